Background: an optimization exercise with open tools, aiming at small area, a short achievable clock period and few clock cycles. Do not read the settings as production practice. The RTL was checked by simulation tests, not by an equivalence proof against the original design. Order is by start time. A run may have started before the one above it ended, and the first run may already hold edits. Not every run is shown, and edits may drop behaviour that the tests do not exercise. Power and IR drop assume default switching activity.

### flow/constraint.sdc
create_clock -name core_clock -period 8.0 [get_ports {clk}]
set_input_delay 1.6000 -clock core_clock [delete_from_list [all_inputs] [get_ports {clk}]]
set_output_delay 1.6000 -clock core_clock [all_outputs]
set_load 0.01 [all_outputs]
### flow/run.sh
#!/bin/bash
# synth_recipe.tcl (not shown) runs the flow's synth.tcl, then flattens the netlist and writes it again
# the make line also repeats each setting of config.mk as NAME=value (left out here)
make -C /OpenROAD-flow-scripts/flow DESIGN_CONFIG=/design/flow/config.mk WORK_HOME=/design/flow/orfs CLKGATE_MAP_FILE= SYNTH_SCRIPT=/design/flow/synth_recipe.tcl finish
### flow/config.mk
export PLATFORM = sky130hd
export DESIGN_NAME = rio_fbdec
export DESIGN_NICKNAME = rio_fbdec
export VERILOG_FILES = /design/flow/design.v
export SDC_FILE = /design/flow/constraint.sdc
export NUM_CORES = 4
export LEC_CHECK = 0
export CAP_MARGIN = 20
export CORE_MARGIN = 2
export CORE_UTILIZATION = 40
export SLEW_MARGIN = 20
### flow/design.v
module rio_fbdec (
    input  wire         clk,
    input  wire         rst,         
    input  wire         in_valid,
    output wire         in_ready,
    input  wire         fb_type,     
    input  wire [31:0]  raw,         
    input  wire [127:0] scale,       
    output reg          out_valid,
    output reg  [127:0] pos_fb,      
    output reg  [63:0]  count,       
    output reg  [31:0]  old_count    
);
    localparam [127:0] FX_ONE = 128'h1_0000_0000_0000_0000;
    localparam [127:0] FX_MAX = {1'b0, {127{1'b1}}};
    localparam [127:0] FX_MIN = {1'b1, 127'd0};
    localparam S_IDLE = 2'd0;
    localparam S_DIV  = 2'd1;
    localparam S_FIN  = 2'd2;
    reg [1:0]   state;
    reg [7:0]   iter;
    reg [127:0] dmag;        
    reg [128:0] rem;         
    reg [191:0] quo;         
    reg         neg;         
    assign in_ready = (state == S_IDLE);
    wire accept = in_valid && in_ready;
    wire [31:0]  diff      = raw - old_count;                  
    wire [63:0]  count_new = count + {{32{diff[31]}}, diff};   
    wire [127:0] num_a = fb_type ? {count_new, 1'b1, 63'd0}
                                 : {{32{raw[31]}}, raw, 64'd0};
    wire [127:0] num_mag = num_a[127] ? (~num_a + 128'd1) : num_a;
    wire [127:0] div_s   = (scale == 128'd0) ? FX_ONE : scale;   
    wire [127:0] div_mag = div_s[127] ? (~div_s + 128'd1) : div_s;
    wire [128:0] rem_sh = {rem[127:0], quo[191]};
    wire [129:0] trial  = {1'b0, rem_sh} - {2'b00, dmag};
    wire         q_bit  = ~trial[129];
    wire [191:0] q = quo;
    reg  [127:0] result;
    always @(*) begin
        if (!neg) begin
            if (q[191:127] != 65'd0) result = FX_MAX;
            else                     result = q[127:0];
        end else begin
            if (q[191:128] != 64'd0 || (q[127] && q[126:0] != 127'd0))
                result = FX_MIN;
            else
                result = ~q[127:0] + 128'd1;
        end
    end
    always @(posedge clk) begin
        if (rst) begin
            state     <= S_IDLE;
            out_valid <= 1'b0;
            pos_fb    <= 128'd0;
            count     <= 64'd0;
            old_count <= 32'd0;
        end else begin
            out_valid <= 1'b0;
            case (state)
                S_IDLE: begin
                    if (accept) begin
                        if (fb_type) begin
                            count     <= count_new;
                            old_count <= raw;
                        end
                        dmag  <= div_mag;
                        neg   <= num_a[127] ^ div_s[127];
                        rem   <= 129'd0;
                        quo   <= {num_mag, 64'd0};
                        iter  <= 8'd0;
                        state <= S_DIV;
                    end
                end
                S_DIV: begin
                    rem  <= q_bit ? trial[128:0] : rem_sh;
                    quo  <= {quo[190:0], q_bit};
                    iter <= iter + 8'd1;
                    if (iter == 8'd191)
                        state <= S_FIN;
                end
                S_FIN: begin
                    pos_fb    <= result;
                    out_valid <= 1'b1;
                    state     <= S_IDLE;
                end
                default: state <= S_IDLE;
            endcase
        end
    end
endmodule
==> results of run 1 <==
==> flip-flops by register name (all words and copies together), names as in the netlist <==
name	cells
quo	192
dmag	128
pos_fb	128
rem	128
count	64
old_count	32
iter	8
state	2
neg	1
out_valid	1
==> area by class of cell <==
cell class | count | area share [%]
multi-input combinational | 4275 | 47.1
sequential | 684 | 32.3
timing repair buffer | 654 | 10.6
clock buffer | 114 | 4.24
tap | 1524 | 3.37
inverter | 227 | 1.51
clock inverter | 41 | 0.881
antenna | 7 | 0.0310
==> worst max path at each step <==
stage	start	end	cells after the start	slack (ns)
3_3_place_gp	raw[0]	quo[189]$_DFFE_PP_	32	-0.85
3_5_place_dp	raw[0]	quo[189]$_DFFE_PP_	32	-0.99
6_report	raw[5]	quo[143]$_DFFE_PP_	31	0.40
4_1_cts	raw[0]	quo[136]$_DFFE_PP_	33	0.05
2_1_floorplan	raw[0]	quo[169]$_DFFE_PP_	28	0.005
5_1_grt	raw[5]	quo[189]$_DFFE_PP_	29	0.02
==> synthesized netlist by cell type (all sizes together), types with 10 or more instances <==
cell type  count
xor2          94
or2           30
inv          226
clkbuf       289
nor2b         19
o31ai         70
nand2        682
buf           17
nand2b        35
and2         136
a31oi         27
a221oi        57
o211ai        24
nand3         65
a211oi       102
mux2i         10
a311oi        34
o21ai        339
xnor2        309
edfxtp       457
dfxtp        227
nand3b        40
nand4         89
and3          26
a21oi        496
o41ai         31
nor3         228
a21o         164
ha           230
or4           49
nor2         526
nor3b         15
nor4          52
o21a          33
o21bai        53
or3           75
==> worst reg2reg max path: cells and delay by family, from the launching register on <==
family          cells  cell delay (ns)
mux                 1             0.13
compound gates     14             3.07
xor+xnor            3             0.48
flops               1             0.37
simple gates        6             0.99
buf+inv             6             0.87
fa+ha+maj           2             0.62
==> metal layers <==
metal	global-route usage, %	up-vias
met1	34.3	20500
met5	0	-
met3	3.29	228
met4	7.91	4
met2	39.5	1324
li1	-	20800
==> where the power goes <==
group / leakage [nW] / internal, mW / total, mW / switching (mW)
registers: 6.21 / 4.15 / 4.36 / 0.207
clock network: 1.41 / 2.35 / 4.00 / 1.65
logic: 13.5 / 1.63 / 3.82 / 2.19
==> cells by family after synthesis <==
kind of cell             Yosys count
AO/OA/AOI/OAI                   1525
XOR/XNOR                         404
AND/OR/NAND/NOR                 2098
adder cells (fa/ha/maj)          233
buffers and inverters            533
flip-flops                       684
multiplexers                      15
==> stage by stage <==
step / setup slack [ns] / util (%) / hold WS [ns] / TNS, ns
2_1_floorplan: 0.00537 / - / 0.476 / 0
3_3_place_gp: -0.854 / 46.0 / 0.456 / -49.45
3_5_place_dp: -0.990 / 46.0 / 0.458 / -62.61
4_1_cts: 0.0531 / 48.5 / 0.471 / 0
5_1_grt: 0.0220 / 48.8 / 0.482 / 0
6_report: 0.396 / 48.8 / 0.467 / 0
==> what timing repair did <==
action	CTS	global route
gates resized for setup	6	41
gates cloned	0	1
pin swaps	4	27
setup endpoints to repair	65	77
setup buffers	3	12
==> layout by cell type, fill, tap and decap left out, types with 29 or more instances in the layout <==
cell type and n:
nand2_1 677, nor2_1 518, a21oi_1 491, edfxtp_1 457
clkdlybuf4s50_1 383, o21ai_0 329, xnor2_1 307, buf_4 258
ha_1 229, dfxtp_1 227, nor3_1 224, inv_1 221
a21o_1 163, and2_1 136, a211oi_1 102, xor2_1 93
nand4_1 89, clkbuf_16 88, or3_1 70, o31ai_1 68
nand3_1 63, a221oi_1 57, o21bai_1 53, nor4_1 52
or4_1 45, nand3b_1 40, a311oi_1 34, nand2b_1 34
o21a_1 33, o41ai_1 29
==> flow_metrics.tcl, run 1 <==
set metrics [dict create \
    path_clk_slew_ns 0.06 \
    synth_nets 5889 \
    met3_length_um 9340 \
    fmax_mhz 132 \
    grt_max_degree 178 \
    rows 125 \
    synth.area.top_cells "edfxtp_1, dfxtp_1, ha_1, xnor2_1, nand2_1" \
    synth_cell_types 89 \
    synth_warnings 1 \
    startpoint_type "primary input" \
    maxSlewViolCount 0 \
    nets 6323 \
    synthToLayoutAreaGrowth_pct 21.4 \
    initial_utilization_pct 40.2 \
    core-area_mm2 0.116 \
    path_common_cell "buf_4" \
    total_power_mw 12.2 \
    synth_seq_cells 684 \
    ys_seq_area_share_pct 39.2 \
    fp.dieArea_mm2 0.119 \
    grt_pass1_wl_um 236000 \
    ys.flop_type "edfxtp_1" \
    tightest_slew_ns 1.08 \
    num_vias 42900 \
    yosysTopAreaCell "edfxtp_1" \
    hold_violations 0 \
    htreeDepth 3 \
    ir_drop_mv 0.148 \
    cp.arrival_ns 8.01 \
    drt_wl_total_um 151000 \
    cts_sinks 684 \
    drt_iter0_drc 3750 \
    synth_comb_area_leader "simple AND/OR/NAND/NOR gates" \
    synth_adder_area_share_pct 6.31 \
    vias_per_cell 5.70 \
    placedCellCount 7348 \
    gr-total-overflow 0 \
    wl_per_cell_um 20.1 \
    port_buffers 389 \
    cts_buffer_depth 3 \
    syn_area_mm2 0.0466 \
    place_area_mm2 0.0533 \
    design_area_mm2 0.0565 \
    critPathRequiredTime_ns 8.40 \
    end_kind "flop" \
    routabilityCongestion 0.915 \
    r2r_end "quo[143]$_DFFE_PP_" \
    setup_viol 0 \
    critPathMaxStageDelay_ns 0.44 \
    criticalPathCategory "primary input to flop" \
    seqCellArea_mm2 0.0183 \
    ff2ff_setup_slack_ns 1.21 \
    met2_length_um 68400 \
    fillCellCount 11100 \
    drive_above_1_share_pct 8.52 \
    status "finished clean" \
    multi_input_area_mm2 0.0266 \
    wl_met1_um 68900 \
    fin_skew_ns 0.0582 \
    reg2reg_depth 32 \
    hold_class "flop to flop" \
    holdPathStages 2 \
    clk_latency_ns 0.69 \
    numCtsBuffers 84 \
    fin_crit_sh_pct 95.1 \
    synth_top_area_share_pct 29.5 \
    syn_area_per_cell_um2 8.48 \
    synth_xor_area_share_pct 7.63 \
    top_layer "met5" \
    synth_cells 5492 \
    grt_setup_unrepaired "no" \
    die_w_um 345 \
    post-dp-hpwl_um 109000 \
    min_from "pos_fb[127]$_SDFFE_PP0P_" \
    finalCriticalPeriod_ns 7.60 \
    slew_headroom_pct 27.9 \
    crit_slowest_cell "or3_4" \
    critPathMaxFanout 8 \
    synthMuxAreaShare_pct 0.336 \
    antenna_found_initial 7 \
    grt_use_total_pct 24.6 \
    num_io_pins 390 \
    cap_violations 0 \
    drc 0 \
    holdBufCountCts 0 \
    synth_edf_count 457 \
    p_leak_nw 21.1 \
    die_h_um 345 \
    postRouteAntennaNets 0 \
    ys_async_sr_fraction_pct 0 \
    r2r-start "old_count[2]$_SDFFE_PP0P_" \
    root_buffer "clkbuf_16" \
    grt_pass1_vias 41000 \
    synthSimpleGateAreaFrac_pct 21.5 \
    powerDensity_mw_per_mm2 216 \
    whs_endpoint "pos_fb[127]$_SDFFE_PP0P_" \
    crit_family "compound AO/OA/AOI/OAI gates" \
    cts_tree "built" \
    dr.pass1.iters 6 \
    final_cell_count_no_fill 7526 \
    critPathBufInv 7 \
    synth-compound-area-share_pct 20.7 \
]
Testbench counts, summed over its fixed seeds: cycles 74,496.
==> run 2: changes to the inputs <==
==> flow/design.v (replaced) <==
module rio_fbdec (
    input  wire         clk,
    input  wire         rst,         
    input  wire         in_valid,
    output wire         in_ready,
    input  wire         fb_type,     
    input  wire [31:0]  raw,         
    input  wire [127:0] scale,       
    output reg          out_valid,
    output wire [127:0] pos_fb,      
    output reg  [63:0]  count,       
    output reg  [31:0]  old_count    
);
    localparam S_IDLE = 2'd0;
    localparam S_PREP = 2'd1;
    localparam S_DIV  = 2'd2;
    reg [1:0]   state;
    reg [7:0]   left;        
    reg         first;       
    reg         started;     
    reg         typ;         
    reg         dsign;       
    reg [127:0] dreg;        
    reg [126:0] rem;         
    reg [126:0] q;           
    reg         neg;         
    reg         sat;         
    wire last_step = (state == S_DIV) && !first && (left == 8'd1);
    assign in_ready = (state == S_IDLE) || last_step;
    wire accept = in_valid && in_ready;
    wire [31:0] opnd   = rem[31:0];              
    wire [63:0] add_a  = typ ? count : 64'd0;
    wire [63:0] add_b  = typ ? {{32{opnd[31]}}, opnd}
                             : {32'd0, opnd ^ {32{opnd[31]}}};
    wire [63:0] sum    = add_a + add_b + {63'd0, ~typ & opnd[31]};
    wire [62:0] m      = sum[62:0] ^ {63{sum[63]}};    
    wire        dzero  = ~dsign && (dreg == 128'd0);
    wire         shin   = first & typ;
    wire [127:0] rem_sh = {rem, shin};
    wire [128:0] trial  = {1'b0, rem_sh} + {1'b0, ~dreg} + {128'd0, ~dsign};
    wire         qbit   = trial[128];
    wire [127:0] remx = {1'b0, rem};
    wire [31:0]  rnz, dnz;
    genvar g;
    generate
        for (g = 0; g < 32; g = g + 1) begin : g_nz
            assign rnz[g] = |remx[4*g+3:4*g];
            assign dnz[g] = |dreg[4*g+3:4*g];
        end
    endgenerate
    wire [34:0] dab;         
    assign dab[34:32] = 3'b000;
    generate
        for (g = 31; g >= 0; g = g - 1) begin : g_dab
            assign dab[g] = dab[g+1] | dnz[g];
        end
    endgenerate
    wire skip_ok = ~|(rnz & ~dab[34:3]);
    wire skip = !first && !started && skip_ok && (left > 8'd8);
    wire [127:0] qmag = {1'b0, q};
    wire [127:0] qneg = (qmag ^ {128{neg}}) + {127'd0, neg};
    assign pos_fb = sat ? {neg, {127{~neg}}} : qneg;
    always @(posedge clk) begin
        if (rst) begin
            state     <= S_IDLE;
            out_valid <= 1'b0;
            count     <= 64'd0;
            old_count <= 32'd0;
            q         <= 127'd0;
            neg       <= 1'b0;
            sat       <= 1'b0;
        end else begin
            out_valid <= 1'b0;
            case (state)
                S_PREP: begin
                    if (typ) begin
                        count     <= sum;
                        old_count <= rem[63:32];
                    end
                    rem     <= {64'd0, m};
                    neg     <= (typ ? sum[63] : opnd[31]) ^ dsign;
                    sat     <= 1'b0;
                    q       <= 127'd0;
                    dreg[64] <= dreg[64] | dzero;
                    left    <= 8'd127;
                    first   <= 1'b1;
                    started <= 1'b0;
                    state   <= S_DIV;
                end
                S_DIV: begin
                    first <= 1'b0;
                    if (first) begin
                        rem <= rem_sh[126:0];
                        if (qbit) begin
                            sat       <= 1'b1;
                            out_valid <= 1'b1;
                            state     <= S_IDLE;
                        end
                    end else if (skip) begin
                        rem  <= {rem[118:0], 8'd0};
                        left <= left - 8'd8;
                    end else begin
                        rem     <= qbit ? trial[126:0] : rem_sh[126:0];
                        q       <= {q[125:0], qbit};
                        started <= started | qbit;
                        left    <= left - 8'd1;
                        if (left == 8'd1) begin
                            out_valid <= 1'b1;
                            state     <= S_IDLE;
                        end
                    end
                end
                default: state <= S_IDLE;
            endcase
            if (accept) begin
                dreg      <= scale ^ {128{scale[127]}};
                dsign     <= scale[127];
                typ       <= fb_type;
                rem[31:0] <= fb_type ? raw - old_count : raw;
                rem[63:32] <= raw;
                state     <= S_PREP;
            end
        end
    end
endmodule
==> run 2 against run 1 <==
  * Still clean on timing, DRC and antenna
  * Critical path depth down 16
  * Die area down 6.0%
  * Combinational power down 33%
  * Critical endpoint is now pos_fb[121]
  * Largest power group is now clock
==> flow_metrics.tcl, run 2 <==
set metrics [dict create \
    status "finished clean" \
    nets 6144 \
    criticalPathCategory "flop to output pin" \
    port_buffers 389 \
    drc 0 \
    p_leak_nw 19.2 \
    synth_common_cells "nand2_1, a21oi_1, nor2_1" \
    slew_headroom_pct 15.9 \
    synth_warnings 1 \
    num_io_pins 390 \
    cap_violations 0 \
    grt_setup_unrepaired "no" \
    layout_common_cells "nand2_1, a21oi_1, clkdlybuf4s50_1" \
    grt_pass1_wl_um 266000 \
    finalCriticalPeriod_ns 7.61 \
    maxSlewViolCount 0 \
    startpoint_type "flop" \
    post_cts_resized 0 \
    fin_crit_sh_pct 95.1 \
    synth_seq_cells 494 \
    postRouteAntennaNets 0 \
    post-dp-hpwl_um 137000 \
    gr-total-overflow 0 \
    fin_util_pct 46.7 \
    initial_utilization_pct 40.2 \
    htreeDepth 3 \
    syn_area_mm2 0.0437 \
    setup.worst_path.start "neg$_SDFFE_PP0P_" \
    wl_per_cell_um 24.9 \
    fillCellCount 10900 \
    cts_buffer_depth 3 \
    routabilityCongestion 0.995 \
    ys_seq_area_share_pct 28.7 \
    die_w_um 335 \
    num_vias 43800 \
    tightest_slew_ns 1.25 \
    seqCellArea_mm2 0.0126 \
    die_h_um 335 \
    ir_drop_mv 0.165 \
    place_area_mm2 0.0485 \
    antenna_found_initial 11 \
    cp.arrival_ns 6.01 \
    drive_above_1_share_pct 4.53 \
    holdBufCountCts 0 \
    synth_cells 5633 \
    end_kind "output pin" \
    design_area_mm2 0.0508 \
    path_clk_slew_ns 0.06 \
    critPathMaxFanout 67 \
    cts_sinks 494 \
    fin_tns_setup_ns 0 \
    total_power_mw 8.77 \
    drt_wl_total_um 180000 \
    core-area_mm2 0.109 \
    ys.flop_type "edfxtp_1" \
    fmax_mhz 131 \
    mostFrequentLayoutCell "nand2_1" \
    ys_async_sr_fraction_pct 0 \
    dr.pass1.iters 5 \
    reg.largest.list "dreg (127), q (127), rem (127)" \
    synth_top_area_share_pct 18.3 \
    numCtsBuffers 67 \
    setup_ws_ns 0.395 \
    hold_class "flop to flop" \
    pre_cts_slack_ns 1.12 \
    clk_latency_ns 0.66 \
    root_buffer "clkbuf_16" \
    drt_iter0_drc 4402 \
    synth_cell_types 101 \
    fin_skew_ns 0.0351 \
    r2r-start "rem[37]$_DFFE_PP_" \
    synth_nets 6030 \
    cts_setup_buffers 0 \
    setup_viol 0 \
    min_from "count[50]$_SDFFE_PP0P_" \
    powerDensity_mw_per_mm2 173 \
    rows 121 \
    cts_tree "built" \
    grt_max_degree 161 \
    yosysMostFrequentCell "nand2_1" \
    hold_violations 0 \
    vias_per_cell 6.06 \
    critPathRequiredTime_ns 6.40 \
    synthToLayoutAreaGrowth_pct 16.2 \
    yosysTopAreaCell "edfxtp_1" \
    grt_use_total_pct 31.0 \
    syn_area_per_cell_um2 7.76 \
    grt_pass1_vias 41500 \
    synth_edf_count 266 \
    multi_input_area_mm2 0.0289 \
    synth.area.top_cells "edfxtp_1, dfxtp_1, a21oi_1, ha_1, xnor2_1" \
    fp.dieArea_mm2 0.112 \
]
-- run 2: changes by cell type after synthesis, moves of 55 or more --
cell,previous run,this run
edfxtp_1,457,266
xor2_1,94,284
a21oi_1,496,672
nor2_1,526,390
nor3_1,227,104
nand3_1,64,161
a211oi_1,102,39
clkbuf_1,289,344
-- run 2: metal layers --
layer	up-vias	GRT usage, %	share of wire (%)
met5	-	0	0.026
met4	8	13.8	5.2
met3	408	5.13	8.3
met2	1960	50.1	45
met1	20900	40.7	42
li1	20500	-	-
-- run 2: through the flow --
stage | std cells | hold WS, ns
after floorplan | 5633 | 0.465
final | 7221 | 0.465
after CTS | 7215 | 0.467
after detailed placement | 7091 | 0.459
after global routing | 7216 | 0.486
after global placement | 7091 | 0.451
-- run 2: cell families after synthesis --
| family | share of synthesized area (%) |
|---|---|
| flops | 28.7 |
| buf+inv | 5.63 |
| mux | 1.73 |
| xor+xnor | 11.8 |
| compound gates | 24.3 |
| simple gates | 21.1 |
| fa+ha+maj | 6.75 |
-- run 2: final timing paths --
| check | to | slack, ns | depth (start not counted) |
|---|---|---|---|
| worst min-delay path | count[50]$_SDFFE_PP0P_ | 0.46 | 2 |
| worst max register to register | rem[27]$_DFFE_PP_ | 1.84 | 14 |
| worst max-delay path | pos_fb[121] | 0.39 | 15 |
| worst min register to register | count[50]$_SDFFE_PP0P_ | 0.46 | 2 |
-- run 2: cell type report --
| type | instances | share of cell area, % |
|---|---|---|
| Timing Repair Buffer | 445 | 8.65 |
| Antenna cell | 5 | 0.0246 |
| Sequential cell | 494 | 24.7 |
| Tap cell | 1414 | 3.48 |
| Inverter | 243 | 1.80 |
| Clock inverter | 30 | 0.660 |
| Clock buffer | 94 | 3.86 |
| Multi-Input combinational cell | 4496 | 56.8 |
-- run 2: critical path: stages, from the launching register on --
cell and delay, ns:
dfxtp_4 0.89, buf_4 0.45, nor4b_1 0.33, a2bb2o_1 0.28, nand4_1 0.20, nor3_1 0.33, nand4b_1 0.21, nor4_1 0.63
and4_1 0.34, nand3_1 0.20, nor3b_1 0.36, nand3_1 0.14, xor2_1 0.16, nand2b_1 0.09, xnor2_1 0.16, clkdlybuf4s50_1 0.56
-- run 2: where the power goes --
part           internal (mW)  switching, mW  total [mW]
sequential              2.82          0.199        3.02
clock                   1.89           1.29        3.18
combinational           1.01           1.56        2.57
total                   5.72           3.05        8.77
Testbench counts for the RTL of run 2, summed over its fixed seeds: cycles 35,719.
==> run 3: changes to the inputs <==
==> flow/design.v (replaced) <==
module rio_fbdec (
    input  wire         clk,
    input  wire         rst,         
    input  wire         in_valid,
    output wire         in_ready,
    input  wire         fb_type,     
    input  wire [31:0]  raw,         
    input  wire [127:0] scale,       
    output reg          out_valid,
    output wire [127:0] pos_fb,      
    output reg  [63:0]  count,       
    output reg  [31:0]  old_count    
);
    localparam S_IDLE  = 3'd0;
    localparam S_PREP  = 3'd1;
    localparam S_PREP2 = 3'd2;
    localparam S_DIV   = 3'd3;
    localparam S_FIN   = 3'd4;
    function automatic [128:0] bk_carry128(input [127:0] a, input [127:0] b, input cin);
        reg [127:0] g, p;
        integer i, l;
        begin
            g = a & b;
            p = a ^ b;
            g[0] = g[0] | (p[0] & cin);
            for (l = 1; l < 128; l = l * 2)
                for (i = 2 * l - 1; i < 128; i = i + 2 * l) begin
                    g[i] = g[i] | (p[i] & g[i - l]);
                    p[i] = p[i] & p[i - l];
                end
            for (l = 32; l >= 1; l = l / 2)
                for (i = 3 * l - 1; i < 128; i = i + 2 * l) begin
                    g[i] = g[i] | (p[i] & g[i - l]);
                    p[i] = p[i] & p[i - l];
                end
            bk_carry128 = {g, cin};
        end
    endfunction
    function automatic [64:0] bk_carry64(input [63:0] a, input [63:0] b, input cin);
        reg [63:0] g, p;
        integer i, l;
        begin
            g = a & b;
            p = a ^ b;
            g[0] = g[0] | (p[0] & cin);
            for (l = 1; l < 64; l = l * 2)
                for (i = 2 * l - 1; i < 64; i = i + 2 * l) begin
                    g[i] = g[i] | (p[i] & g[i - l]);
                    p[i] = p[i] & p[i - l];
                end
            for (l = 16; l >= 1; l = l / 2)
                for (i = 3 * l - 1; i < 64; i = i + 2 * l) begin
                    g[i] = g[i] | (p[i] & g[i - l]);
                    p[i] = p[i] & p[i - l];
                end
            bk_carry64 = {g, cin};
        end
    endfunction
    function automatic [127:0] bk_below128(input [127:0] x);
        reg [127:0] p;
        integer i, l;
        begin
            p = x;
            for (l = 1; l < 128; l = l * 2)
                for (i = 2 * l - 1; i < 128; i = i + 2 * l)
                    p[i] = p[i] | p[i - l];
            for (l = 32; l >= 1; l = l / 2)
                for (i = 3 * l - 1; i < 128; i = i + 2 * l)
                    p[i] = p[i] | p[i - l];
            bk_below128 = {p[126:0], 1'b0};
        end
    endfunction
    reg [2:0]   state;
    reg [7:0]   left;        
    reg         first;       
    reg         started;     
    reg         typ;         
    reg         dsign;       
    reg [127:0] dreg;        
    reg [126:0] rem;         
    reg [127:0] q;           
    reg         neg;         
    reg         shin_r;      
    assign pos_fb = q;
    assign in_ready = (state == S_IDLE) || (state == S_FIN);
    wire accept = in_valid && in_ready;
    wire [31:0]  opnd  = rem[31:0];
    wire [63:0]  add_b = {{32{opnd[31]}}, opnd};
    wire [64:0]  add_c = bk_carry64(count, add_b, 1'b0);
    wire [63:0]  sum   = count ^ add_b ^ add_c[63:0];
    wire [62:0]  m     = typ ? (count[62:0] ^ {63{count[63]}})     
                             : {31'd0, opnd};
    wire         dzero = ~dsign && (dreg == 128'd0);
    wire         shin   = shin_r;
    wire [127:0] rem_sh = {rem, shin};
    wire [127:0] nd     = ~dreg;
    wire [128:0] tc     = bk_carry128(rem_sh, nd, ~dsign);
    wire [126:0] trial  = rem_sh[126:0] ^ nd[126:0] ^ tc[126:0];
    wire         qbit   = tc[128];
    wire [127:0] remx = {1'b0, rem};
    wire [31:0]  rnz, dnz;
    genvar g;
    generate
        for (g = 0; g < 32; g = g + 1) begin : g_nz
            assign rnz[g] = |remx[4*g+3:4*g];
            assign dnz[g] = |dreg[4*g+3:4*g];
        end
    endgenerate
    wire [34:0] dab;         
    assign dab[34:32] = 3'b000;
    generate
        for (g = 31; g >= 0; g = g - 1) begin : g_dab
            assign dab[g] = dab[g+1] | dnz[g];
        end
    endgenerate
    wire skip_ok = ~|(rnz & ~dab[34:3]);
    wire skip = !started && skip_ok && (left > 8'd8);
    wire [127:0] qfin = q ^ ({128{neg}} & bk_below128(q));
    always @(posedge clk) begin
        if (rst) begin
            state     <= S_IDLE;
            out_valid <= 1'b0;
            count     <= 64'd0;
            old_count <= 32'd0;
            q         <= 128'd0;
        end else begin
            out_valid <= 1'b0;
            case (state)
                S_PREP: begin
                    if (typ) begin
                        count     <= sum;
                        old_count <= rem[63:32];
                    end
                    dreg[64] <= dreg[64] | dzero;
                    state    <= S_PREP2;
                end
                S_PREP2: begin
                    rem      <= {64'd0, m};
                    neg      <= (typ ? count[63] : rem[63]) ^ dsign;
                    shin_r   <= typ;
                    q        <= 128'd0;
                    left     <= 8'd127;
                    first    <= 1'b1;
                    started  <= 1'b0;
                    state    <= S_DIV;
                end
                S_DIV: begin
                    first  <= 1'b0;
                    shin_r <= 1'b0;
                    if (first) begin
                        rem <= rem_sh[126:0];
                        if (qbit) begin
                            q     <= {neg, {127{~neg}}};
                            state <= S_FIN;
                        end
                    end else if (skip) begin
                        rem  <= {rem[118:0], 8'd0};
                        left <= left - 8'd8;
                    end else begin
                        rem     <= qbit ? trial : rem_sh[126:0];
                        q       <= {q[126:0], qbit};
                        started <= started | qbit;
                        left    <= left - 8'd1;
                        if (left == 8'd1)
                            state <= S_FIN;
                    end
                end
                S_FIN: begin
                    q         <= qfin;
                    out_valid <= 1'b1;
                    state     <= S_IDLE;
                end
                default: state <= S_IDLE;
            endcase
            if (in_ready) begin
                dreg       <= scale ^ {128{scale[127]}};
                dsign      <= scale[127];
                typ        <= fb_type;
                rem[31:0]  <= fb_type ? raw - old_count : (raw[31] ? 32'd0 - raw : raw);
                rem[63:32] <= raw;
            end
            if (accept)
                state <= S_PREP;
        end
    end
endmodule
--- a/flow/config.mk
+++ b/flow/config.mk
@@ -8,4 +8,5 @@
 export CAP_MARGIN = 20
 export CORE_MARGIN = 2
 export CORE_UTILIZATION = 40
+export SETUP_SLACK_MARGIN = 4
 export SLEW_MARGIN = 20
==> run 3 against run 2 <==
  * Utilization up 8.0 points
  * Power rose by 15%
  * First-iteration DRC count is 8.0% lower
  * Combinational power increased by 52%
  * Die area shrank 14%
  * Global-route usage shrank 0.091 points
  * Register-to-register slack gained 1.7 ns
  * Critical path depth increased by 1
  * Area after synthesis decreased by 14%
  * Via count fell by 13%
  * Worst hold slack improved by 0.025 ns
  * Final cell count is 14% lower
  * Critical path type is now flop to flop
  * Critical endpoint is now rem[94]$_SDFFCE_PN0P_
  * Largest power group is now combinational cells
==> flow_metrics.tcl, run 3 <==
set metrics [dict create \
    cap_violations 0 \
    synth_top_area_share_pct 21.3 \
    criticalPathCategory "flop to flop" \
    cts_buffer_depth 3 \
    synth_cell_types 83 \
    grt_use_total_pct 31.0 \
    path_clk_slew_ns 0.06 \
    synth_warnings 1 \
    slew_headroom_pct 26.2 \
    place_area_mm2 0.0431 \
    design_area_mm2 0.0512 \
    fmax_mhz 224 \
    top_register "q" \
    finalCriticalPeriod_ns 4.47 \
    core-area_mm2 0.0935 \
    mostFrequentLayoutCell "clkdlybuf4s50_1" \
    syn_area_mm2 0.0378 \
    tightest_slew_ns 1.11 \
    synth_cells 4400 \
    ys_async_sr_fraction_pct 0 \
    yosysTopAreaCell "edfxtp_1" \
    worst_hold_slack_ns 0.490 \
    critPathMaxFanout 6 \
    ys.flop_type "edfxtp_1" \
    die_w_um 311 \
    post-dp-hpwl_um 102000 \
    synth_common_cells "o21ai_0, a21oi_1, nand2_1" \
    syn_area_per_cell_um2 8.58 \
    reg.largest.list "q (128), dreg (127), rem (127)" \
    ys_seq_area_share_pct 33.4 \
    port_buffers 389 \
    synth_nets 4883 \
    rows 112 \
    fin_skew_ns 0.0162 \
    fin_util_pct 54.7 \
    layout_common_cells "clkdlybuf4s50_1, o21ai_0, nand2_1" \
    reg2reg_depth 16 \
    setup_viol 0 \
    ir_drop_mv 0.161 \
    end_kind "flop" \
    grt_setup_unrepaired "yes" \
    status "finished clean" \
    nets 5397 \
    startpoint_type "flop" \
    drc 0 \
    cts_sinks 496 \
    grt_pass1_vias 35900 \
    routabilityCongestion 0.939 \
    root_buffer "clkbuf_16" \
    critPathRequiredTime_ns 8.37 \
    dr.pass1.iters 8 \
    die_h_um 311 \
    clk_latency_ns 0.66 \
    fin_crit_sh_pct 55.9 \
    largest_reg_flops 128 \
    synthToLayoutAreaGrowth_pct 35.5 \
    numCtsBuffers 60 \
    cts_tree "built" \
    htreeDepth 2 \
    num_io_pins 390 \
    powerDensity_mw_per_mm2 197 \
    fin_tns_setup_ns 0 \
    drive_above_1_share_pct 19.5 \
    synth_seq_cells 496 \
    p_leak_nw 19.8 \
    drt_wl_total_um 158000 \
    maxSlewViolCount 0 \
    drt_iter0_drc 4048 \
    total_power_mw 10.1 \
    fp.dieArea_mm2 0.0969 \
    synth_edf_count 268 \
    gr-total-overflow 0 \
    initial_utilization_pct 40.4 \
    vias_per_cell 6.09 \
    yosysMostFrequentCell "o21ai_0" \
    grt_max_degree 115 \
    hold_violations 0 \
    cp.arrival_ns 4.84 \
    grt_pass1_wl_um 232000 \
    synth.area.top_cells "edfxtp_1, dfxtp_1, ha_1, o21ai_0, fa_1" \
    holdPathStages 2 \
    postRouteAntennaNets 0 \
    num_vias 37900 \
    wl_per_cell_um 25.4 \
    antenna_found_initial 12 \
    hold_class "flop to flop" \
]
-- run 3: stage by stage --
step / instances / setup slack, ns
2_1_floorplan: 4400 / 2.97
3_3_place_gp: 5823 / 2.18
3_5_place_dp: 5823 / 2.09
4_1_cts: 6139 / 3.54
5_1_grt: 6219 / 3.35
6_report: 6225 / 3.53
-- run 3: routing by layer --
layer  wire (um)  share of wire, %  GRT usage (%)  up-vias
met5          78             0.049              0        -
met4        9860               6.2           16.1       14
met3       13700               8.7           5.42      457
met2       73800                47           50.7     1856
met1       60800                38           39.1    18400
li1            -                 -              -    17200
-- run 3: worst max-delay path, cell delays in order (launching register included) --
cell,delay [ns]
edfxtp_1,0.56
ha_4,0.36
nand4_1,0.09
or4_4,0.55
or2_4,0.30
nor2b_1,0.34
o31ai_4,0.14
nand2_4,0.17
and3_4,0.21
a21oi_4,0.08
o31ai_4,0.23
a21oi_2,0.11
o21ba_4,0.23
fa_2,0.53
nand3_1,0.06
o21ai_1,0.12
a221oi_2,0.07
-- run 3: area by class of cell --
cell class | count | area, um2
Multi-Input combinational cell | 3348 | 26100
Tap cell | 1254 | 1570
Sequential cell | 496 | 12600
Timing Repair Buffer | 716 | 7730
Clock inverter | 20 | 188
Fill cell | 8388 | 42300
Inverter | 292 | 1100
Antenna cell | 7 | 17.5
Clock buffer | 92 | 1820
-- run 3: cells by family (layout without fill, tap and decap cells) --
logic type / Yosys count / count (layout) / synth area share, %
AND/OR/NAND/NOR: 1115 / 1124 / 14.0
AO/OA/AOI/OAI: 1520 / 1522 / 25.4
flip-flops: 496 / 496 / 33.4
XOR/XNOR: 351 / 351 / 8.14
multiplexers: 32 / 32 / 0.918
buffers and inverters: 567 / 1120 / 5.66
adder cells (fa/ha/maj): 319 / 319 / 12.5
other: 0 / 7 / 0
-- run 3: path summary, 6_finish.rpt --
path,startpoint,to,slack [ns]
max,rem[33]$_DFFE_PP_,rem[94]$_SDFFCE_PN0P_,3.53
min,old_count[9]$_SDFFE_PP0P_,old_count[9]$_SDFFE_PP0P_,0.49
max reg2reg,rem[33]$_DFFE_PP_,rem[94]$_SDFFCE_PN0P_,3.53
min reg2reg,old_count[9]$_SDFFE_PP0P_,old_count[9]$_SDFFE_PP0P_,0.49
-- run 3: power breakdown --
part / total, mW / switching, mW / internal, mW
sequential: 3.29 / 0.327 / 2.96
combinational: 3.90 / 2.12 / 1.78
clock: 2.87 / 1.22 / 1.65
total: 10.1 / 3.67 / 6.39
-- run 3: repair_timing --
item	CTS	global route
endpoints found under the setup margin	281	278
gates cloned	33	10
resized for setup	417	324
hold buffers	0	0
pin swaps	178	185
setup buffers	171	67
Testbench counts for the RTL of run 3, summed over its fixed seeds: cycles 36,487.
==> run 4: changes to the inputs <==
--- a/flow/design.v
+++ b/flow/design.v
@@ -16,24 +16,24 @@
     localparam S_PREP2 = 3'd2;
     localparam S_DIV   = 3'd3;
     localparam S_FIN   = 3'd4;
-    function automatic [128:0] bk_carry128(input [127:0] a, input [127:0] b, input cin);
-        reg [127:0] g, p;
+    function automatic [130:0] bk_carry130(input [129:0] a, input [129:0] b, input cin);
+        reg [129:0] g, p;
         integer i, l;
         begin
             g = a & b;
             p = a ^ b;
             g[0] = g[0] | (p[0] & cin);
-            for (l = 1; l < 128; l = l * 2)
-                for (i = 2 * l - 1; i < 128; i = i + 2 * l) begin
+            for (l = 1; l < 130; l = l * 2)
+                for (i = 2 * l - 1; i < 130; i = i + 2 * l) begin
                     g[i] = g[i] | (p[i] & g[i - l]);
                     p[i] = p[i] & p[i - l];
                 end
-            for (l = 32; l >= 1; l = l / 2)
-                for (i = 3 * l - 1; i < 128; i = i + 2 * l) begin
+            for (l = 64; l >= 1; l = l / 2)
+                for (i = 3 * l - 1; i < 130; i = i + 2 * l) begin
                     g[i] = g[i] | (p[i] & g[i - l]);
                     p[i] = p[i] & p[i - l];
                 end
-            bk_carry128 = {g, cin};
+            bk_carry130 = {g, cin};
         end
     endfunction
     function automatic [64:0] bk_carry64(input [63:0] a, input [63:0] b, input cin);
@@ -77,6 +77,7 @@
     reg         typ;         
     reg         dsign;       
     reg [127:0] dreg;        
+    reg [129:0] t3;          
     reg [126:0] rem;         
     reg [127:0] q;           
     reg         neg;         
@@ -91,12 +92,26 @@
     wire [62:0]  m     = typ ? (count[62:0] ^ {63{count[63]}})     
                              : {31'd0, opnd};
     wire         dzero = ~dsign && (dreg == 128'd0);
-    wire         shin   = shin_r;
-    wire [127:0] rem_sh = {rem, shin};
-    wire [127:0] nd     = ~dreg;
-    wire [128:0] tc     = bk_carry128(rem_sh, nd, ~dsign);
-    wire [126:0] trial  = rem_sh[126:0] ^ nd[126:0] ^ tc[126:0];
-    wire         qbit   = tc[128];
+    wire [129:0] t3a   = {2'b00, dreg};
+    wire [129:0] t3b   = {1'b0, dreg, dsign};
+    wire [130:0] t3c   = bk_carry130(t3a, t3b, dsign);
+    wire [129:0] t3sum = t3a ^ t3b ^ t3c[129:0];
+    wire [129:0] x4  = {1'b0, rem, shin_r, 1'b0};        
+    wire [129:0] nd1 = {2'b11, ~dreg};                    
+    wire [129:0] nd2 = {1'b1, ~dreg, ~dsign};             
+    wire [129:0] nd3 = ~t3;                               
+    wire [130:0] c1  = bk_carry130(x4, nd1, ~dsign);
+    wire [130:0] c2  = bk_carry130(x4, nd2, ~dsign);
+    wire [130:0] c3  = bk_carry130(x4, nd3, ~dsign);
+    wire [126:0] s1  = x4[126:0] ^ nd1[126:0] ^ c1[126:0];
+    wire [126:0] s2  = x4[126:0] ^ nd2[126:0] ^ c2[126:0];
+    wire [126:0] s3  = x4[126:0] ^ nd3[126:0] ^ c3[126:0];
+    wire         ge1 = c1[130];
+    wire         ge2 = c2[130];
+    wire         ge3 = c3[130];
+    wire         qh  = ge2;                   
+    wire         ql  = ge2 ? ge3 : ge1;       
+    wire [126:0] rnext = ge2 ? (ge3 ? s3 : s2) : (ge1 ? s1 : x4[126:0]);
     wire [127:0] remx = {1'b0, rem};
     wire [31:0]  rnz, dnz;
     genvar g;
@@ -136,10 +151,11 @@
                 end
                 S_PREP2: begin
                     rem      <= {64'd0, m};
+                    t3       <= t3sum;
                     neg      <= (typ ? count[63] : rem[63]) ^ dsign;
                     shin_r   <= typ;
                     q        <= 128'd0;
-                    left     <= 8'd127;
+                    left     <= 8'd128;
                     first    <= 1'b1;
                     started  <= 1'b0;
                     state    <= S_DIV;
@@ -147,21 +163,18 @@
                 S_DIV: begin
                     first  <= 1'b0;
                     shin_r <= 1'b0;
-                    if (first) begin
-                        rem <= rem_sh[126:0];
-                        if (qbit) begin
-                            q     <= {neg, {127{~neg}}};
-                            state <= S_FIN;
-                        end
-                    end else if (skip) begin
+                    if (first && qh) begin
+                        q     <= {neg, {127{~neg}}};
+                        state <= S_FIN;
+                    end else if (!first && skip) begin
                         rem  <= {rem[118:0], 8'd0};
                         left <= left - 8'd8;
                     end else begin
-                        rem     <= qbit ? trial : rem_sh[126:0];
-                        q       <= {q[126:0], qbit};
-                        started <= started | qbit;
-                        left    <= left - 8'd1;
-                        if (left == 8'd1)
+                        rem     <= rnext;
+                        q       <= {q[125:0], qh, ql};
+                        started <= started | qh | ql;
+                        left    <= left - 8'd2;
+                        if (left == 8'd2)
                             state <= S_FIN;
                     end
                 end
==> run 4 against run 3 <==
  * Still clean
  * Via count increased by 52%
  * Clock skew increased by 0.064 ns
  * First-iteration DRC count increased by 61%
  * Area after synthesis increased by 56%
  * Routed wire length increased by 62%
  * Largest power group unchanged
  * Highest routed layer unchanged
==> flow_metrics.tcl, run 4 <==
set metrics [dict create \
    status "finished clean" \
    synth_edf_count 396 \
    fin_crit_sh_pct 64.2 \
    syn_area_mm2 0.0589 \
    fin_tns_setup_ns 0 \
    synth_common_cells "ha_1, nand2_1, o21ai_0" \
    nets 8511 \
    place_area_mm2 0.0651 \
    top_register "t3" \
    maxSlewViolCount 0 \
    cp.arrival_ns 5.65 \
    fin_util_pct 53.8 \
    largest_reg_flops 129 \
    p_leak_nw 33.2 \
    htreeDepth 3 \
    cts_tree "built" \
    synth_top_area_share_pct 20.2 \
    holdPathStages 2 \
    synthToLayoutAreaGrowth_pct 33.2 \
    num_io_pins 390 \
    cts_sinks 624 \
    vias_per_cell 6.13 \
    numCtsBuffers 85 \
    ir_drop_mv 0.168 \
    dr.pass1.iters 8 \
    yosysMostFrequentCell "ha_1" \
    fin_skew_ns 0.0807 \
    die_h_um 388 \
    drive_above_1_share_pct 19.2 \
    critPathMaxFanout 7 \
    grt_setup_unrepaired "yes" \
    yosysTopAreaCell "edfxtp_1" \
    gr-total-overflow 0 \
    synth_seq_cells 624 \
    grt_use_total_pct 32.5 \
    ys.flop_type "edfxtp_1" \
    die_w_um 388 \
    fp.dieArea_mm2 0.150 \
    rows 140 \
    startpoint_type "flop" \
    root_buffer "clkbuf_16" \
    synth_cells 6529 \
    routabilityCongestion 1.01 \
    met3_usage_pct 7.70 \
    clk_latency_ns 0.77 \
    grt_use_met1_pct 43.9 \
    end_kind "flop" \
    path_clk_slew_ns 0.06 \
    tightest_slew_ns 1.38 \
    synth_warnings 1 \
    placedCellCount 8645 \
    num_vias 57600 \
    cap_violations 0 \
    synth_nets 7646 \
    postRouteAntennaNets 0 \
    mostFrequentLayoutCell "ha_1" \
    grt_pass1_vias 55400 \
    hold_violations 0 \
    grt_pass1_wl_um 370000 \
    met2_usage_pct 48.5 \
    cts_buffer_depth 3 \
    initial_utilization_pct 40.4 \
    powerDensity_mw_per_mm2 197 \
    core-area_mm2 0.146 \
    grt_max_degree 131 \
    antenna_found_initial 16 \
    ys_seq_area_share_pct 27.9 \
    fmax_mhz 195 \
    design_area_mm2 0.0785 \
    port_buffers 389 \
    reg.largest.list "t3 (129), q (128)" \
    wl_per_cell_um 27.3 \
    ys_async_sr_fraction_pct 0 \
    fillCellCount 12900 \
    hold_class "flop to flop" \
    drc 0 \
    top_usage_layer "met2" \
    drt_wl_total_um 256000 \
    post-dp-hpwl_um 169000 \
    finalCriticalPeriod_ns 5.14 \
    critPathRequiredTime_ns 8.51 \
    drt_iter0_drc 6522 \
    holdBufCountCts 0 \
    slew_headroom_pct 7.72 \
    synth_cell_types 77 \
    setup_viol 0 \
    criticalPathCategory "flop to flop" \
    synth.area.top_cells "edfxtp_1, ha_1, fa_1, dfxtp_1, xor2_1" \
    syn_area_per_cell_um2 9.03 \
    final_cell_count_no_fill 9392 \
    layout_common_cells "ha_1, nand2_1, inv_1" \
    reg2reg_depth 18 \
]
## run 4: changes by cell type after synthesis, moves of 60 or more
cell | previous run | this run
inv_1 | 288 | 501
a21oi_1 | 377 | 503
fa_1 | 97 | 286
edfxtp_1 | 268 | 396
xor2_1 | 221 | 325
nand3_1 | 69 | 129
xnor2_1 | 130 | 217
o211ai_1 | 38 | 122
nand4_1 | 32 | 92
ha_1 | 222 | 667
a221oi_1 | 86 | 23
nand2_1 | 377 | 612
a21o_1 | 73 | 263
## run 4: metrics by stage
stage	worst slack, ns	total power [mW]	hold slack [ns]
floorplan	2.39	7.84	0.492
global placement	0.756	9.62	0.472
detailed placement	1.36	9.67	0.478
CTS	2.85	15.0	0.487
global route	2.81	16.2	0.516
finish	2.86	15.5	0.488
## run 4: what timing repair did
action / 4_1_cts / 5_1_grt
endpoints found under the setup margin: 612 / 551
gates cloned: 70 / 9
endpoints found under the hold margin: 0 / 0
pin swaps: 304 / 215
gates resized for setup: 938 / 241
setup buffers: 350 / 149
## run 4: kinds of logic after synthesis
family	count (synthesis)	synth area share [%]
multiplexers	69	1.18
flip-flops	624	27.9
AND/OR/NAND/NOR	1578	12.6
AO/OA/AOI/OAI	2007	21.6
XOR/XNOR	542	8.05
buffers and inverters	756	4.83
adder cells (fa/ha/maj)	953	23.9
## run 4: worst max-delay path: stages, from the launching register on
cell and delay [ns]:
edfxtp_1 0.55, ha_1 0.37, nand4_1 0.18, or3_4 0.48, nor2_4 0.15, nand2_2 0.07
or4_4 0.42, a211o_4 0.32, a2111o_1 0.45, nand2_2 0.14, nand2b_4 0.08, o41a_1 0.37
o21bai_1 0.21, a21oi_2 0.10, o21ba_4 0.20, fa_2 0.52, mux2i_1 0.06, a22oi_1 0.16
nand2_1 0.07
## run 4: worst paths after layout
| check | startpoint | slack, ns | end |
|---|---|---|---|
| hold / removal | old_count[11]$_SDFFE_PP0P_ | 0.49 | old_count[11]$_SDFFE_PP0P_ |
| hold reg to reg | old_count[11]$_SDFFE_PP0P_ | 0.49 | old_count[11]$_SDFFE_PP0P_ |
| setup / recovery | rem[42]$_DFFE_PP_ | 2.86 | rem[118]$_SDFFCE_PN0P_ |
| setup reg to reg | rem[42]$_DFFE_PP_ | 2.86 | rem[118]$_SDFFCE_PN0P_ |
## run 4: power breakdown
part	switching (mW)	internal, mW
logic	4.01	3.06
clock network	1.76	2.40
registers	0.460	3.82
## run 4: metal layers
metal  vias up  routed length (um)
met5         -                  68
met4        10               15000
met3       719               27500
met2      3297              109000
met1     28100              105000
li1      25500                   -
## run 4: area by class of cell
type / instances / area [um2] / area share [%]
antenna: 10 / 25.0 / 0.0319
clock buffer: 113 / 2360 / 3.01
clock inverter: 45 / 633 / 0.806
inverter: 505 / 1900 / 2.42
multi-input combinational: 5164 / 43300 / 55.1
sequential: 624 / 16500 / 21.0
tap: 1917 / 2400 / 3.05
timing repair buffer: 1014 / 11500 / 14.6
Testbench counts for the RTL of run 4, summed over its fixed seeds: cycles 19,976.
==> run 5: changes to the inputs <==
--- a/flow/design.v
+++ b/flow/design.v
@@ -16,24 +16,24 @@
     localparam S_PREP2 = 3'd2;
     localparam S_DIV   = 3'd3;
     localparam S_FIN   = 3'd4;
-    function automatic [130:0] bk_carry130(input [129:0] a, input [129:0] b, input cin);
-        reg [129:0] g, p;
+    function automatic [128:0] bk_carry128(input [127:0] a, input [127:0] b, input cin);
+        reg [127:0] g, p;
         integer i, l;
         begin
             g = a & b;
             p = a ^ b;
             g[0] = g[0] | (p[0] & cin);
-            for (l = 1; l < 130; l = l * 2)
-                for (i = 2 * l - 1; i < 130; i = i + 2 * l) begin
+            for (l = 1; l < 128; l = l * 2)
+                for (i = 2 * l - 1; i < 128; i = i + 2 * l) begin
                     g[i] = g[i] | (p[i] & g[i - l]);
                     p[i] = p[i] & p[i - l];
                 end
-            for (l = 64; l >= 1; l = l / 2)
-                for (i = 3 * l - 1; i < 130; i = i + 2 * l) begin
+            for (l = 32; l >= 1; l = l / 2)
+                for (i = 3 * l - 1; i < 128; i = i + 2 * l) begin
                     g[i] = g[i] | (p[i] & g[i - l]);
                     p[i] = p[i] & p[i - l];
                 end
-            bk_carry130 = {g, cin};
+            bk_carry128 = {g, cin};
         end
     endfunction
     function automatic [64:0] bk_carry64(input [63:0] a, input [63:0] b, input cin);
@@ -72,15 +72,14 @@
     endfunction
     reg [2:0]   state;
     reg [7:0]   left;        
-    reg         first;       
-    reg         started;     
+    reg         skipping;    
     reg         typ;         
     reg         dsign;       
     reg [127:0] dreg;        
-    reg [129:0] t3;          
-    reg [126:0] rem;         
+    reg [127:0] rem;         
     reg [127:0] q;           
     reg         neg;         
+    reg         sat;         
     reg         shin_r;      
     assign pos_fb = q;
     assign in_ready = (state == S_IDLE) || (state == S_FIN);
@@ -92,27 +91,13 @@
     wire [62:0]  m     = typ ? (count[62:0] ^ {63{count[63]}})     
                              : {31'd0, opnd};
     wire         dzero = ~dsign && (dreg == 128'd0);
-    wire [129:0] t3a   = {2'b00, dreg};
-    wire [129:0] t3b   = {1'b0, dreg, dsign};
-    wire [130:0] t3c   = bk_carry130(t3a, t3b, dsign);
-    wire [129:0] t3sum = t3a ^ t3b ^ t3c[129:0];
-    wire [129:0] x4  = {1'b0, rem, shin_r, 1'b0};        
-    wire [129:0] nd1 = {2'b11, ~dreg};                    
-    wire [129:0] nd2 = {1'b1, ~dreg, ~dsign};             
-    wire [129:0] nd3 = ~t3;                               
-    wire [130:0] c1  = bk_carry130(x4, nd1, ~dsign);
-    wire [130:0] c2  = bk_carry130(x4, nd2, ~dsign);
-    wire [130:0] c3  = bk_carry130(x4, nd3, ~dsign);
-    wire [126:0] s1  = x4[126:0] ^ nd1[126:0] ^ c1[126:0];
-    wire [126:0] s2  = x4[126:0] ^ nd2[126:0] ^ c2[126:0];
-    wire [126:0] s3  = x4[126:0] ^ nd3[126:0] ^ c3[126:0];
-    wire         ge1 = c1[130];
-    wire         ge2 = c2[130];
-    wire         ge3 = c3[130];
-    wire         qh  = ge2;                   
-    wire         ql  = ge2 ? ge3 : ge1;       
-    wire [126:0] rnext = ge2 ? (ge3 ? s3 : s2) : (ge1 ? s1 : x4[126:0]);
-    wire [127:0] remx = {1'b0, rem};
+    wire         rneg   = rem[127];
+    wire [127:0] rem_sh = {rem[126:0], shin_r};
+    wire [127:0] opd    = dreg ^ {128{~rneg}};
+    wire [128:0] tc     = bk_carry128(rem_sh, opd, dsign ^ ~rneg);
+    wire [127:0] rnew   = rem_sh ^ opd ^ tc[127:0];
+    wire         qbit   = ~rnew[127];
+    wire [127:0] remx = rem_sh;
     wire [31:0]  rnz, dnz;
     genvar g;
     generate
@@ -129,7 +114,7 @@
         end
     endgenerate
     wire skip_ok = ~|(rnz & ~dab[34:3]);
-    wire skip = !started && skip_ok && (left > 8'd8);
+    wire skip = skipping && skip_ok && (left > 8'd8);
     wire [127:0] qfin = q ^ ({128{neg}} & bk_below128(q));
     always @(posedge clk) begin
         if (rst) begin
@@ -150,36 +135,34 @@
                     state    <= S_PREP2;
                 end
                 S_PREP2: begin
-                    rem      <= {64'd0, m};
-                    t3       <= t3sum;
+                    rem      <= {65'd0, m};
                     neg      <= (typ ? count[63] : rem[63]) ^ dsign;
                     shin_r   <= typ;
                     q        <= 128'd0;
                     left     <= 8'd128;
-                    first    <= 1'b1;
-                    started  <= 1'b0;
+                    skipping <= 1'b1;
+                    sat      <= 1'b0;
                     state    <= S_DIV;
                 end
                 S_DIV: begin
-                    first  <= 1'b0;
                     shin_r <= 1'b0;
-                    if (first && qh) begin
-                        q     <= {neg, {127{~neg}}};
+                    if (sat) begin
                         state <= S_FIN;
-                    end else if (!first && skip) begin
-                        rem  <= {rem[118:0], 8'd0};
+                    end else if (skip) begin
+                        rem  <= {rem[118:0], shin_r, 7'd0};
                         left <= left - 8'd8;
                     end else begin
-                        rem     <= rnext;
-                        q       <= {q[125:0], qh, ql};
-                        started <= started | qh | ql;
-                        left    <= left - 8'd2;
-                        if (left == 8'd2)
+                        rem      <= rnew;
+                        q        <= {q[126:0], qbit};
+                        skipping <= 1'b0;
+                        left     <= left - 8'd1;
+                        sat      <= left[7] & qbit;
+                        if (left == 8'd1)
                             state <= S_FIN;
                     end
                 end
                 S_FIN: begin
-                    q         <= qfin;
+                    q         <= sat ? {neg, {127{~neg}}} : qfin;
                     out_valid <= 1'b1;
                     state     <= S_IDLE;
                 end
==> run 5 against run 4 <==
  * Still clean on timing, DRC and antenna
  * Global-route usage is 5.3 points lower
  * Register-to-register slack better by 0.23 ns
  * Flip-flop and latch count is 127 lower
  * Non-clock buffer count is 412 lower
  * Worst hold slack worse by 0.0050 ns
  * Clock power is 29% lower
  * Maximum frequency is 4.6% higher
  * Sequential power is 18% lower
  * Via count is 39% lower
  * Power is 33% lower
  * First-iteration DRC count is 47% lower
  * Critical endpoint is now rem[122]$_SDFFCE_PN0P_
  * Largest power group unchanged
==> flow_metrics.tcl, run 5 <==
set metrics [dict create \
    mostFrequentLayoutCell "nor2_1" \
    synthToLayoutAreaGrowth_pct 28.5 \
    setup.worst_path.start "rem[127]$_SDFFCE_PP0P_" \
    status "finished clean" \
    slew_headroom_pct 21.8 \
    grt_use_total_pct 27.2 \
    nets 5147 \
    syn_area_per_cell_um2 8.75 \
    grt_setup_unrepaired "yes" \
    startpoint_type "flop" \
    tightest_slew_ns 1.17 \
    vias_per_cell 5.88 \
    root_buffer "clkbuf_16" \
    drt_iter0_drc 3435 \
    port_buffers 389 \
    synth_warnings 1 \
    top_usage_layer "met2" \
    routabilityCongestion 0.912 \
    htreeDepth 2 \
    wl_per_cell_um 22.8 \
    grt_pass1_vias 33200 \
    min_from "old_count[4]$_SDFFE_PP0P_" \
    layout_common_cells "nor2_1, clkdlybuf4s50_1, a21oi_1" \
    grt_max_degree 90 \
    synth_common_cells "nor2_1, a21oi_1, xnor2_1" \
    holdPathStages 2 \
    met2_usage_pct 43.3 \
    path_clk_slew_ns 0.06 \
    r2r_end "rem[122]$_SDFFCE_PN0P_" \
    cts_tree "built" \
    reg.largest.list "q (128), rem (128), dreg (127)" \
    fin_tns_setup_ns 0 \
    antenna_found_initial 4 \
    synth_cells 4283 \
    drc 0 \
    setup.worst_path.end "rem[122]$_SDFFCE_PN0P_" \
    yosysMostFrequentCell "nor2_1" \
    r2r-start "rem[127]$_SDFFCE_PP0P_" \
    finalCriticalPeriod_ns 4.91 \
    ff2ff_setup_slack_ns 3.09 \
    fin_crit_sh_pct 61.4 \
    cts_buffer_depth 3 \
    synth_comb_area_leader "compound AO/OA/AOI/OAI gates" \
    num_io_pins 390 \
    cts_sinks 497 \
    critPathRequiredTime_ns 8.48 \
    cp.arrival_ns 5.39 \
    clk_latency_ns 0.68 \
    synth_top_area_share_pct 21.6 \
    drive_above_1_share_pct 15.5 \
    synth_xor_area_share_pct 11.1 \
    die_h_um 310 \
    core-area_mm2 0.0930 \
    dr.pass1.iters 5 \
    gr-total-overflow 0 \
    rows 112 \
    ys_seq_area_share_pct 33.7 \
    end_kind "flop" \
    maxSlewViolCount 0 \
    final_cell_count_no_fill 5973 \
    fin_skew_ns 0.0412 \
    p_leak_nw 17.9 \
    synthSimpleGateAreaFrac_pct 15.6 \
    synth_edf_count 269 \
    hold_violations 0 \
    fmax_mhz 204 \
    ir_drop_mv 0.168 \
    setup_viol 0 \
    synth.area.top_cells "edfxtp_1, dfxtp_1, ha_1, xnor2_1, fa_1" \
    placedCellCount 5682 \
    initial_utilization_pct 40.3 \
    synth_adder_area_share_pct 12.6 \
    critPathMaxFanout 8 \
    met3_usage_pct 4.31 \
    powerDensity_mw_per_mm2 216 \
    post-dp-hpwl_um 90500 \
    synth_cell_types 80 \
    reg2reg_depth 22 \
    grt_pass1_wl_um 203000 \
    synthMuxAreaShare_pct 0.190 \
    numCtsBuffers 61 \
    fp.dieArea_mm2 0.0961 \
    ys.flop_type "edfxtp_1" \
    hold_class "flop to flop" \
    ys_async_sr_fraction_pct 0 \
    drt_wl_total_um 136000 \
    die_w_um 310 \
    synth_nets 4766 \
    cap_violations 0 \
    postRouteAntennaNets 0 \
    num_vias 35100 \
    syn_area_mm2 0.0375 \
    yosysTopAreaCell "edfxtp_1" \
    grt_use_met1_pct 37.1 \
    synth-compound-area-share_pct 21.6 \
    synth_seq_cells 497 \
    criticalPathCategory "flop to flop" \
]
## run 5: per-stage QoR
step	power (mW)	setup WS [ns]	cell area (um2)	utilization [%]	hold WS (ns)
floorplan	5.73	1.43	38000	-	0.492
global route	11.0	2.93	48200	51.8	0.515
finish	10.4	3.09	48200	51.8	0.483
detailed placement	6.91	2.27	42700	45.9	0.476
CTS	10.2	3.13	46900	50.4	0.486
global placement	6.87	2.39	42700	45.9	0.466
## run 5: layout make-up
class | count | area [um2]
fill | 8656 | 44900
antenna | 3 | 7.51
tap | 1254 | 1570
multi-input combinational | 3288 | 25100
timing repair buffer | 602 | 5980
inverter | 214 | 808
clock inverter | 27 | 297
sequential | 497 | 12700
clock buffer | 88 | 1800
## run 5: per-layer routing
metal	routed length (um)	vias to the layer above
li1	-	16400
met1	58000	17000
met2	62400	1413
met3	10200	283
met4	5440	2
met5	20	-
## run 5: where the power goes
group          leakage [nW]  switching, mW  internal, mW
sequential             4.42          0.482          3.04
combinational          12.5           2.13          1.81
clock                  1.02           1.22          1.72
total                  17.9           3.83          6.57
## run 5: worst min-delay path by stage
stage | endpoint | slack (ns)
after CTS | old_count[4]$_SDFFE_PP0P_ | 0.49
after floorplan | old_count[10]$_SDFFE_PP0P_ | 0.49
final | old_count[4]$_SDFFE_PP0P_ | 0.48
after global routing | old_count[9]$_SDFFE_PP0P_ | 0.52
after global placement | old_count[4]$_SDFFE_PP0P_ | 0.47
after detailed placement | old_count[4]$_SDFFE_PP0P_ | 0.48
## run 5: critical path, cell delays in order, from the launching register on
cell      delay [ns]
edfxtp_1        0.47
buf_12          0.19
xnor2_4         0.12
fa_2            0.36
fa_2            0.36
a211oi_2        0.22
o21ai_2         0.11
o21ai_2         0.18
nand2_2         0.11
a21boi_4        0.32
o21ai_4         0.09
o211a_1         0.28
o31a_1          0.32
o41ai_2         0.32
buf_4           0.17
buf_6           0.08
buf_6           0.08
buf_6           0.08
buf_6           0.08
buf_6           0.08
buf_6           0.08
fa_2            0.42
a211oi_2        0.18
## run 5: what timing repair did
item                                    CTS  global route
gates resized for setup                 245           189
cloned                                   13             1
setup buffers                           105            54
hold buffers                              0             0
endpoints found under the setup margin  357           333
pin swaps                               144           151
## run 5: logic make-up (layout without fill, tap and decap cells)
group / Yosys count / in the layout
AND/OR/NAND/NOR: 1243 / 1245
AO/OA/AOI/OAI: 1239 / 1242
buffers and inverters: 503 / 931
flip-flops: 497 / 497
XOR/XNOR: 475 / 475
adder cells (fa/ha/maj): 319 / 319
multiplexers: 7 / 7
other: 0 / 3
Testbench counts for the RTL of run 5, summed over its fixed seeds: cycles 36,487.
==> run 6: changes to the inputs <==
--- a/flow/design.v
+++ b/flow/design.v
@@ -16,24 +16,24 @@
     localparam S_PREP2 = 3'd2;
     localparam S_DIV   = 3'd3;
     localparam S_FIN   = 3'd4;
-    function automatic [128:0] bk_carry128(input [127:0] a, input [127:0] b, input cin);
-        reg [127:0] g, p;
+    function automatic [130:0] bk_carry130(input [129:0] a, input [129:0] b, input cin);
+        reg [129:0] g, p;
         integer i, l;
         begin
             g = a & b;
             p = a ^ b;
             g[0] = g[0] | (p[0] & cin);
-            for (l = 1; l < 128; l = l * 2)
-                for (i = 2 * l - 1; i < 128; i = i + 2 * l) begin
-                    g[i] = g[i] | (p[i] & g[i - l]);
-                    p[i] = p[i] & p[i - l];
-                end
-            for (l = 32; l >= 1; l = l / 2)
-                for (i = 3 * l - 1; i < 128; i = i + 2 * l) begin
-                    g[i] = g[i] | (p[i] & g[i - l]);
-                    p[i] = p[i] & p[i - l];
-                end
-            bk_carry128 = {g, cin};
+            for (l = 1; l < 130; l = l * 2)
+                for (i = 2 * l - 1; i < 130; i = i + 2 * l) begin
+                    g[i] = g[i] | (p[i] & g[i - l]);
+                    p[i] = p[i] & p[i - l];
+                end
+            for (l = 64; l >= 1; l = l / 2)
+                for (i = 3 * l - 1; i < 130; i = i + 2 * l) begin
+                    g[i] = g[i] | (p[i] & g[i - l]);
+                    p[i] = p[i] & p[i - l];
+                end
+            bk_carry130 = {g, cin};
         end
     endfunction
     function automatic [64:0] bk_carry64(input [63:0] a, input [63:0] b, input cin);
@@ -72,11 +72,13 @@
     endfunction
     reg [2:0]   state;
     reg [7:0]   left;        
-    reg         skipping;    
+    reg         first;       
+    reg         started;     
     reg         typ;         
     reg         dsign;       
     reg [127:0] dreg;        
-    reg [127:0] rem;         
+    reg [129:0] t3;          
+    reg [126:0] rem;         
     reg [127:0] q;           
     reg         neg;         
     reg         sat;         
@@ -91,13 +93,27 @@
     wire [62:0]  m     = typ ? (count[62:0] ^ {63{count[63]}})     
                              : {31'd0, opnd};
     wire         dzero = ~dsign && (dreg == 128'd0);
-    wire         rneg   = rem[127];
-    wire [127:0] rem_sh = {rem[126:0], shin_r};
-    wire [127:0] opd    = dreg ^ {128{~rneg}};
-    wire [128:0] tc     = bk_carry128(rem_sh, opd, dsign ^ ~rneg);
-    wire [127:0] rnew   = rem_sh ^ opd ^ tc[127:0];
-    wire         qbit   = ~rnew[127];
-    wire [127:0] remx = rem_sh;
+    wire [129:0] t3a   = {2'b00, dreg};
+    wire [129:0] t3b   = {1'b0, dreg, dsign};
+    wire [130:0] t3c   = bk_carry130(t3a, t3b, dsign);
+    wire [129:0] t3sum = t3a ^ t3b ^ t3c[129:0];
+    wire [129:0] x4  = {1'b0, rem, shin_r, 1'b0};        
+    wire [129:0] nd1 = {2'b11, ~dreg};                    
+    wire [129:0] nd2 = {1'b1, ~dreg, ~dsign};             
+    wire [129:0] nd3 = ~t3;                               
+    wire [130:0] c1  = bk_carry130(x4, nd1, ~dsign);
+    wire [130:0] c2  = bk_carry130(x4, nd2, ~dsign);
+    wire [130:0] c3  = bk_carry130(x4, nd3, ~dsign);
+    wire [126:0] s1  = x4[126:0] ^ nd1[126:0] ^ c1[126:0];
+    wire [126:0] s2  = x4[126:0] ^ nd2[126:0] ^ c2[126:0];
+    wire [126:0] s3  = x4[126:0] ^ nd3[126:0] ^ c3[126:0];
+    wire         ge1 = c1[130];
+    wire         ge2 = c2[130];
+    wire         ge3 = c3[130];
+    wire         qh  = ge2;                   
+    wire         ql  = ge2 ? ge3 : ge1;       
+    wire [126:0] rnext = ge2 ? (ge3 ? s3 : s2) : (ge1 ? s1 : x4[126:0]);
+    wire [127:0] remx = {1'b0, rem};
     wire [31:0]  rnz, dnz;
     genvar g;
     generate
@@ -114,7 +130,7 @@
         end
     endgenerate
     wire skip_ok = ~|(rnz & ~dab[34:3]);
-    wire skip = skipping && skip_ok && (left > 8'd8);
+    wire skip = !started && skip_ok && (left > 8'd8);
     wire [127:0] qfin = q ^ ({128{neg}} & bk_below128(q));
     always @(posedge clk) begin
         if (rst) begin
@@ -135,29 +151,33 @@
                     state    <= S_PREP2;
                 end
                 S_PREP2: begin
-                    rem      <= {65'd0, m};
+                    rem      <= {64'd0, m};
+                    t3       <= t3sum;
                     neg      <= (typ ? count[63] : rem[63]) ^ dsign;
                     shin_r   <= typ;
                     q        <= 128'd0;
                     left     <= 8'd128;
-                    skipping <= 1'b1;
+                    first    <= 1'b1;
                     sat      <= 1'b0;
+                    started  <= 1'b0;
                     state    <= S_DIV;
                 end
                 S_DIV: begin
+                    first  <= 1'b0;
                     shin_r <= 1'b0;
+                    if (first)
+                        sat <= qh;
                     if (sat) begin
                         state <= S_FIN;
-                    end else if (skip) begin
-                        rem  <= {rem[118:0], shin_r, 7'd0};
+                    end else if (!first && skip) begin
+                        rem  <= {rem[118:0], 8'd0};
                         left <= left - 8'd8;
                     end else begin
-                        rem      <= rnew;
-                        q        <= {q[126:0], qbit};
-                        skipping <= 1'b0;
-                        left     <= left - 8'd1;
-                        sat      <= left[7] & qbit;
-                        if (left == 8'd1)
+                        rem     <= rnext;
+                        q       <= {q[125:0], qh, ql};
+                        started <= started | qh | ql;
+                        left    <= left - 8'd2;
+                        if (left == 8'd2)
                             state <= S_FIN;
                     end
                 end
--- a/flow/config.mk
+++ b/flow/config.mk
@@ -5,8 +5,9 @@
 export SDC_FILE = /design/flow/constraint.sdc
 export NUM_CORES = 4
 export LEC_CHECK = 0
+export ABC_AREA = 1
 export CAP_MARGIN = 20
 export CORE_MARGIN = 2
-export CORE_UTILIZATION = 40
+export CORE_UTILIZATION = 60
 export SETUP_SLACK_MARGIN = 4
 export SLEW_MARGIN = 20
==> run 6 against run 5 <==
  * Sequential power is 19% higher
  * Critical path type unchanged
  * Critical endpoint is now rem[55]$_DFFE_PP_
  * Worst setup slack better by 0.67 ns
  * Still clean
  * Clock skew is 0.0038 ns higher
  * Largest cell class unchanged
  * Utilization is 22 points higher
==> flow_metrics.tcl, run 6 <==
set metrics [dict create \
    status "finished clean" \
    syn_area_per_cell_um2 7.95 \
    routabilityCongestion 1.03 \
    top_register "t3" \
    cts_buffer_depth 3 \
    numCtsBuffers 78 \
    rows 117 \
    startpoint_type "flop" \
    hold_class "flop to flop" \
    yosysMostFrequentCell "nand2_1" \
    fin_util_pct 73.9 \
    ys_async_sr_fraction_pct 0 \
    synth_nets 8801 \
    grt_max_degree 131 \
    port_buffers 389 \
    grt_pass1_wl_um 345000 \
    hold_violations 0 \
    cts_sinks 625 \
    ir_drop_mv 0.149 \
    criticalPathCategory "flop to flop" \
    die_w_um 323 \
    drive_above_1_share_pct 13.3 \
    synth_edf_count 397 \
    finalCriticalPeriod_ns 4.24 \
    maxSlewViolCount 0 \
    placedCellCount 9192 \
    die_h_um 323 \
    path_clk_slew_ns 0.06 \
    nets 9434 \
    grt_use_total_pct 43.4 \
    synth_cells 7684 \
    worst_hold_slack_ns 0.488 \
    yosysTopAreaCell "edfxtp_1" \
    fp.dieArea_mm2 0.104 \
    total_power_mw 14.1 \
    drt_iter0_drc 7919 \
    synth_seq_cells 625 \
    grt_pass1_vias 57700 \
    htreeDepth 3 \
    reg2reg_depth 27 \
    setup.worst_path.end "rem[55]$_DFFE_PP_" \
    grt_setup_unrepaired "yes" \
    wl_per_cell_um 25.1 \
    p_leak_nw 34.5 \
    powerDensity_mw_per_mm2 189 \
    fin_tns_setup_ns 0 \
    root_buffer "clkbuf_16" \
    initial_utilization_pct 60.2 \
    ff2ff_setup_slack_ns 3.76 \
    fin_skew_ns 0.0450 \
    cts_tree "built" \
    postRouteAntennaNets 0 \
    drt_wl_total_um 244000 \
    post-dp-hpwl_um 157000 \
    synth_warnings 1 \
    synth_cell_types 68 \
    r2r-start "dsign$_DFFE_PP_" \
    ys.flop_type "edfxtp_1" \
    syn_area_mm2 0.0611 \
    slew_headroom_pct 19.7 \
    synth.area.top_cells "edfxtp_1, ha_1, fa_1, nand2_1, dfxtp_1" \
    vias_per_cell 6.34 \
    fmax_mhz 236 \
    synth_common_cells "nand2_1, inv_1, a21oi_1" \
    reg.largest.list "t3 (129), q (128)" \
    ys_seq_area_share_pct 27.0 \
    fin_crit_sh_pct 53.0 \
    critPathMaxFanout 4 \
    drc 0 \
    synth_top_area_share_pct 19.5 \
    setup_viol 0 \
    num_vias 61800 \
    antenna_found_initial 8 \
    gr-total-overflow 0 \
    cap_violations 0 \
    mostFrequentLayoutCell "nand2_1" \
    cp.arrival_ns 4.68 \
    r2r_end "rem[55]$_DFFE_PP_" \
    num_io_pins 390 \
    critPathRequiredTime_ns 8.44 \
    largest_reg_flops 129 \
    core-area_mm2 0.101 \
    dr.pass1.iters 10 \
    final_cell_count_no_fill 9751 \
    synthToLayoutAreaGrowth_pct 22.7 \
    clk_latency_ns 0.73 \
    layout_common_cells "nand2_1, inv_1, ha_1" \
    tightest_slew_ns 1.20 \
    end_kind "flop" \
    setup.worst_path.start "dsign$_DFFE_PP_" \
    fillCellCount 7639 \
]
-- run 6: changes by cell type in the layout (fill, tap and decap cells not counted), sizes merged, moves of 98 or more --
cell,change
xnor2,-163
buf,+222
nand3,+399
ha,+446
fa,+188
inv,+736
nand4,+146
nor3,-98
nand2,+1023
xor2,+205
a21oi,+322
nor2,+99
o21ai,+275
edfxtp,+128
-- run 6: area by class of cell --
cell class / instances / area, um2 / area share, %
antenna: 3 / 7.51 / 0.0100
multi-input combinational: 5815 / 42100 / 56.2
sequential: 625 / 16500 / 22.0
tap: 1368 / 1710 / 2.28
clock inverter: 51 / 592 / 0.789
timing repair inverter: 4 / 42.5 / 0.0567
timing repair buffer: 843 / 8280 / 11.0
clock buffer: 92 / 2100 / 2.80
inverter: 950 / 3650 / 4.86
-- run 6: worst max-delay path: stages, from the launching register on --
cell and delay, ns:
edfxtp_1 0.46, inv_2 0.18, ha_4 0.15, inv_2 0.04, fa_2 0.38, inv_2 0.07
nand3_2 0.08, nand2_2 0.11, nand2_4 0.06, nand2_4 0.08, nand2_4 0.07, nand2_8 0.09
nand2_4 0.06, nand2_4 0.11, nand2_2 0.06, inv_2 0.08, a21oi_4 0.08, inv_2 0.13
buf_6 0.12, buf_6 0.11, a21oi_4 0.05, o211a_1 0.26, fa_2 0.42, xnor2_2 0.17
nand2_1 0.07, nand4_1 0.24, nand2_1 0.14, a21oi_1 0.06
-- run 6: cell families after synthesis --
| kind of cell | Yosys count | share of synthesized area (%) |
|---|---|---|
| xor+xnor | 517 | 7.41 |
| flops | 625 | 27.0 |
| compound gates | 1677 | 15.6 |
| simple gates | 2663 | 19.0 |
| fa+ha+maj | 953 | 23.0 |
| buf+inv | 1249 | 7.93 |
-- run 6: what timing repair did --
item / 4_1_cts / 5_1_grt
hold buffers: 0 / 0
setup buffers: 158 / 211
resized for setup: 268 / 317
setup endpoints to repair: 406 / 300
gates cloned: 19 / 25
pin swaps: 50 / 128
-- run 6: report_power, final --
group          leakage (nW)  total (mW)  internal, mW  switching (mW)
Combinational          27.7        6.09          2.39            3.70
Sequential             5.58        4.20          3.80           0.397
Clock                  1.30        3.85          2.22            1.63
-- run 6: worst min path at each step --
stage          depth (start not counted)                        from                          to
3_5_place_dp                           2   old_count[7]$_SDFFE_PP0P_   old_count[7]$_SDFFE_PP0P_
5_1_grt                                2  old_count[11]$_SDFFE_PP0P_  old_count[11]$_SDFFE_PP0P_
6_report                               2   old_count[9]$_SDFFE_PP0P_   old_count[9]$_SDFFE_PP0P_
2_1_floorplan                          2  old_count[11]$_SDFFE_PP0P_  old_count[11]$_SDFFE_PP0P_
3_3_place_gp                           2   old_count[9]$_SDFFE_PP0P_   old_count[9]$_SDFFE_PP0P_
4_1_cts                                2   old_count[9]$_SDFFE_PP0P_   old_count[9]$_SDFFE_PP0P_
-- run 6: layer usage --
metal | track usage, % | wire (um) | share of wire [%]
met5 | 0 | 128 | 0.052
met4 | 33.2 | 24900 | 10
met3 | 8.77 | 28500 | 12
met2 | 67.9 | 106000 | 43
met1 | 52.9 | 85400 | 35
-- run 6: per-stage QoR --
step | area [um2] | worst slack, ns
floorplan | 61500 | 2.70
global placement | 66200 | 2.06
detailed placement | 66200 | 1.96
CTS | 71600 | 3.90
global route | 75000 | 3.74
finish | 75000 | 3.76
Testbench counts for the RTL of run 6, summed over its fixed seeds: cycles 19,976.
==> run 7: changes to the inputs <==
--- a/flow/design.v
+++ b/flow/design.v
@@ -83,6 +83,7 @@
     reg         neg;         
     reg         sat;         
     reg         shin_r;      
+    reg         shin_0;      
     assign pos_fb = q;
     assign in_ready = (state == S_IDLE) || (state == S_FIN);
     wire accept = in_valid && in_ready;
@@ -91,20 +92,17 @@
     wire [64:0]  add_c = bk_carry64(count, add_b, 1'b0);
     wire [63:0]  sum   = count ^ add_b ^ add_c[63:0];
     wire [62:0]  m     = typ ? (count[62:0] ^ {63{count[63]}})     
-                             : {31'd0, opnd};
+                             : {31'd0, t3[31:0]};
     wire         dzero = ~dsign && (dreg == 128'd0);
-    wire [129:0] t3a   = {2'b00, dreg};
-    wire [129:0] t3b   = {1'b0, dreg, dsign};
-    wire [130:0] t3c   = bk_carry130(t3a, t3b, dsign);
-    wire [129:0] t3sum = t3a ^ t3b ^ t3c[129:0];
-    wire [129:0] x4  = {1'b0, rem, shin_r, 1'b0};        
+    wire [127:0] dguard = {dreg[127:65], dreg[64] | dzero, dreg[63:0]};
+    wire [129:0] x4  = {1'b0, rem, shin_r, shin_0};      
     wire [129:0] nd1 = {2'b11, ~dreg};                    
     wire [129:0] nd2 = {1'b1, ~dreg, ~dsign};             
     wire [129:0] nd3 = ~t3;                               
     wire [130:0] c1  = bk_carry130(x4, nd1, ~dsign);
     wire [130:0] c2  = bk_carry130(x4, nd2, ~dsign);
     wire [130:0] c3  = bk_carry130(x4, nd3, ~dsign);
-    wire [126:0] s1  = x4[126:0] ^ nd1[126:0] ^ c1[126:0];
+    wire [129:0] s1  = x4 ^ nd1 ^ c1[129:0];
     wire [126:0] s2  = x4[126:0] ^ nd2[126:0] ^ c2[126:0];
     wire [126:0] s3  = x4[126:0] ^ nd3[126:0] ^ c3[126:0];
     wire         ge1 = c1[130];
@@ -112,7 +110,7 @@
     wire         ge3 = c3[130];
     wire         qh  = ge2;                   
     wire         ql  = ge2 ? ge3 : ge1;       
-    wire [126:0] rnext = ge2 ? (ge3 ? s3 : s2) : (ge1 ? s1 : x4[126:0]);
+    wire [126:0] rnext = ge2 ? (ge3 ? s3 : s2) : (ge1 ? s1[126:0] : x4[126:0]);
     wire [127:0] remx = {1'b0, rem};
     wire [31:0]  rnz, dnz;
     genvar g;
@@ -148,13 +146,18 @@
                         old_count <= rem[63:32];
                     end
                     dreg[64] <= dreg[64] | dzero;
+                    rem      <= dguard[126:0];
+                    shin_r   <= dsign;
+                    shin_0   <= dsign;
+                    t3[32:0] <= {rem[63], rem[31:0]};       
                     state    <= S_PREP2;
                 end
                 S_PREP2: begin
                     rem      <= {64'd0, m};
-                    t3       <= t3sum;
-                    neg      <= (typ ? count[63] : rem[63]) ^ dsign;
+                    t3       <= s1;
+                    neg      <= (typ ? count[63] : t3[32]) ^ dsign;
                     shin_r   <= typ;
+                    shin_0   <= 1'b0;
                     q        <= 128'd0;
                     left     <= 8'd128;
                     first    <= 1'b1;
==> flow/flow/run.sh (new file) <==
#!/bin/bash
# The standard layout, except that the port buffers (one on every input
# and output port, as the standard flow inserts) use the smallest buffer cell
# instead of the delay buffer buffer_ports picks by default; repair_design
# and repair_timing still resize them where timing needs it.
# The make output goes to layout.log; ORFS keeps each step's log under orfs/logs.
set -euo pipefail
export BUFFER_PORTS_ARGS="-buffer_cell sky130_fd_sc_hd__buf_1"
bash standard.sh finish > layout.log 2>&1
==> flow/standard.sh (new file) <==
#!/bin/bash
# synth_recipe.tcl (not shown) runs the flow's synth.tcl, then flattens the netlist and writes it again
# the make line also repeats each setting of config.mk as NAME=value (left out here)
make -C /OpenROAD-flow-scripts/flow DESIGN_CONFIG=/design/flow/config.mk WORK_HOME=/design/flow/orfs CLKGATE_MAP_FILE= SYNTH_SCRIPT=/design/flow/synth_recipe.tcl "${@:-finish}"
removed: flow/run.sh
==> run 7 against run 6 <==
  * Still clean on timing, DRC and antenna
  * Global-route usage is 1.4 points higher
  * Sequential share of layout area is 2.2 points higher
  * Die area is 5.3% lower
  * First-iteration DRC count is 1.6% higher
  * Critical endpoint is now rem[79]$_DFFE_PP_
  * Largest cell class unchanged
==> flow_metrics.tcl, run 7 <==
set metrics [dict create \
    status "finished clean" \
    place_area_mm2 0.0600 \
    largest_reg_flops 130 \
    powerDensity_mw_per_mm2 198 \
    pre_cts_slack_ns 1.85 \
    cp.arrival_ns 4.85 \
    critPathRequiredTime_ns 8.45 \
    root_buffer "clkbuf_16" \
    synth_cells 7617 \
    total_power_mw 13.5 \
    startpoint_type "flop" \
    syn_area_mm2 0.0578 \
    syn_area_per_cell_um2 7.59 \
    reg2reg_depth 27 \
    path_clk_slew_ns 0.07 \
    grt_pass1_vias 55600 \
    end_kind "flop" \
    ff2ff_setup_slack_ns 3.61 \
    synth_common_cells "nand2_1, inv_1, a21oi_1" \
    critPathMaxFanout 6 \
    post-dp-hpwl_um 149000 \
    die_h_um 314 \
    synth_edf_count 399 \
    reg.largest.list "t3 (130), q (128)" \
    initial_utilization_pct 60.7 \
    p_leak_nw 30.5 \
    routabilityCongestion 1.01 \
    r2r_end "rem[79]$_DFFE_PP_" \
    synthToLayoutAreaGrowth_pct 18.3 \
    seqCellArea_mm2 0.0165 \
    clk_latency_ns 0.70 \
    slew_headroom_pct 21.8 \
    multi_input_area_mm2 0.0385 \
    design_area_mm2 0.0684 \
    num_io_pins 390 \
    setup_viol 0 \
    maxSlewViolCount 0 \
    hold_violations 0 \
    num_vias 60000 \
    fillCellCount 7674 \
    cap_violations 0 \
    synth_warnings 1 \
    synth_nets 8483 \
    mostFrequentLayoutCell "nand2_1" \
    setup.worst_path.end "rem[79]$_DFFE_PP_" \
    fin_crit_sh_pct 54.9 \
    core-area_mm2 0.0953 \
    dr.pass1.iters 9 \
    htreeDepth 3 \
    antenna_found_initial 14 \
    die_w_um 314 \
    vias_per_cell 6.35 \
    grt_pass1_wl_um 338000 \
    holdPathStages 2 \
    gr-total-overflow 0 \
    fp.dieArea_mm2 0.0989 \
    layout_common_cells "nand2_1, inv_1, a21oi_1" \
    nets 8990 \
    setup_ws_ns 3.61 \
    fin_tns_setup_ns 0 \
    finalCriticalPeriod_ns 4.39 \
    holdBufCountCts 0 \
    fin_skew_ns 0.0377 \
    drc 0 \
    synth_cell_types 70 \
    ys_seq_area_share_pct 28.6 \
    rows 113 \
    drive_above_1_share_pct 12.0 \
    cts_buffer_depth 3 \
    switching_share_pct 40.0 \
    wl_per_cell_um 24.6 \
    ys.flop_type "edfxtp_1" \
    numCtsBuffers 77 \
    clockPowerShare_pct 28.4 \
    ir_drop_mv 0.168 \
    postRouteAntennaNets 0 \
    grt_use_total_pct 44.8 \
    drt_wl_total_um 232000 \
    p_switching_mw 5.41 \
    tightest_slew_ns 1.17 \
    p_int_mw 8.11 \
    hold_class "flop to flop" \
    r2r-start "dsign$_DFFE_PP_" \
    ys_async_sr_fraction_pct 0 \
    p_comb_share_pct 40.5 \
    grt_max_degree 136 \
    cts_sinks 627 \
    top_register "t3" \
    synth_top_area_share_pct 20.7 \
    fmax_mhz 228 \
    port_buffers 389 \
    synth.area.top_cells "edfxtp_1, ha_1, nand2_1, dfxtp_1, fa_1" \
    seqPwrFrac_pct 31.1 \
    yosysMostFrequentCell "nand2_1" \
    synth_seq_cells 627 \
    yosysTopAreaCell "edfxtp_1" \
    setup.worst_path.start "dsign$_DFFE_PP_" \
    criticalPathCategory "flop to flop" \
    cts_tree "built" \
    drt_iter0_drc 8043 \
    grt_setup_unrepaired "yes" \
]
run 7: cell types whose count changed in the layout (fill, tap and decap cells not counted), sizes merged, moves of 39 or more:
cell           previous run  this run
fa                      286       225
inv                     951       895
ha                      667       477
o21ai                   517       620
nor2                    540       608
nand4                   179        97
a211oi                   67       106
clkdlybuf4s50           379         0
nand2                  1311      1506
xnor2                   142        81
buf                     436       747
nand3                   429       485
run 7: per-layer routing:
metal | wire [um] | up-vias | GRT usage (%)
li1 | - | 26800 | -
met1 | 85500 | 28100 | 57.2
met2 | 99000 | 4118 | 67.3
met3 | 30700 | 1015 | 13.6
met4 | 17000 | 16 | 26.1
met5 | 108 | - | 0
run 7: how the worst min path moves through the flow:
| stage | startpoint | end |
|---|---|---|
| after floorplan | old_count[25]$_SDFFE_PP0P_ | old_count[25]$_SDFFE_PP0P_ |
| after global placement | q[32]$_SDFFE_PP0P_ | q[32]$_SDFFE_PP0P_ |
| after detailed placement | q[32]$_SDFFE_PP0P_ | q[32]$_SDFFE_PP0P_ |
| after CTS | q[32]$_SDFFE_PP0P_ | q[32]$_SDFFE_PP0P_ |
| after global routing | q[32]$_SDFFE_PP0P_ | q[32]$_SDFFE_PP0P_ |
| final | q[32]$_SDFFE_PP0P_ | q[32]$_SDFFE_PP0P_ |
run 7: metrics by stage:
step,cells,hold slack [ns],util (%)
floorplan,7617,0.491,-
global placement,8990,0.477,63.0
detailed placement,8990,0.491,63.0
CTS,9329,0.498,69.6
global route,9457,0.525,71.8
finish,9462,0.500,71.8
run 7: critical path, stage by stage, from the launching register on:
cell	delay, ns
edfxtp_1	0.41
inv_4	0.07
buf_12	0.13
buf_6	0.11
ha_4	0.14
or2_4	0.26
fa_2	0.36
nand3_2	0.08
nand3_2	0.08
nand2_2	0.08
nand2_4	0.07
nand2_4	0.09
nand2_4	0.08
nand2_4	0.10
nand2_8	0.08
nand2_4	0.12
nand2_8	0.10
a21oi_1	0.36
nor2_1	0.07
nor2_1	0.20
inv_1	0.07
a31oi_1	0.24
fa_1	0.25
xnor2_1	0.07
o21ai_0	0.29
o21ai_1	0.12
nand3_1	0.09
nand2_1	0.06
run 7: repair_timing:
item                                    4_1_cts  5_1_grt
pin swaps                                   155      186
setup buffers                               159      113
gates resized for setup                     416      244
cloned                                       37       10
endpoints found under the setup margin      390      309
run 7: cell families (layout without fill, tap and decap cells):
kind of cell / after synthesis / in the layout / synth area share [%]
simple gates: 2859 / 2865 / 21.1
mux: 6 / 6 / 0.104
buf+inv: 1246 / 1811 / 8.51
other cells: 0 / 9 / 0
fa+ha+maj: 702 / 702 / 18.1
flops: 627 / 627 / 28.6
compound gates: 1737 / 1737 / 16.9
xor+xnor: 440 / 440 / 6.67
run 7: final cells by class:
class	count	share of cell area, %
diodes	9	0.0329
repair inverters	8	0.163
inverters	901	5.10
repair buffers	759	8.04
clock inverters	45	0.867
clock buffers	98	3.04
flip-flops and latches	627	24.2
multi-input cells	5750	56.3
well taps	1265	2.31
run 7: power groups by stage:
stage / registers, mW / logic [mW] / clock network (mW)
finish: 4.20 / 5.48 / 3.84
CTS: 4.20 / 4.95 / 3.82
global route: 4.22 / 5.94 / 3.93
global placement: 4.29 / 4.30 / 0
floorplan: 4.17 / 3.19 / 0
detailed placement: 4.30 / 4.39 / 0
Testbench counts for the RTL of run 7, summed over its fixed seeds: cycles 19,976.
==> run 8: changes to the inputs <==
--- a/flow/design.v
+++ b/flow/design.v
@@ -11,11 +11,10 @@
     output reg  [63:0]  count,       
     output reg  [31:0]  old_count    
 );
-    localparam S_IDLE  = 3'd0;
-    localparam S_PREP  = 3'd1;
-    localparam S_PREP2 = 3'd2;
-    localparam S_DIV   = 3'd3;
-    localparam S_FIN   = 3'd4;
+    localparam S_IDLE  = 2'd0;
+    localparam S_PREP  = 2'd1;
+    localparam S_PREP2 = 2'd2;
+    localparam S_DIV   = 2'd3;
     function automatic [130:0] bk_carry130(input [129:0] a, input [129:0] b, input cin);
         reg [129:0] g, p;
         integer i, l;
@@ -70,7 +69,8 @@
             bk_below128 = {p[126:0], 1'b0};
         end
     endfunction
-    reg [2:0]   state;
+    reg [1:0]   state;
+    reg         fin;         
     reg [7:0]   left;        
     reg         first;       
     reg         started;     
@@ -85,13 +85,14 @@
     reg         shin_r;      
     reg         shin_0;      
     assign pos_fb = q;
-    assign in_ready = (state == S_IDLE) || (state == S_FIN);
+    wire done = (state == S_DIV) && (sat || (!first && left == 8'd2));
+    assign in_ready = (state == S_IDLE) || done;
     wire accept = in_valid && in_ready;
     wire [31:0]  opnd  = rem[31:0];
     wire [63:0]  add_b = {{32{opnd[31]}}, opnd};
     wire [64:0]  add_c = bk_carry64(count, add_b, 1'b0);
     wire [63:0]  sum   = count ^ add_b ^ add_c[63:0];
-    wire [62:0]  m     = typ ? (count[62:0] ^ {63{count[63]}})     
+    wire [62:0]  m     = typ ? (t3[62:0] ^ {63{t3[63]}})           
                              : {31'd0, t3[31:0]};
     wire         dzero = ~dsign && (dreg == 128'd0);
     wire [127:0] dguard = {dreg[127:65], dreg[64] | dzero, dreg[63:0]};
@@ -137,25 +138,32 @@
             count     <= 64'd0;
             old_count <= 32'd0;
             q         <= 128'd0;
+            fin       <= 1'b0;
         end else begin
             out_valid <= 1'b0;
+            fin       <= 1'b0;
+            if (fin) begin
+                q         <= sat ? {neg, {127{~neg}}} : qfin;
+                out_valid <= 1'b1;
+            end
             case (state)
                 S_PREP: begin
+                    t3[63:0]  <= typ ? sum : {32'd0, rem[31:0]};
+                    t3[95:64] <= rem[63:32];
+                    dreg[64]  <= dreg[64] | dzero;
+                    rem       <= dguard[126:0];
+                    shin_r    <= dsign;
+                    shin_0    <= dsign;
+                    state     <= S_PREP2;
+                end
+                S_PREP2: begin
                     if (typ) begin
-                        count     <= sum;
-                        old_count <= rem[63:32];
+                        count     <= t3[63:0];
+                        old_count <= t3[95:64];
                     end
-                    dreg[64] <= dreg[64] | dzero;
-                    rem      <= dguard[126:0];
-                    shin_r   <= dsign;
-                    shin_0   <= dsign;
-                    t3[32:0] <= {rem[63], rem[31:0]};       
-                    state    <= S_PREP2;
-                end
-                S_PREP2: begin
                     rem      <= {64'd0, m};
                     t3       <= s1;
-                    neg      <= (typ ? count[63] : t3[32]) ^ dsign;
+                    neg      <= (typ ? t3[63] : t3[95]) ^ dsign;
                     shin_r   <= typ;
                     shin_0   <= 1'b0;
                     q        <= 128'd0;
@@ -170,8 +178,11 @@
                     shin_r <= 1'b0;
                     if (first)
                         sat <= qh;
+                    if (done) begin
+                        fin   <= 1'b1;
+                        state <= S_IDLE;
+                    end
                     if (sat) begin
-                        state <= S_FIN;
                     end else if (!first && skip) begin
                         rem  <= {rem[118:0], 8'd0};
                         left <= left - 8'd8;
@@ -180,14 +191,7 @@
                         q       <= {q[125:0], qh, ql};
                         started <= started | qh | ql;
                         left    <= left - 8'd2;
-                        if (left == 8'd2)
-                            state <= S_FIN;
                     end
-                end
-                S_FIN: begin
-                    q         <= sat ? {neg, {127{~neg}}} : qfin;
-                    out_valid <= 1'b1;
-                    state     <= S_IDLE;
                 end
                 default: state <= S_IDLE;
             endcase
==> run 8 against run 7 <==
  * Still clean
  * Flip-flop and latch count stayed put
  * Worst hold slack worse by 0.0097 ns
  * Critical path depth is 1 higher
  * Routed wire length is 3.5% higher
  * Register-to-register slack better by 0.15 ns
  * Largest cell class unchanged
==> flow_metrics.tcl, run 8 <==
set metrics [dict create \
    initial_utilization_pct 60.3 \
    path_clk_slew_ns 0.06 \
    setup_viol 0 \
    cp.arrival_ns 4.68 \
    fin_crit_sh_pct 53.1 \
    crit_slowest_cell "edfxtp_1" \
    vias_per_cell 6.52 \
    dr.pass1.iters 19 \
    ys_seq_area_share_pct 28.4 \
    startpoint_type "flop" \
    synth_cell_types 71 \
    p_leak_nw 30.5 \
    critPathMaxFanout 7 \
    maxSlewViolCount 0 \
    htreeDepth 3 \
    fp.dieArea_mm2 0.0994 \
    clk_latency_ns 0.70 \
    fin_skew_ns 0.0349 \
    nets 9033 \
    synth_warnings 1 \
    drt_iter0_drc 8861 \
    critPathMaxStageDelay_ns 0.49 \
    fin_util_pct 71.9 \
    port_buffers 389 \
    crit_family "simple AND/OR/NAND/NOR gates" \
    root_buffer "clkbuf_16" \
    grt_max_degree 111 \
    setup_ws_ns 3.75 \
    critPathRequiredTime_ns 8.43 \
    post-dp-hpwl_um 153000 \
    die_w_um 315 \
    setup.worst_path.start "shin_0$_SDFFCE_PP0P_" \
    synth.area.top_cells "edfxtp_1, ha_1, nand2_1, dfxtp_1, fa_1" \
    cts_buffer_depth 3 \
    placedCellCount 9035 \
    ys.flop_type "edfxtp_1" \
    criticalPathCategory "flop to flop" \
    syn_area_mm2 0.0582 \
    yosysTopAreaCell "edfxtp_1" \
    cap_violations 0 \
    min_from "count[41]$_SDFFE_PP0P_" \
    drive_above_1_share_pct 12.5 \
    yosysMostFrequentCell "nand2_1" \
    core-area_mm2 0.0964 \
    grt_pass1_wl_um 353000 \
    numCtsBuffers 78 \
    rows 114 \
    antenna_found_initial 18 \
    cts_sinks 627 \
    ir_drop_mv 0.193 \
    layout_common_cells "nand2_1, inv_1, a21oi_1" \
    synth_seq_cells 627 \
    gr-total-overflow 0 \
    clockPowerShare_pct 26.8 \
    end_kind "flop" \
    grt_pass1_vias 58000 \
    postRouteAntennaNets 0 \
    synth_nets 8543 \
    cts_tree "built" \
    critPathBufInv 6 \
    wl_per_cell_um 25.3 \
    p_switching_mw 5.76 \
    fmax_mhz 235 \
    synthToLayoutAreaGrowth_pct 19.1 \
    reg.largest.list "t3 (130), q (128)" \
    num_vias 62100 \
    status "finished clean" \
    drt_wl_total_um 241000 \
    top_register "t3" \
    p_int_mw 8.29 \
    synth_top_area_share_pct 20.6 \
    syn_area_per_cell_um2 7.58 \
    die_h_um 315 \
    mostFrequentLayoutCell "nand2_1" \
    grt_setup_unrepaired "yes" \
    final_cell_count_no_fill 9520 \
    worst_hold_slack_ns 0.490 \
    r2r-start "shin_0$_SDFFCE_PP0P_" \
    hold_class "flop to flop" \
    seqPwrFrac_pct 29.5 \
    synth_edf_count 399 \
    pre_cts_slack_ns 2.10 \
    finalCriticalPeriod_ns 4.25 \
    fin_tns_setup_ns 0 \
    tightest_slew_ns 1.26 \
    synth_common_cells "nand2_1, inv_1, a21oi_1" \
    largest_reg_flops 130 \
    powerDensity_mw_per_mm2 203 \
    switching_share_pct 41.0 \
    ys_async_sr_fraction_pct 0 \
    p_comb_share_pct 43.7 \
    path_common_cell "nand2_4" \
    hold_violations 0 \
    num_io_pins 390 \
    slew_headroom_pct 16.3 \
    grt_use_total_pct 46.6 \
    synth_cells 7673 \
    routabilityCongestion 1.01 \
    drc 0 \
]
==> run 8: cell count changes in the layout (fill, tap and decap cells not counted), sizes merged, moves of 15 or more <==
cell,before,now
o211ai,55,156
a22oi,9,103
a211oi,106,13
a21oi,689,780
o21ai,620,541
nand2,1506,1567
nor2,608,547
o22ai,3,59
xor2,359,308
a31oi,95,56
inv,895,864
xnor2,81,106
a221oi,28,11
nor4,44,59
==> run 8: timing repair <==
item                       in CTS  in global routing
hold buffers                    0                  0
resized for setup             546                209
setup buffers                 135                127
setup endpoints to repair     366                288
pin swaps                     220                160
cloned                         58                  4
==> run 8: final timing paths <==
| check | end | slack [ns] | depth (start not counted) |
|---|---|---|---|
| worst min register to register | count[41]$_SDFFE_PP0P_ | 0.49 | 2 |
| worst max-delay path | rem[110]$_DFFE_PP_ | 3.75 | 28 |
| worst max register to register | rem[110]$_DFFE_PP_ | 3.75 | 28 |
| worst min-delay path | count[41]$_SDFFE_PP0P_ | 0.49 | 2 |
==> run 8: worst register-to-register path: cells and delay by family, from the launching register on <==
| family | cells | cell delay, ns |
|---|---|---|
| simple gates | 18 | 1.64 |
| flops | 1 | 0.49 |
| buf+inv | 6 | 0.90 |
| compound gates | 2 | 0.22 |
| fa+ha+maj | 2 | 0.74 |
==> run 8: cells by family (layout without fill, tap and decap cells) <==
kind of cell	count (synthesis)	after routing	synth area share, %
simple gates	2851	2860	20.8
compound gates	1849	1849	18.1
buf+inv	1224	1770	8.27
fa+ha+maj	706	706	18.1
flops	627	627	28.4
xor+xnor	414	414	6.23
mux	2	2	0.0344
other cells	0	16	0
==> run 8: metrics by stage <==
stage / total power [mW] / cell area, um2
floorplan: 7.50 / 58400
global placement: 8.88 / 60300
detailed placement: 8.97 / 60300
CTS: 13.5 / 67400
global route: 14.6 / 69300
finish: 14.1 / 69300
==> run 8: per-layer routing <==
layer	GRT usage, %	wire [um]	vias up
met5	0	52	-
li1	-	-	27200
met4	32.5	20600	10
met3	12.8	33500	1269
met1	59.3	85500	28900
met2	69.0	101000	4691
==> run 8: cell type report <==
class / count / area, um2
Multi-Input combinational cell: 5831 / 39200
Fill cell: 7813 / 27100
Sequential cell: 627 / 16500
Timing Repair Buffer: 752 / 5630
Inverter: 858 / 3360
Clock buffer: 108 / 2250
Tap cell: 1276 / 1600
Clock inverter: 37 / 379
Timing Repair inverter: 15 / 278
Antenna cell: 16 / 40.0
==> run 8: power groups by stage <==
| stage | clock network [mW] | registers (mW) | logic, mW |
|---|---|---|---|
| floorplan | 0 | 4.09 | 3.41 |
| global placement | 0 | 4.25 | 4.63 |
| detailed placement | 0 | 4.25 | 4.71 |
| CTS | 3.76 | 4.16 | 5.53 |
| global route | 3.88 | 4.15 | 6.58 |
| finish | 3.77 | 4.14 | 6.13 |
Testbench counts for the RTL of run 8, summed over its fixed seeds: cycles 19,600.

[afterwards: timing with drivers on the ports]
In the flow no input, the clock included, has a driving cell. The finished layouts below were timed again as built, in two steps. Step 1, drivers: a clkbuf_16 drives clk and a buf_2 each remaining input, both assumed. Step 2 times the ports against the registers' clock, not the clock port: input delays grow and output delays shrink by t, the midpoint of the rising clock arrivals with the driver on. a / b / c = ideal ports / drivers / drivers and shift; a / b = the first two.
run	t (ns)	setup WS [ns]	worst setup path after step 2	latest minus earliest clock arrival (ns)	worst register clock-pin slew, ns
run 1	0.731	0.396 / 0.446 / -0.285	input to register	0.059 / 0.058	0.06 / 0.06
run 2	0.718	0.395 / 0.319 / 1.036	register to output	0.039 / 0.039	0.07 / 0.07
run 3	0.728	3.529 / 3.529 / 3.166	input to register	0.017 / 0.017	0.07 / 0.07
run 4	0.806	2.864 / 2.864 / 2.280	input to register	0.082 / 0.082	0.07 / 0.07
run 5	0.734	3.091 / 3.091 / 3.052	input to register	0.042 / 0.042	0.07 / 0.07
run 6	0.789	3.763 / 3.763 / 3.274	input to register	0.047 / 0.047	0.07 / 0.07
run 7	0.768	3.607 / 3.607 / 3.007	input to register	0.037 / 0.038	0.07 / 0.07
run 8	0.758	3.752 / 3.752 / 3.181	input to register	0.035 / 0.035	0.07 / 0.07
Met with ideal ports but missed after step 2: setup timing in run 1. The setup slack of run 1, which loses most, moves by +0.050 ns with the drivers and by -0.681 ns with both steps.
